Background: an optimization exercise with open tools, aiming at small area, a short achievable clock period and few clock cycles. Do not read the settings as production practice.
At most, simulation tests tie the RTL to the original design; equivalence was not proved.
The runs stand in the order in which they began. Some may have run side by side, so a run need not build on the results above it, and the first need not be the original design.
The series may have gaps, and a smaller design here may also do less where the tests do not look.
Function not checked in runs 2 to 4: the RTL went through the layout flow alone.
Power is estimated from default activity; no workload was simulated.

==> design/flow/design.v <==
module u128_unit (
    input  wire        clk,
    input  wire        rst,       
    input  wire        req,       
    input  wire        we,        
    input  wire [5:0]  addr,      
    input  wire [31:0] wdata,
    output wire        ready,     
    output reg  [31:0] rdata      
);
    localparam [127:0] MAXV = {128{1'b1}};
    localparam [2:0] E_NONE    = 3'd0;
    localparam [2:0] E_INVALID = 3'd1;
    localparam [2:0] E_OVERFL  = 3'd2;
    localparam [2:0] E_ILLEGAL = 3'd3;
    localparam [7:0] OP_ADD   = 8'h01;
    localparam [7:0] OP_SUB   = 8'h02;
    localparam [7:0] OP_AND   = 8'h03;
    localparam [7:0] OP_OR    = 8'h04;
    localparam [7:0] OP_XOR   = 8'h05;
    localparam [7:0] OP_NOT   = 8'h06;
    localparam [7:0] OP_SHL   = 8'h07;
    localparam [7:0] OP_SHR   = 8'h08;
    localparam [7:0] OP_LZC   = 8'h09;
    localparam [7:0] OP_DSTA  = 8'h10;
    localparam [7:0] OP_DDIG  = 8'h11;
    localparam [7:0] OP_DEND  = 8'h12;
    localparam [7:0] OP_B2D   = 8'h13;
    localparam [5:0] W_CMD    = 6'd12;
    localparam [5:0] W_STATUS = 6'd13;
    localparam [5:0] W_DLEN   = 6'd14;
    reg [127:0] a_q, b_q, r_q, dacc_q;
    reg         dseen_q;
    reg [2:0]   derr_q;
    reg [2:0]   err_q;
    reg [7:0]   dstr_q [0:39];
    reg [5:0]   dlen_q;
    localparam [1:0] S_IDLE = 2'd0;
    localparam [1:0] S_CONV = 2'd1;
    localparam [1:0] S_NORM = 2'd2;
    localparam [1:0] S_DONE = 2'd3;
    reg [1:0]   state_q;
    reg [127:0] bin_q;        
    reg [155:0] bcd_q;        
    reg [7:0]   cnt_q;        
    assign ready = (state_q == S_IDLE);
    wire access = req && ready;
    wire cmd_wr = access && we && (addr == W_CMD);
    wire [7:0]  op  = wdata[7:0];
    wire [7:0]  ch  = wdata[15:8];
    wire [15:0] rsv = wdata[31:16];
    reg op_known;
    always @(*) begin
        case (op)
            OP_ADD, OP_SUB, OP_AND, OP_OR, OP_XOR, OP_NOT, OP_SHL, OP_SHR, OP_LZC,
            OP_DSTA, OP_DDIG, OP_DEND, OP_B2D: op_known = 1'b1;
            default:                           op_known = 1'b0;
        endcase
    end
    wire cmd_legal = op_known && (rsv == 16'd0) && (op == OP_DDIG || ch == 8'd0);
    wire [127:0] add_res = a_q + b_q;
    wire [127:0] sub_res = a_q - b_q;
    wire         shift_big = |b_q[127:7];
    wire [127:0] shl_res   = shift_big ? 128'd0 : (a_q << b_q[6:0]);
    wire [127:0] shr_res   = shift_big ? 128'd0 : (a_q >> b_q[6:0]);
    reg [7:0] lzc_res;
    integer i;
    always @(*) begin
        lzc_res = 8'd128;
        for (i = 0; i < 128; i = i + 1)
            if (a_q[i]) lzc_res = 8'd127 - i[7:0];
    end
    wire         is_digit  = (ch >= 8'h30) && (ch <= 8'h39);
    wire [3:0]   digit     = ch[3:0];
    wire [131:0] dec_next  = ({4'd0, dacc_q} << 3) + ({4'd0, dacc_q} << 1) + {128'd0, digit};
    wire         dec_ovf   = |dec_next[131:128];
    reg [155:0] bcd_adj;
    integer k;
    always @(*) begin
        for (k = 0; k < 39; k = k + 1) begin
            if (bcd_q[4*k +: 4] >= 4'd5)
                bcd_adj[4*k +: 4] = bcd_q[4*k +: 4] + 4'd3;
            else
                bcd_adj[4*k +: 4] = bcd_q[4*k +: 4];
        end
    end
    integer j;
    always @(posedge clk) begin
        if (rst) begin
            a_q     <= 128'd0;
            b_q     <= 128'd0;
            r_q     <= 128'd0;
            dacc_q  <= 128'd0;
            dseen_q <= 1'b0;
            derr_q  <= E_NONE;
            err_q   <= E_NONE;
            dlen_q  <= 6'd0;
            for (j = 0; j < 40; j = j + 1)
                dstr_q[j] <= 8'd0;
            state_q <= S_IDLE;
            bin_q   <= 128'd0;
            bcd_q   <= 156'd0;
            cnt_q   <= 8'd0;
        end else begin
            if (access && we) begin
                case (addr)
                    6'd0: a_q[127:96] <= wdata;
                    6'd1: a_q[95:64]  <= wdata;
                    6'd2: a_q[63:32]  <= wdata;
                    6'd3: a_q[31:0]   <= wdata;
                    6'd4: b_q[127:96] <= wdata;
                    6'd5: b_q[95:64]  <= wdata;
                    6'd6: b_q[63:32]  <= wdata;
                    6'd7: b_q[31:0]   <= wdata;
                    default: ;
                endcase
            end
            if (cmd_wr) begin
                if (!cmd_legal) begin
                    err_q <= E_ILLEGAL;
                end else begin
                    err_q <= E_NONE;
                    case (op)
                        OP_ADD: r_q <= add_res;
                        OP_SUB: r_q <= sub_res;
                        OP_AND: r_q <= a_q & b_q;
                        OP_OR:  r_q <= a_q | b_q;
                        OP_XOR: r_q <= a_q ^ b_q;
                        OP_NOT: r_q <= ~a_q;
                        OP_SHL: r_q <= shl_res;
                        OP_SHR: r_q <= shr_res;
                        OP_LZC: r_q <= {120'd0, lzc_res};
                        OP_DSTA: begin
                            dacc_q  <= 128'd0;
                            dseen_q <= 1'b0;
                            derr_q  <= E_NONE;
                        end
                        OP_DDIG: begin
                            dseen_q <= 1'b1;
                            if (derr_q != E_NONE) begin
                                err_q <= derr_q;
                            end else if (!is_digit) begin
                                derr_q <= E_INVALID;
                                err_q  <= E_INVALID;
                            end else if (dec_ovf) begin
                                dacc_q <= MAXV;
                                derr_q <= E_OVERFL;
                                err_q  <= E_OVERFL;
                            end else begin
                                dacc_q <= dec_next[127:0];
                            end
                        end
                        OP_DEND: begin
                            if (derr_q != E_NONE)
                                err_q <= derr_q;
                            else if (!dseen_q)
                                err_q <= E_INVALID;
                            r_q     <= dacc_q;
                            dacc_q  <= 128'd0;
                            dseen_q <= 1'b0;
                            derr_q  <= E_NONE;
                        end
                        OP_B2D: begin
                            bin_q   <= a_q;
                            bcd_q   <= 156'd0;
                            cnt_q   <= 8'd0;
                            state_q <= S_CONV;
                        end
                        default: ;
                    endcase
                end
            end
            case (state_q)
                S_CONV: begin
                    {bcd_q, bin_q} <= {bcd_adj, bin_q} << 1;
                    cnt_q          <= cnt_q + 8'd1;
                    if (cnt_q == 8'd127) begin
                        cnt_q   <= 8'd39;
                        state_q <= S_NORM;
                    end
                end
                S_NORM: begin
                    if (cnt_q > 8'd1 && bcd_q[155:152] == 4'd0) begin
                        bcd_q <= bcd_q << 4;
                        cnt_q <= cnt_q - 8'd1;
                    end else begin
                        state_q <= S_DONE;
                    end
                end
                S_DONE: begin
                    for (j = 0; j < 39; j = j + 1) begin
                        if (j < cnt_q)
                            dstr_q[j] <= {4'h3, bcd_q[155 - 4*j -: 4]};
                        else
                            dstr_q[j] <= 8'd0;
                    end
                    dstr_q[39] <= 8'd0;
                    dlen_q  <= cnt_q[5:0];
                    state_q <= S_IDLE;
                end
                default: ;
            endcase
        end
    end
    always @(*) begin
        rdata = 32'd0;
        case (addr)
            6'd0:  rdata = a_q[127:96];
            6'd1:  rdata = a_q[95:64];
            6'd2:  rdata = a_q[63:32];
            6'd3:  rdata = a_q[31:0];
            6'd4:  rdata = b_q[127:96];
            6'd5:  rdata = b_q[95:64];
            6'd6:  rdata = b_q[63:32];
            6'd7:  rdata = b_q[31:0];
            6'd8:  rdata = r_q[127:96];
            6'd9:  rdata = r_q[95:64];
            6'd10: rdata = r_q[63:32];
            6'd11: rdata = r_q[31:0];
            W_STATUS: rdata = {23'd0, dseen_q, 1'b0, derr_q, 1'b0, err_q};
            W_DLEN:   rdata = {26'd0, dlen_q};
            6'd16, 6'd17, 6'd18, 6'd19, 6'd20, 6'd21, 6'd22, 6'd23, 6'd24, 6'd25:
                rdata = {dstr_q[4*(addr-6'd16)], dstr_q[4*(addr-6'd16)+1],
                         dstr_q[4*(addr-6'd16)+2], dstr_q[4*(addr-6'd16)+3]};
            6'd28: rdata = dacc_q[127:96];
            6'd29: rdata = dacc_q[95:64];
            6'd30: rdata = dacc_q[63:32];
            6'd31: rdata = dacc_q[31:0];
            default: rdata = 32'd0;
        endcase
    end
endmodule
==> design/flow/run.sh <==
#!/bin/bash
# synth_recipe.tcl (not shown) runs the flow's synth.tcl, then flattens the netlist and writes it again
# the make line also repeats each setting of config.mk as NAME=value (left out here)
make -C /OpenROAD-flow-scripts/flow DESIGN_CONFIG=/design/flow/config.mk WORK_HOME=/design/flow/orfs CLKGATE_MAP_FILE= SYNTH_SCRIPT=/design/flow/synth_recipe.tcl finish
==> design/flow/config.mk <==
export PLATFORM = sky130hd
export DESIGN_NAME = u128_unit
export DESIGN_NICKNAME = u128_unit
export VERILOG_FILES = /design/flow/design.v
export SDC_FILE = /design/flow/constraint.sdc
export NUM_CORES = 4
export LEC_CHECK = 0
export CAP_MARGIN = 20
export CELL_PAD_IN_SITES_DETAIL_PLACEMENT = 2
export CELL_PAD_IN_SITES_GLOBAL_PLACEMENT = 2
export CORE_MARGIN = 2
export CORE_UTILIZATION = 25
export PLACE_DENSITY = 0.4
export SLEW_MARGIN = 20
==> design/flow/constraint.sdc <==
create_clock -name core_clock -period 13.0 [get_ports {clk}]
set_input_delay 2.6000 -clock core_clock [delete_from_list [all_inputs] [get_ports {clk}]]
set_output_delay 2.6000 -clock core_clock [all_outputs]
set_load 0.01 [all_outputs]
==> results of run 1 <==
[cell usage after synthesis (215+ instances only)]
cell type  instances  area share, %
clkbuf_1         965            3.8
mux4_2           268            6.3
o21ai_0          668            3.5
nor2_1          1643            6.5
a21oi_1         1282            6.7
ha_1             726            9.5
a221oi_1         222            2.0
nor3_1           235            1.2
nand2_1         1595            6.3
xnor2_1          290            2.7
inv_1            412            1.6
nand3_1          254            1.3
dfxtp_1         1012             21
mux2i_1          285            3.0
a22oi_1          312            2.5
mux2_2           215            2.5
[sequential cells by signal, indices dropped and copies added (netlist names)]
signal and cells:
r_q 128, dlen_q 6, b_q 128, dseen_q 1, state_q 2, derr_q 2, dstr_q 195, a_q 128
dacc_q 128, err_q 2, cnt_q 8, bcd_q 156, bin_q 128
[cell families (layout without fill, tap and decap cells)]
| family | count (synthesis) | after routing | synth area share (%) |
|---|---|---|---|
| and+or+nand+nor | 4380 | 4380 | 19.87 |
| AOI/OAI and AO/OA | 3919 | 3919 | 27.36 |
| buffers and inverters | 1583 | 1291 | 6.380 |
| DFF | 1012 | 1012 | 21.27 |
| muxes | 769 | 769 | 11.89 |
| adders and majority gates | 729 | 729 | 9.599 |
| xor gates and xnor gates | 395 | 395 | 3.632 |
| other | 0 | 55 | 0 |
[per-layer routing]
metal  up-vias  part of all wire, %  GRT usage [%]  routed length, um
li1      46090                    -              -                  -
met4        72                  8.3          28.58              66160
met1     58820                   41          51.22             331200
met5         -                0.059              0                476
met2      5796                   41          57.47             329100
met3      1539                  9.2          10.00              73290
[final timing paths]
check	from	to	slack (ns)	cells past startpoint
worst max-delay path	b_q[22]	r_q[111]	2.81	27
worst min-delay path	bin_q[119]	bin_q[120]	0.44	2
worst max register to register	b_q[22]	r_q[111]	2.81	27
worst min register to register	bin_q[119]	bin_q[120]	0.44	2
[worst reg2reg max path, cell delays in order, from the launching register on]
cell       delay [ns]
dfxtp_1          0.42
or4_1            0.66
nor4_2           0.36
nand4_1          0.24
nor2b_1          0.41
nand3_1          0.25
nor4_2           0.85
and3_1           0.36
nand2_1          0.07
buf_4            0.20
nor2_1           0.30
buf_4            0.23
nand2_1          0.10
o31a_1           0.27
xnor2_1          0.14
ha_1             0.40
and2_1           0.28
nor2b_1          0.68
nand2_1          0.30
nor4b_1          0.53
a32o_1           0.50
a21oi_1          0.27
a2111oi_2        0.79
nor2_1           0.31
o41ai_1          0.64
a21oi_1          0.18
xor2_1           0.20
o21ai_1          0.09
[where the power goes]
group          total (mW)  internal (mW)  switching (mW)
clock                4.76           2.78            1.98
combinational        1.41          0.360            1.05
sequential           3.11           3.10         0.00451
[layout make-up]
| type | instances | area share, % |
|---|---|---|
| clock buffer | 208 | 4.055 |
| multi-input combinational | 10190 | 64.30 |
| tap | 5016 | 5.804 |
| timing repair buffer | 597 | 4.511 |
| clock inverter | 68 | 0.9626 |
| sequential | 1012 | 18.76 |
| inverter | 418 | 1.479 |
| antenna | 55 | 0.1273 |
[metrics by stage]
step,hold WS [ns],power (mW),area (um2),std cells,utilization [%]
global placement,0.4413,4.515,102200,17210,26.96
CTS,0.4203,9.300,107900,17500,28.46
global route,0.4813,9.481,108000,17520,28.49
finish,0.4378,9.267,108100,17570,28.52
detailed placement,0.4504,4.518,102500,17230,27.03
floorplan,0.4316,3.889,95250,12790,-
==> results.toml, run 1 <==
[finish]
drive_gt1_share_pct = 11.68
regArea_mm2 = 0.02029
area_growth_pct = 13.53
multi_input_area_mm2 = 0.06954
nets = 13140
final_common_cell = "nor2_1"
layout_common_cells = "nor2_1 (1,627), nand2_1 (1,586), a21oi_1 (1,280)"
fill_cells = 43680

[global_routing]
grt_usage_pct = 39.79
grt_pass1_vias = 110300
grt_max_degree = 185
grt_pass1_wl_um = 1055000
grt-ovfl-total = 0
antenna_found_initial = 149

[logic_synthesis]
syn-num-nets = 13560
ys.flop_type = "dfxtp_1"
synthCells = 12790
syn_area_mm2 = 0.09525
syn_avg_cell_area_um2 = 7.449
ys_types = 104
ys.warnings.count = 2
synth-edff-count = 0
synth-seq-cells = 1012
ys_async_sr_fraction_pct = 0
yosysSeqAreaShare_pct = 21.27

[clock_network]
cts_hold_buf = 0
cts_num_sinks = 1012
clock_latency_ns = 0.96
numCtsBuffers = 152
cts-resized-gates = 0
cts_tree = "built"
post_cts_buffers = 0
h-tree-depth = 4
cts_max_path_buffers = 4
clk_pin_slew_ns = 0.06
cts_root_buffer = "clkbuf_16"

[timing]
final-hold-violation-count = 0
setup_viol = 0
tightestPinTransition_ns = 1.387
post-route-period-util_pct = 78.36
fin_tns_setup_ns = 0
finalWorstSetupSlack_ns = 2.813
fin_crit_ns = 10.19
skew_ns = 0.1068
slew_violations = 0
fmax_ghz = 0.09817
slew_headroom_pct = 7.558
rsz0062_at_grt = "false"

[route]
vias = 112300
antenna_left = 0
totalWireLength_um = 800200
avgRoutedWirePerCell_um = 45.55
drc = 0
drt-pass1-iter-count = 10
drt_iter0_markers = 14920
viasPerCell = 6.394

[power_and_ir_drop]
vdd_drop_max_v = 0.00009333
p_leak_nw = 41.37
powerDensity_mw_per_mm2 = 85.69

[run]
maxCapViolations = 0

[placement]
dpl.hpwl_um = 611700
pre_cts_ws_ns = 2.596
gp_congestion = 1.040
placement.io_buffers = 74

[die]
fp.coreArea_mm2 = 0.3792
fp.dieH_um = 621.3
num_rows = 226
initial_utilization_pct = 25.12
pin_count = 75
die-area_mm2 = 0.3860
die_w_um = 621.3

[worst_setup_path]
cp.arrival_ns = 10.96
critPathBufInv = 2
crit_family = "simple AND/OR/NAND/NOR gates"
cp_slowest_cell = "nor4_2"
crit_required_ns = 13.77
critPathKind = "reg2reg"
cp_max_fo = 7
cp_common_cell = "nand2_1"
max_stage_delay_ns = 0.84
crit_path_end_kind = "flop"
start_kind = "flop"

[status]
run_status = "no timing/DRC/antenna violations"

[worst_hold_path]
hold_path.class = "reg2reg"
Testbench counts, summed over its fixed seeds: cycles 16,215.
==> run 2: changes to the inputs <==
==> design/flow/design.v (replaced) <==
module u128_unit (
    input  wire        clk,
    input  wire        rst,       
    input  wire        req,       
    input  wire        we,        
    input  wire [5:0]  addr,      
    input  wire [31:0] wdata,
    output wire        ready,     
    output reg  [31:0] rdata      
);
    localparam integer K     = 4;            
    localparam integer NSTEP = 128 / K;
    localparam [7:0] OP_ADD   = 8'h01;
    localparam [7:0] OP_SUB   = 8'h02;
    localparam [7:0] OP_AND   = 8'h03;
    localparam [7:0] OP_OR    = 8'h04;
    localparam [7:0] OP_XOR   = 8'h05;
    localparam [7:0] OP_NOT   = 8'h06;
    localparam [7:0] OP_SHL   = 8'h07;
    localparam [7:0] OP_SHR   = 8'h08;
    localparam [7:0] OP_LZC   = 8'h09;
    localparam [7:0] OP_DSTA  = 8'h10;
    localparam [7:0] OP_DDIG  = 8'h11;
    localparam [7:0] OP_DEND  = 8'h12;
    localparam [7:0] OP_B2D   = 8'h13;
    reg [127:0] a_q, b_q, r_q, dacc_q;
    reg         dseen_q;
    reg [1:0]   derr_q;           
    reg [1:0]   err_q;            
    reg [155:0] dig_q;            
    reg [5:0]   dlen_q;
    reg         conv_q;           
    reg         norm_q;           
    reg [4:0]   step_q;           
    reg         add_q, sub_q;     
    reg         shl_q, shr_q;     
    reg [6:0]   sh_q;             
    wire busy = conv_q | norm_q | add_q | sub_q | shl_q | shr_q;
    assign ready = ~busy;
    wire access = req & ~busy;
    wire wr     = access & we;
    wire cmd_wr = wr & (addr == 6'd12);
    wire [7:0]  op  = wdata[7:0];
    wire [7:0]  ch  = wdata[15:8];
    wire        rsv_zero = (wdata[31:16] == 16'd0);
    wire        ch_zero  = (ch == 8'd0);
    wire is_add  = (op == OP_ADD);
    wire is_sub  = (op == OP_SUB);
    wire is_and  = (op == OP_AND);
    wire is_or   = (op == OP_OR);
    wire is_xor  = (op == OP_XOR);
    wire is_not  = (op == OP_NOT);
    wire is_shl  = (op == OP_SHL);
    wire is_shr  = (op == OP_SHR);
    wire is_lzc  = (op == OP_LZC);
    wire is_dsta = (op == OP_DSTA);
    wire is_ddig = (op == OP_DDIG);
    wire is_dend = (op == OP_DEND);
    wire is_b2d  = (op == OP_B2D);
    wire op_known = is_add | is_sub | is_and | is_or | is_xor | is_not | is_shl | is_shr |
                    is_lzc | is_dsta | is_ddig | is_dend | is_b2d;
    wire legal  = op_known & rsv_zero & (is_ddig | ch_zero);
    wire cmd_ok = cmd_wr & legal;
    wire         is_digit = (ch[7:4] == 4'h3) & (ch[3:0] <= 4'd9);
    wire         d_hi     = ch[3];
    wire [2:0]   d_x      = ch[2:0] | {3{d_hi}};
    wire         d_y      = d_hi & ch[0];
    wire         arith = add_q | sub_q;
    wire [127:0] add_x = arith ? a_q : {dacc_q[124:0], d_x};
    wire [127:0] add_y = arith ? (b_q ^ {128{sub_q}}) : {dacc_q[126:0], d_y};
    wire         add_c = arith ? sub_q : d_hi;
    reg [128:0] pg_g, pg_p;
    integer bd, bi;
    always @(*) begin
        pg_g[0] = add_c;
        pg_p[0] = 1'b0;
        for (bi = 0; bi < 128; bi = bi + 1) begin
            pg_g[bi+1] = add_x[bi] & add_y[bi];
            pg_p[bi+1] = add_x[bi] ^ add_y[bi];
        end
        for (bd = 1; bd < 129; bd = bd * 2)
            for (bi = 2*bd - 1; bi < 129; bi = bi + 2*bd) begin
                pg_g[bi] = pg_g[bi] | (pg_p[bi] & pg_g[bi-bd]);
                pg_p[bi] = pg_p[bi] & pg_p[bi-bd];
            end
        for (bd = 64; bd >= 1; bd = bd / 2)
            for (bi = 3*bd - 1; bi < 129; bi = bi + 2*bd) begin
                pg_g[bi] = pg_g[bi] | (pg_p[bi] & pg_g[bi-bd]);
                pg_p[bi] = pg_p[bi] & pg_p[bi-bd];
            end
    end
    wire [127:0] sum  = add_x ^ add_y ^ pg_g[127:0];
    wire         cout = pg_g[128];
    wire         dec_ovf = cout | (|dacc_q[127:125]);
    wire shift_big = |b_q[127:7];
    reg [127:0] z_v;
    reg [6:0]   z_c [0:127];
    reg [7:0]   lzc;
    integer zl, zg;
    always @(*) begin
        for (zg = 0; zg < 128; zg = zg + 1) begin
            z_v[zg] = a_q[127 - zg];
            z_c[zg] = 7'd0;
        end
        for (zl = 0; zl < 7; zl = zl + 1)
            for (zg = 0; zg < (64 >> zl); zg = zg + 1) begin
                z_c[zg] = z_v[2*zg] ? z_c[2*zg] : (z_c[2*zg+1] | (7'd1 << zl));
                z_v[zg] = z_v[2*zg] | z_v[2*zg+1];
            end
        lzc = {~z_v[0], z_c[0] & {7{z_v[0]}}};
    end
    reg [5:0] dmax;
    always @(*) begin
        case (lzc)
            8'd0: dmax = 6'd39;
            8'd1: dmax = 6'd39;
            8'd2: dmax = 6'd38;
            8'd3: dmax = 6'd38;
            8'd4: dmax = 6'd38;
            8'd5: dmax = 6'd38;
            8'd6: dmax = 6'd37;
            8'd7: dmax = 6'd37;
            8'd8: dmax = 6'd37;
            8'd9: dmax = 6'd36;
            8'd10: dmax = 6'd36;
            8'd11: dmax = 6'd36;
            8'd12: dmax = 6'd35;
            8'd13: dmax = 6'd35;
            8'd14: dmax = 6'd35;
            8'd15: dmax = 6'd35;
            8'd16: dmax = 6'd34;
            8'd17: dmax = 6'd34;
            8'd18: dmax = 6'd34;
            8'd19: dmax = 6'd33;
            8'd20: dmax = 6'd33;
            8'd21: dmax = 6'd33;
            8'd22: dmax = 6'd32;
            8'd23: dmax = 6'd32;
            8'd24: dmax = 6'd32;
            8'd25: dmax = 6'd32;
            8'd26: dmax = 6'd31;
            8'd27: dmax = 6'd31;
            8'd28: dmax = 6'd31;
            8'd29: dmax = 6'd30;
            8'd30: dmax = 6'd30;
            8'd31: dmax = 6'd30;
            8'd32: dmax = 6'd29;
            8'd33: dmax = 6'd29;
            8'd34: dmax = 6'd29;
            8'd35: dmax = 6'd28;
            8'd36: dmax = 6'd28;
            8'd37: dmax = 6'd28;
            8'd38: dmax = 6'd28;
            8'd39: dmax = 6'd27;
            8'd40: dmax = 6'd27;
            8'd41: dmax = 6'd27;
            8'd42: dmax = 6'd26;
            8'd43: dmax = 6'd26;
            8'd44: dmax = 6'd26;
            8'd45: dmax = 6'd25;
            8'd46: dmax = 6'd25;
            8'd47: dmax = 6'd25;
            8'd48: dmax = 6'd25;
            8'd49: dmax = 6'd24;
            8'd50: dmax = 6'd24;
            8'd51: dmax = 6'd24;
            8'd52: dmax = 6'd23;
            8'd53: dmax = 6'd23;
            8'd54: dmax = 6'd23;
            8'd55: dmax = 6'd22;
            8'd56: dmax = 6'd22;
            8'd57: dmax = 6'd22;
            8'd58: dmax = 6'd22;
            8'd59: dmax = 6'd21;
            8'd60: dmax = 6'd21;
            8'd61: dmax = 6'd21;
            8'd62: dmax = 6'd20;
            8'd63: dmax = 6'd20;
            8'd64: dmax = 6'd20;
            8'd65: dmax = 6'd19;
            8'd66: dmax = 6'd19;
            8'd67: dmax = 6'd19;
            8'd68: dmax = 6'd19;
            8'd69: dmax = 6'd18;
            8'd70: dmax = 6'd18;
            8'd71: dmax = 6'd18;
            8'd72: dmax = 6'd17;
            8'd73: dmax = 6'd17;
            8'd74: dmax = 6'd17;
            8'd75: dmax = 6'd16;
            8'd76: dmax = 6'd16;
            8'd77: dmax = 6'd16;
            8'd78: dmax = 6'd16;
            8'd79: dmax = 6'd15;
            8'd80: dmax = 6'd15;
            8'd81: dmax = 6'd15;
            8'd82: dmax = 6'd14;
            8'd83: dmax = 6'd14;
            8'd84: dmax = 6'd14;
            8'd85: dmax = 6'd13;
            8'd86: dmax = 6'd13;
            8'd87: dmax = 6'd13;
            8'd88: dmax = 6'd13;
            8'd89: dmax = 6'd12;
            8'd90: dmax = 6'd12;
            8'd91: dmax = 6'd12;
            8'd92: dmax = 6'd11;
            8'd93: dmax = 6'd11;
            8'd94: dmax = 6'd11;
            8'd95: dmax = 6'd10;
            8'd96: dmax = 6'd10;
            8'd97: dmax = 6'd10;
            8'd98: dmax = 6'd10;
            8'd99: dmax = 6'd9;
            8'd100: dmax = 6'd9;
            8'd101: dmax = 6'd9;
            8'd102: dmax = 6'd8;
            8'd103: dmax = 6'd8;
            8'd104: dmax = 6'd8;
            8'd105: dmax = 6'd7;
            8'd106: dmax = 6'd7;
            8'd107: dmax = 6'd7;
            8'd108: dmax = 6'd7;
            8'd109: dmax = 6'd6;
            8'd110: dmax = 6'd6;
            8'd111: dmax = 6'd6;
            8'd112: dmax = 6'd5;
            8'd113: dmax = 6'd5;
            8'd114: dmax = 6'd5;
            8'd115: dmax = 6'd4;
            8'd116: dmax = 6'd4;
            8'd117: dmax = 6'd4;
            8'd118: dmax = 6'd4;
            8'd119: dmax = 6'd3;
            8'd120: dmax = 6'd3;
            8'd121: dmax = 6'd3;
            8'd122: dmax = 6'd2;
            8'd123: dmax = 6'd2;
            8'd124: dmax = 6'd2;
            8'd125: dmax = 6'd1;
            8'd126: dmax = 6'd1;
            8'd127: dmax = 6'd1;
            8'd128: dmax = 6'd1;
            default: dmax = 6'd1;
        endcase
    end
    wire [K-1:0] chunk = a_q[127 - K*step_q -: K];
    function [3:0] dd_adj(input [3:0] d);    
        begin
            dd_adj[3] = d[3] | (d[2] & d[1]) | (d[2] & d[0]);
            dd_adj[2] = (d[3] & d[0]) | (d[2] & ~d[1] & ~d[0]);
            dd_adj[1] = (d[3] & ~d[0]) | (~d[2] & d[1]) | (d[1] & d[0]);
            dd_adj[0] = (~d[3] & ~d[2] & d[0]) | (d[2] & d[1] & ~d[0]) | (d[3] & ~d[0]);
        end
    endfunction
    reg [155:0] dd;
    reg [38:0]  ins;              
    integer l, k;
    always @(*) begin
        for (k = 0; k < 39; k = k + 1)
            ins[k] = (dlen_q == 6'd39 - k[5:0]);
        dd = dig_q;
        for (l = 0; l < K; l = l + 1) begin
            for (k = 0; k < 39; k = k + 1)
                dd[4*k +: 4] = dd_adj(dd[4*k +: 4]);
            dd = {dd[154:0], 1'b0};
            for (k = 0; k < 39; k = k + 1)
                dd[4*k] = dd[4*k] | (ins[k] & chunk[K-1-l]);
        end
    end
    always @(posedge clk) begin
        if (rst) begin
            a_q     <= 128'd0;
            b_q     <= 128'd0;
            r_q     <= 128'd0;
            dacc_q  <= 128'd0;
            dseen_q <= 1'b0;
            derr_q  <= 2'd0;
            err_q   <= 2'd0;
            dig_q   <= 156'd0;
            dlen_q  <= 6'd0;
            conv_q  <= 1'b0;
            norm_q  <= 1'b0;
            step_q  <= 5'd0;
            add_q   <= 1'b0;
            sub_q   <= 1'b0;
            shl_q   <= 1'b0;
            shr_q   <= 1'b0;
            sh_q    <= 7'd0;
        end else begin
            if (wr) begin
                case (addr)
                    6'd0: a_q[127:96] <= wdata;
                    6'd1: a_q[95:64]  <= wdata;
                    6'd2: a_q[63:32]  <= wdata;
                    6'd3: a_q[31:0]   <= wdata;
                    6'd4: b_q[127:96] <= wdata;
                    6'd5: b_q[95:64]  <= wdata;
                    6'd6: b_q[63:32]  <= wdata;
                    6'd7: b_q[31:0]   <= wdata;
                    default: ;
                endcase
            end
            if (cmd_wr) begin
                if (!legal) err_q <= 2'd3;
                else        err_q <= 2'd0;
            end
            if (cmd_ok) begin
                add_q <= is_add;
                sub_q <= is_sub;
                if (is_and) r_q <= a_q & b_q;
                if (is_or)  r_q <= a_q | b_q;
                if (is_xor) r_q <= a_q ^ b_q;
                if (is_not) r_q <= ~a_q;
                if (is_lzc) r_q <= {120'd0, lzc};
                if (is_shl | is_shr) begin
                    if (shift_big) begin
                        r_q <= 128'd0;
                    end else begin
                        r_q   <= a_q;
                        sh_q  <= b_q[6:0];
                        shl_q <= is_shl & (b_q[6:0] != 7'd0);
                        shr_q <= is_shr & (b_q[6:0] != 7'd0);
                    end
                end
                if (is_dsta) begin
                    dacc_q  <= 128'd0;
                    dseen_q <= 1'b0;
                    derr_q  <= 2'd0;
                end
                if (is_ddig) begin
                    dseen_q <= 1'b1;
                    if (derr_q != 2'd0) begin
                        err_q <= derr_q;
                    end else if (!is_digit) begin
                        derr_q <= 2'd1;
                        err_q  <= 2'd1;
                    end else if (dec_ovf) begin
                        dacc_q <= {128{1'b1}};
                        derr_q <= 2'd2;
                        err_q  <= 2'd2;
                    end else begin
                        dacc_q <= sum;
                    end
                end
                if (is_dend) begin
                    if (derr_q != 2'd0)
                        err_q <= derr_q;
                    else if (!dseen_q)
                        err_q <= 2'd1;
                    r_q     <= dacc_q;
                    dacc_q  <= 128'd0;
                    dseen_q <= 1'b0;
                    derr_q  <= 2'd0;
                end
                if (is_b2d) begin
                    dig_q  <= 156'd0;
                    dlen_q <= dmax;
                    step_q <= lzc[7] ? 5'd31 : lzc[6:2];
                    conv_q <= 1'b1;
                end
            end
            if (arith) begin
                r_q   <= sum;
                add_q <= 1'b0;
                sub_q <= 1'b0;
            end
            if (shl_q | shr_q) begin
                if (sh_q >= 7'd8) begin
                    r_q  <= shl_q ? {r_q[119:0], 8'd0} : {8'd0, r_q[127:8]};
                    sh_q <= sh_q - 7'd8;
                    if (sh_q == 7'd8) begin
                        shl_q <= 1'b0;
                        shr_q <= 1'b0;
                    end
                end else begin
                    r_q  <= shl_q ? {r_q[126:0], 1'b0} : {1'b0, r_q[127:1]};
                    sh_q <= sh_q - 7'd1;
                    if (sh_q == 7'd1) begin
                        shl_q <= 1'b0;
                        shr_q <= 1'b0;
                    end
                end
            end
            if (conv_q) begin
                dig_q  <= dd;
                step_q <= step_q + 5'd1;
                if (step_q == NSTEP - 1) begin
                    conv_q <= 1'b0;
                    norm_q <= (dd[155:152] == 4'd0) && (dlen_q != 6'd1);
                end
            end
            if (norm_q) begin
                dig_q  <= {dig_q[151:0], 4'd0};
                dlen_q <= dlen_q - 6'd1;
                norm_q <= 1'b0;
            end
        end
    end
    function [7:0] dchar(input integer idx);
        dchar = ({2'b00, {2{idx < dlen_q}}, 4'd0}) | {4'd0, dig_q[155 - 4*idx -: 4]};
    endfunction
    always @(*) begin
        rdata = 32'd0;
        case (addr)
            6'd0:  rdata = a_q[127:96];
            6'd1:  rdata = a_q[95:64];
            6'd2:  rdata = a_q[63:32];
            6'd3:  rdata = a_q[31:0];
            6'd4:  rdata = b_q[127:96];
            6'd5:  rdata = b_q[95:64];
            6'd6:  rdata = b_q[63:32];
            6'd7:  rdata = b_q[31:0];
            6'd8:  rdata = r_q[127:96];
            6'd9:  rdata = r_q[95:64];
            6'd10: rdata = r_q[63:32];
            6'd11: rdata = r_q[31:0];
            6'd13: rdata = {23'd0, dseen_q, 2'b00, derr_q, 2'b00, err_q};
            6'd14: rdata = {26'd0, dlen_q};
            6'd16: rdata = {dchar(0),  dchar(1),  dchar(2),  dchar(3)};
            6'd17: rdata = {dchar(4),  dchar(5),  dchar(6),  dchar(7)};
            6'd18: rdata = {dchar(8),  dchar(9),  dchar(10), dchar(11)};
            6'd19: rdata = {dchar(12), dchar(13), dchar(14), dchar(15)};
            6'd20: rdata = {dchar(16), dchar(17), dchar(18), dchar(19)};
            6'd21: rdata = {dchar(20), dchar(21), dchar(22), dchar(23)};
            6'd22: rdata = {dchar(24), dchar(25), dchar(26), dchar(27)};
            6'd23: rdata = {dchar(28), dchar(29), dchar(30), dchar(31)};
            6'd24: rdata = {dchar(32), dchar(33), dchar(34), dchar(35)};
            6'd25: rdata = {dchar(36), dchar(37), dchar(38), 8'd0};
            6'd28: rdata = dacc_q[127:96];
            6'd29: rdata = dacc_q[95:64];
            6'd30: rdata = dacc_q[63:32];
            6'd31: rdata = dacc_q[31:0];
            default: rdata = 32'd0;
        endcase
    end
endmodule
--- a/design/flow/config.mk
+++ b/design/flow/config.mk
@@ -7,2 +7,3 @@
 export LEC_CHECK = 0
+export ABC_AREA = 1
 export CAP_MARGIN = 20
@@ -13,2 +14,3 @@
 export PLACE_DENSITY = 0.4
+export SETUP_SLACK_MARGIN = 5
 export SLEW_MARGIN = 20
==> results.toml, run 2 <==
[logic_synthesis]
synth-edff-count = 0
syn_avg_cell_area_um2 = 6.069
synthTopCellsByCount = "nand2_1 (2,244), inv_1 (1,338), a21oi_1 (1,160)"
ys_types = 72
synth_top_area_share_pct = 19.84
synthCells = 11590
syn-num-nets = 12090
ys_async_sr_fraction_pct = 0
ys_top_cells_by_area = "dfxtp_1 (20%), nand2_1 (12%), a21oi_1 (8.3%)"
ys.warnings.count = 2
yosysMostFrequentCell = "nand2_1"
synth-seq-cells = 697
synth_area_leader_cell = "dfxtp_1"
ys.flop_type = "dfxtp_1"
syn_area_mm2 = 0.07031
yosysSeqAreaShare_pct = 19.84

[run]
maxCapViolations = 0

[global_routing]
grt_pass1_vias = 92740
grt_max_degree = 118
grt_pass1_wl_um = 823700
grt-ovfl-total = 0
grt_usage_pct = 41.55
antenna_found_initial = 127

[placement]
placement.io_buffers = 74
dpl.hpwl_um = 482800
gp_congestion = 1.058
pre_cts_ws_ns = 2.817

[die]
fp.dieH_um = 534.3
die_w_um = 534.3
fp.coreArea_mm2 = 0.2796
num_rows = 194
pin_count = 75
die-area_mm2 = 0.2855
initial_utilization_pct = 25.14

[route]
drt_iter0_markers = 11900
totalWireLength_um = 616200
antenna_left = 0
avgRoutedWirePerCell_um = 40.33
viasPerCell = 6.194
drt-pass1-iter-count = 6
drc = 0
vias = 94640

[power_and_ir_drop]
p_leak_nw = 33.12
powerDensity_mw_per_mm2 = 75.25
p_total_mw = 6.123
vdd_drop_max_v = 0.0001057

[clock_network]
cts_num_sinks = 697
clk_pin_slew_ns = 0.06
cts_hold_buf = 0
cts_max_path_buffers = 3
clock_latency_ns = 0.85
cts_root_buffer = "clkbuf_16"
numCtsBuffers = 107
cts_tree = "built"
h-tree-depth = 3

[finish]
nets = 11940
drive_gt1_share_pct = 8.564
top_register = "dig_q"
largest_reg_flops = 156
fill_cells = 34190
final_common_cell = "nand2_1"
layout_common_cells = "nand2_1 (2,231), inv_1 (1,309), a21oi_1 (1,156)"
area_growth_pct = 15.72

[worst_setup_path]
start_kind = "input port"
r2r_start = "sub_q"
cp_max_fo = 16
reg2reg_to = "r_q[76]"
cp.arrival_ns = 5.62
rrSetupSlack_ns = 4.93
rr_worst_depth = 23
critPathKind = "in2out"
crit_path_end_kind = "output pin"
crit_required_ns = 10.40

[timing]
skew_ns = 0.05132
fmax_ghz = 0.1217
slew_headroom_pct = 5.250
finalWorstSetupSlack_ns = 4.784
fin_tns_setup_ns = 0
slew_violations = 0
fin_crit_ns = 8.216
setup_viol = 0
final-hold-violation-count = 0
rsz0062_at_grt = "true"
post-route-period-util_pct = 63.20
tightestPinTransition_ns = 1.420

[worst_hold_path]
hold_path_depth = 2
min_from = "r_q[125]"
hold_path.class = "reg2reg"
worstHoldEndpoint = "r_q[125]"

[status]
run_status = "no timing/DRC/antenna violations"
## run 2: report_power, final
part	internal, mW	switching [mW]
Combinational	0.0928	0.352
Clock	2.08	1.45
Sequential	2.14	0.00837
Total	4.31	1.81
## run 2: cells by family after synthesis
| kind of cell | synth area share, % |
|---|---|
| buffers and inverters | 11.66 |
| AO/OA/AOI/OAI | 32.03 |
| multiplexers | 0.08542 |
| flip-flops | 19.84 |
| adder cells (fa/ha/maj) | 8.897 |
| AND/OR/NAND/NOR | 26.64 |
| XOR/XNOR | 0.8453 |
## run 2: routing by layer
layer / vias to the layer above / GRT usage [%] / share of wire (%)
met3: 1161 / 12.06 / 11
met1: 48880 / 56.59 / 43
met4: 76 / 22.76 / 6.4
li1: 39740 / - / -
met5: - / 0 / 0.12
met2: 4782 / 58.15 / 39
## run 2: repair_timing
item | 4_1_cts | 5_1_grt
pin swaps | 44 | 17
gates cloned | 5 | 0
resized for setup | 292 | 36
setup buffers | 53 | 12
setup endpoints to repair | 182 | 131
## run 2: final cells by class
cell class	count	area, um2	area share, %
multi-input combinational	8773	49390	60.69
sequential	697	13960	17.16
inverter	1448	5585	6.864
tap	3724	4659	5.726
timing repair buffer	403	3636	4.469
clock buffer	135	2963	3.641
clock inverter	67	1087	1.336
antenna	30	75.07	0.09226
timing repair inverter	2	13.76	0.01691
## run 2: worst max-delay path, cell delays in order
cell and delay (ns):
clkdlybuf4s15_2 0.23, inv_1 0.10, nor2_4 0.08, buf_4 0.15
nand3_1 0.08, buf_4 0.30, o22ai_2 0.23, nor3_2 0.62
nand4_1 0.56, clkdlybuf4s50_1 0.65
## run 2: stage by stage
| stage | util (%) | hold slack (ns) | area, um2 | std cells |
|---|---|---|---|---|
| floorplan | - | 0.4453 | 70310 | 11590 |
| global placement | 26.93 | 0.4550 | 75320 | 14970 |
| detailed placement | 26.97 | 0.4663 | 75400 | 14980 |
| CTS | 28.98 | 0.4754 | 81020 | 15240 |
| global route | 29.08 | 0.5042 | 81310 | 15250 |
| finish | 29.10 | 0.4734 | 81370 | 15280 |
## run 2: worst max-delay path by stage
stage,start,to,slack (ns),cells past startpoint
after floorplan,addr[4],rdata[2],6.00,9
after global placement,addr[4],rdata[1],2.80,10
after detailed placement,addr[4],rdata[1],2.82,10
after CTS,addr[4],rdata[1],4.87,13
after global routing,addr[0],rdata[18],4.92,14
final,addr[4],rdata[18],4.78,10
==> run 3: changes to the inputs <==
--- a/design/flow/design.v
+++ b/design/flow/design.v
@@ -64,20 +64,16 @@
     wire         is_digit = (ch[7:4] == 4'h3) & (ch[3:0] <= 4'd9);
-    wire         d_hi     = ch[3];
-    wire [2:0]   d_x      = ch[2:0] | {3{d_hi}};
-    wire         d_y      = d_hi & ch[0];
+    wire [4:0]   dec_lo   = {1'b0, dacc_q[0], 3'd0} + {1'b0, dacc_q[2:0], 1'b0} + {1'b0, ch[3:0]};
     wire         arith = add_q | sub_q;
-    wire [127:0] add_x = arith ? a_q : {dacc_q[124:0], d_x};
-    wire [127:0] add_y = arith ? (b_q ^ {128{sub_q}}) : {dacc_q[126:0], d_y};
-    wire         add_c = arith ? sub_q : d_hi;
-    reg [128:0] pg_g, pg_p;
+    wire [127:0] add_x = arith ? a_q : {dacc_q[124:1], 4'd0};
+    wire [127:0] add_y = arith ? (b_q ^ {128{sub_q}}) : {dacc_q[126:3], 4'hf};
+    wire         add_c = arith ? sub_q : dec_lo[4];
+    reg [127:0] pg_g, pg_p;
     integer bd, bi;
     always @(*) begin
-        pg_g[0] = add_c;
-        pg_p[0] = 1'b0;
         for (bi = 0; bi < 128; bi = bi + 1) begin
-            pg_g[bi+1] = add_x[bi] & add_y[bi];
-            pg_p[bi+1] = add_x[bi] ^ add_y[bi];
+            pg_g[bi] = add_x[bi] & add_y[bi];
+            pg_p[bi] = add_x[bi] ^ add_y[bi];
         end
-        for (bd = 1; bd < 129; bd = bd * 2)
-            for (bi = 2*bd - 1; bi < 129; bi = bi + 2*bd) begin
+        for (bd = 1; bd < 128; bd = bd * 2)
+            for (bi = 2*bd - 1; bi < 128; bi = bi + 2*bd) begin
                 pg_g[bi] = pg_g[bi] | (pg_p[bi] & pg_g[bi-bd]);
@@ -85,4 +81,4 @@
             end
-        for (bd = 64; bd >= 1; bd = bd / 2)
-            for (bi = 3*bd - 1; bi < 129; bi = bi + 2*bd) begin
+        for (bd = 32; bd >= 1; bd = bd / 2)
+            for (bi = 3*bd - 1; bi < 128; bi = bi + 2*bd) begin
                 pg_g[bi] = pg_g[bi] | (pg_p[bi] & pg_g[bi-bd]);
@@ -91,6 +87,22 @@
     end
-    wire [127:0] sum  = add_x ^ add_y ^ pg_g[127:0];
-    wire         cout = pg_g[128];
+    wire [128:0] carry = {pg_g | (pg_p & {128{add_c}}), add_c};
+    wire [127:0] sum   = add_x ^ add_y ^ carry[127:0];
+    wire         cout  = carry[128];
+    wire [127:0] dec_next = {sum[127:4], dec_lo[3:0]};
     wire         dec_ovf = cout | (|dacc_q[127:125]);
     wire shift_big = |b_q[127:7];
+    reg [3:0] tt;
+    always @(*) begin
+        tt = 4'b0000;
+        if (is_and) tt = 4'b1000;
+        if (is_or)  tt = 4'b1110;
+        if (is_xor) tt = 4'b0110;
+        if (is_not) tt = 4'b0011;
+        if ((is_shl | is_shr) & ~shift_big) tt = 4'b1100;
+    end
+    reg [127:0] lu;
+    integer li;
+    always @(*)
+        for (li = 0; li < 128; li = li + 1)
+            lu[li] = tt[{a_q[li], b_q[li]}];
     reg [127:0] z_v;
@@ -310,12 +322,6 @@
                 sub_q <= is_sub;
-                if (is_and) r_q <= a_q & b_q;
-                if (is_or)  r_q <= a_q | b_q;
-                if (is_xor) r_q <= a_q ^ b_q;
-                if (is_not) r_q <= ~a_q;
+                if (is_and | is_or | is_xor | is_not | is_shl | is_shr) r_q <= lu;
                 if (is_lzc) r_q <= {120'd0, lzc};
                 if (is_shl | is_shr) begin
-                    if (shift_big) begin
-                        r_q <= 128'd0;
-                    end else begin
-                        r_q   <= a_q;
+                    if (!shift_big) begin
                         sh_q  <= b_q[6:0];
@@ -342,3 +348,3 @@
                     end else begin
-                        dacc_q <= sum;
+                        dacc_q <= dec_next;
                     end
==> design/flow/flow/run.sh (new file) <==
#!/bin/bash
bash standard.sh > standard.log 2>&1
==> design/flow/standard.sh (new file) <==
#!/bin/bash
# synth_recipe.tcl (not shown) runs the flow's synth.tcl, then flattens the netlist and writes it again
# the make line also repeats each setting of config.mk as NAME=value (left out here)
make -C /OpenROAD-flow-scripts/flow DESIGN_CONFIG=/design/flow/config.mk WORK_HOME=/design/flow/orfs CLKGATE_MAP_FILE= SYNTH_SCRIPT=/design/flow/synth_recipe.tcl "${@:-finish}"
--- a/design/flow/config.mk
+++ b/design/flow/config.mk
@@ -12,4 +12,4 @@
 export CORE_MARGIN = 2
-export CORE_UTILIZATION = 25
-export PLACE_DENSITY = 0.4
+export CORE_UTILIZATION = 55
+export PLACE_DENSITY = 0.65
 export SETUP_SLACK_MARGIN = 5
removed: design/flow/run.sh
==> results.toml, run 3 <==
[die]
die_w_um = 351.2
num_rows = 127
fp.dieH_um = 351.2
initial_utilization_pct = 55.34

[status]
lastStage = "3_1_place_gp_skip_io"
stop_error = "[ERROR GPL-0301] Utilization 118.192 % exceeds 100%."
run_status = "did not finish"

[logic_synthesis]
ys.flop_type = "dfxtp_1"
synth_top_area_share_pct = 21.05
syn-num-nets = 11690
ys_types = 73
synth_area_leader_cell = "dfxtp_1"
synth-seq-cells = 697
yosysSeqAreaShare_pct = 21.05
synth-edff-count = 0
ys.warnings.count = 2
ys_top_cells_by_area = "dfxtp_1 (21%), nand2_1 (14%), a21oi_1 (10%)"
ys_async_sr_fraction_pct = 0
syn_area_mm2 = 0.06630
syn_avg_cell_area_um2 = 5.766
synthTopCellsByCount = "nand2_1 (2,412), inv_1 (1,408), a21oi_1 (1,381)"
yosysMostFrequentCell = "nand2_1"
synthCells = 11500
==> run 3: changes by cell type after synthesis, sizes merged, moves of 33 or more <==
cell,change
fa,-62
a21oi,+208
a31oi,-55
a211oi,-114
nor3,-67
inv,+81
nand2,+163
o211ai,-71
nand3,+126
nand4,-40
nor2,+40
a32o,+33
ha,-251
==> run 3: kinds of logic after synthesis <==
group           synth area share [%]
flops                          21.05
fa+ha+maj                      2.827
simple gates                   29.97
buf+inv                        12.55
xor+xnor                       1.255
compound gates                 32.35
==> run 4: changes to the inputs <==
--- a/design/flow/design.v
+++ b/design/flow/design.v
@@ -8,3 +8,3 @@
     output wire        ready,     
-    output reg  [31:0] rdata      
+    output wire [31:0] rdata      
 );
@@ -37,7 +37,13 @@
     reg [6:0]   sh_q;             
-    wire busy = conv_q | norm_q | add_q | sub_q | shl_q | shr_q;
-    assign ready = ~busy;
-    wire access = req & ~busy;
-    wire wr     = access & we;
-    wire cmd_wr = wr & (addr == 6'd12);
+    reg [31:0]  rdata_q;          
+    reg [5:0]   paddr_q;          
+    reg         pval_q;           
+    wire busy   = conv_q | norm_q | add_q | sub_q | shl_q | shr_q;
+    wire rd_hit = pval_q & (addr == paddr_q);
+    assign ready = ~busy & (we | rd_hit);
+    assign rdata = rdata_q;
+    wire wr      = req & we & ~busy;
+    wire rd      = req & ~we & ~busy & rd_hit;
+    wire rd_miss = req & ~we & ~busy & ~rd_hit;
+    wire cmd_wr  = wr & (addr == 6'd12);
     wire [7:0]  op  = wdata[7:0];
@@ -282,2 +288,90 @@
     end
+    reg [127:0] r_d;
+    always @(*) begin
+        r_d = r_q;
+        if (cmd_ok & (is_and | is_or | is_xor | is_not | is_shl | is_shr)) r_d = lu;
+        if (cmd_ok & is_lzc) r_d = {120'd0, lzc};
+        if (cmd_ok & is_dend) r_d = dacc_q;
+        if (arith) r_d = sum;
+        if (shl_q) r_d = (sh_q >= 7'd8) ? {r_q[119:0], 8'd0} : {r_q[126:0], 1'b0};
+        if (shr_q) r_d = (sh_q >= 7'd8) ? {8'd0, r_q[127:8]} : {1'b0, r_q[127:1]};
+        if (rst) r_d = 128'd0;
+    end
+    reg [5:0] dlen_d;
+    always @(*) begin
+        dlen_d = dlen_q;
+        if (cmd_ok & is_b2d) dlen_d = dmax;
+        if (norm_q) dlen_d = dlen_q - 6'd1;
+        if (rst) dlen_d = 6'd0;
+    end
+    reg [5:0] pnext;
+    always @(*) begin
+        pnext = paddr_q;
+        if (cmd_wr)
+            pnext = is_b2d ? 6'd14 : 6'd8;
+        else if (rd)
+            pnext = (addr == 6'd11) ? 6'd13 : (addr == 6'd14) ? 6'd16 : addr + 6'd1;
+        else if (rd_miss)
+            pnext = addr;
+    end
+    wire p_ab   = (pnext[5:3] == 3'd0);
+    wire p_r123 = (pnext == 6'd9) | (pnext == 6'd10) | (pnext == 6'd11);
+    wire r_chg  = cmd_wr | arith | shl_q | shr_q;
+    wire p_dstr = (pnext >= 6'd16) & (pnext <= 6'd25);
+    wire p_dacc = (pnext[5:2] == 4'd7);
+    wire hazard = (p_ab & wr & (addr == pnext)) |
+                  ((pnext == 6'd13) & cmd_wr) |
+                  (p_r123 & r_chg) |
+                  (p_dstr & (busy | (cmd_ok & is_b2d))) |
+                  (p_dacc & cmd_ok & (is_dsta | is_ddig | is_dend));
+    function [7:0] dchar(input integer idx);
+        dchar = ({2'b00, {2{idx < dlen_q}}, 4'd0}) | {4'd0, dig_q[155 - 4*idx -: 4]};
+    endfunction
+    reg [31:0] pword;
+    always @(*) begin
+        pword = 32'd0;
+        case (pnext)
+            6'd0:  pword = a_q[127:96];
+            6'd1:  pword = a_q[95:64];
+            6'd2:  pword = a_q[63:32];
+            6'd3:  pword = a_q[31:0];
+            6'd4:  pword = b_q[127:96];
+            6'd5:  pword = b_q[95:64];
+            6'd6:  pword = b_q[63:32];
+            6'd7:  pword = b_q[31:0];
+            6'd8:  pword = r_d[127:96];
+            6'd9:  pword = r_q[95:64];
+            6'd10: pword = r_q[63:32];
+            6'd11: pword = r_q[31:0];
+            6'd13: pword = {23'd0, dseen_q, 2'b00, derr_q, 2'b00, err_q};
+            6'd14: pword = {26'd0, dlen_d};
+            6'd16: pword = {dchar(0),  dchar(1),  dchar(2),  dchar(3)};
+            6'd17: pword = {dchar(4),  dchar(5),  dchar(6),  dchar(7)};
+            6'd18: pword = {dchar(8),  dchar(9),  dchar(10), dchar(11)};
+            6'd19: pword = {dchar(12), dchar(13), dchar(14), dchar(15)};
+            6'd20: pword = {dchar(16), dchar(17), dchar(18), dchar(19)};
+            6'd21: pword = {dchar(20), dchar(21), dchar(22), dchar(23)};
+            6'd22: pword = {dchar(24), dchar(25), dchar(26), dchar(27)};
+            6'd23: pword = {dchar(28), dchar(29), dchar(30), dchar(31)};
+            6'd24: pword = {dchar(32), dchar(33), dchar(34), dchar(35)};
+            6'd25: pword = {dchar(36), dchar(37), dchar(38), 8'd0};
+            6'd28: pword = dacc_q[127:96];
+            6'd29: pword = dacc_q[95:64];
+            6'd30: pword = dacc_q[63:32];
+            6'd31: pword = dacc_q[31:0];
+            default: pword = 32'd0;
+        endcase
+    end
+    always @(posedge clk) begin
+        r_q     <= r_d;
+        dlen_q  <= dlen_d;
+        rdata_q <= pword;
+        if (rst) begin
+            paddr_q <= 6'd0;
+            pval_q  <= 1'b0;
+        end else begin
+            paddr_q <= pnext;
+            pval_q  <= ~hazard;
+        end
+    end
     always @(posedge clk) begin
@@ -286,3 +380,2 @@
             b_q     <= 128'd0;
-            r_q     <= 128'd0;
             dacc_q  <= 128'd0;
@@ -292,3 +385,2 @@
             dig_q   <= 156'd0;
-            dlen_q  <= 6'd0;
             conv_q  <= 1'b0;
@@ -322,4 +414,2 @@
                 sub_q <= is_sub;
-                if (is_and | is_or | is_xor | is_not | is_shl | is_shr) r_q <= lu;
-                if (is_lzc) r_q <= {120'd0, lzc};
                 if (is_shl | is_shr) begin
@@ -356,3 +446,2 @@
                         err_q <= 2'd1;
-                    r_q     <= dacc_q;
                     dacc_q  <= 128'd0;
@@ -363,3 +452,2 @@
                     dig_q  <= 156'd0;
-                    dlen_q <= dmax;
                     step_q <= lzc[7] ? 5'd31 : lzc[6:2];
@@ -369,3 +457,2 @@
             if (arith) begin
-                r_q   <= sum;
                 add_q <= 1'b0;
@@ -375,3 +462,2 @@
                 if (sh_q >= 7'd8) begin
-                    r_q  <= shl_q ? {r_q[119:0], 8'd0} : {8'd0, r_q[127:8]};
                     sh_q <= sh_q - 7'd8;
@@ -382,3 +468,2 @@
                 end else begin
-                    r_q  <= shl_q ? {r_q[126:0], 1'b0} : {1'b0, r_q[127:1]};
                     sh_q <= sh_q - 7'd1;
@@ -400,3 +485,2 @@
                 dig_q  <= {dig_q[151:0], 4'd0};
-                dlen_q <= dlen_q - 6'd1;
                 norm_q <= 1'b0;
@@ -405,39 +489,2 @@
     end
-    function [7:0] dchar(input integer idx);
-        dchar = ({2'b00, {2{idx < dlen_q}}, 4'd0}) | {4'd0, dig_q[155 - 4*idx -: 4]};
-    endfunction
-    always @(*) begin
-        rdata = 32'd0;
-        case (addr)
-            6'd0:  rdata = a_q[127:96];
-            6'd1:  rdata = a_q[95:64];
-            6'd2:  rdata = a_q[63:32];
-            6'd3:  rdata = a_q[31:0];
-            6'd4:  rdata = b_q[127:96];
-            6'd5:  rdata = b_q[95:64];
-            6'd6:  rdata = b_q[63:32];
-            6'd7:  rdata = b_q[31:0];
-            6'd8:  rdata = r_q[127:96];
-            6'd9:  rdata = r_q[95:64];
-            6'd10: rdata = r_q[63:32];
-            6'd11: rdata = r_q[31:0];
-            6'd13: rdata = {23'd0, dseen_q, 2'b00, derr_q, 2'b00, err_q};
-            6'd14: rdata = {26'd0, dlen_q};
-            6'd16: rdata = {dchar(0),  dchar(1),  dchar(2),  dchar(3)};
-            6'd17: rdata = {dchar(4),  dchar(5),  dchar(6),  dchar(7)};
-            6'd18: rdata = {dchar(8),  dchar(9),  dchar(10), dchar(11)};
-            6'd19: rdata = {dchar(12), dchar(13), dchar(14), dchar(15)};
-            6'd20: rdata = {dchar(16), dchar(17), dchar(18), dchar(19)};
-            6'd21: rdata = {dchar(20), dchar(21), dchar(22), dchar(23)};
-            6'd22: rdata = {dchar(24), dchar(25), dchar(26), dchar(27)};
-            6'd23: rdata = {dchar(28), dchar(29), dchar(30), dchar(31)};
-            6'd24: rdata = {dchar(32), dchar(33), dchar(34), dchar(35)};
-            6'd25: rdata = {dchar(36), dchar(37), dchar(38), 8'd0};
-            6'd28: rdata = dacc_q[127:96];
-            6'd29: rdata = dacc_q[95:64];
-            6'd30: rdata = dacc_q[63:32];
-            6'd31: rdata = dacc_q[31:0];
-            default: rdata = 32'd0;
-        endcase
-    end
 endmodule
==> design/flow/flow/run.sh (replaced) <==
#!/bin/bash
# The standard layout flow, with repair_timing aiming for a setup slack
# of 6.5 ns at the design's clock period; tool output goes to standard.log.
bash standard.sh SETUP_SLACK_MARGIN=6.5 finish > standard.log 2>&1
--- a/design/flow/config.mk
+++ b/design/flow/config.mk
@@ -9,7 +9,7 @@
 export CAP_MARGIN = 20
-export CELL_PAD_IN_SITES_DETAIL_PLACEMENT = 2
-export CELL_PAD_IN_SITES_GLOBAL_PLACEMENT = 2
+export CELL_PAD_IN_SITES_DETAIL_PLACEMENT = 1
+export CELL_PAD_IN_SITES_GLOBAL_PLACEMENT = 1
 export CORE_MARGIN = 2
-export CORE_UTILIZATION = 55
-export PLACE_DENSITY = 0.65
+export CORE_UTILIZATION = 35
+export PLACE_DENSITY = 0.45
 export SETUP_SLACK_MARGIN = 5
==> results.toml, run 4 <==
[logic_synthesis]
synth-seq-cells = 736
synth_top_area_share_pct = 22.00
yosysSeqAreaShare_pct = 22.00
synth-edff-count = 0
yosysMostFrequentCell = "nand2_1"
ys.warnings.count = 2
syn_avg_cell_area_um2 = 5.750
ys_top_cells_by_area = "dfxtp_1 (22%), nand2_1 (15%), a21oi_1 (11%)"
ys.flop_type = "dfxtp_1"
ys_types = 80
synth_area_leader_cell = "dfxtp_1"
syn-num-nets = 11840
syn_area_mm2 = 0.06698
synthCells = 11650
ys_async_sr_fraction_pct = 0
synthTopCellsByCount = "nand2_1 (2,643), a21oi_1 (1,424), inv_1 (1,327)"

[finish]
top_register = "dig_q"
final_util_pct = 39.25
final_area_mm2 = 0.07464
drive_gt1_share_pct = 6.383
area_growth_pct = 11.45
largest_reg_flops = 156
final_cells = 14060
layout_common_cells = "nand2_1 (2,615), a21oi_1 (1,418), inv_1 (1,311)"
nets = 11590
final_common_cell = "nand2_1"

[worst_setup_path]
reg2reg_to = "dacc_q[6]"
rr_worst_depth = 23
crit_path_end_kind = "flop"
max_stage_delay_ns = 0.53
r2r_start = "sub_q"
start_kind = "input port"
cp.arrival_ns = 7.43
critPathKind = "in2reg"
crit_required_ns = 13.74
rrSetupSlack_ns = 6.34
cp_common_cell = "nor2_1"
cp_slowest_cell = "inv_2"
worstPathCellList = "clkdlybuf4s15_2, nor2_1, inv_1, nor3_1, inv_2, nor2_2, inv_1, nor2_1, inv_2, o21ai_4, nand2_2, nor2_1, nand2_2, inv_2, nand2_1, o2111ai_1, nor2_1, nand3_1, nor2_2, nand2_1"
cp_max_fo = 14

[timing]
skew_ns = 0.05207
tightestPinTransition_ns = 1.394
fin_crit_ns = 6.694
fmax_ghz = 0.1494
slew_headroom_pct = 7.059
slew_violations = 0
final-hold-violation-count = 0
fin_tns_setup_ns = 0
post-route-period-util_pct = 51.49
setup_viol = 0
rsz0062_at_grt = "true"

[global_routing]
grt_pass1_vias = 87940
grt-ovfl-total = 0
grt_usage_pct = 52.59
grt_max_degree = 183
antenna_found_initial = 89
grt_pass1_wl_um = 718400

[clock_network]
cts_max_path_buffers = 3
numCtsBuffers = 99
cts_root_buffer = "clkbuf_16"
clk_pin_slew_ns = 0.06
h-tree-depth = 3
cts_num_sinks = 736
clock_latency_ns = 0.86
cts_tree = "built"

[route]
antenna_left = 0
totalWireLength_um = 532500
vias = 94560
drt_iter0_markers = 13450
viasPerCell = 6.727
avgRoutedWirePerCell_um = 37.88
drt-pass1-iter-count = 9
drc = 0

[die]
fp.dieH_um = 441.5
fp.coreArea_mm2 = 0.1902
initial_utilization_pct = 35.22
die-area_mm2 = 0.1949
pin_count = 75
die_w_um = 441.5
num_rows = 160

[run]
maxCapViolations = 0

[worst_hold_path]
worstHoldEndpoint = "r_q[68]"
hold_path_depth = 2
hold_path.class = "reg2reg"
min_from = "r_q[68]"

[status]
run_status = "no timing/DRC/antenna violations"

[placement]
place_area_mm2 = 0.06973
dpl.hpwl_um = 394800
placement.io_buffers = 74
dp.cells = 13750
gp_congestion = 1.130

[power_and_ir_drop]
vdd_drop_max_v = 0.0001038
p_leak_nw = 29.61
powerDensity_mw_per_mm2 = 77.28
## run 4: cell count changes after synthesis, sizes merged, moves of 31 or more
cell	previous run	this run
clkbuf	530	492
o211ai	194	148
dfxtp	697	736
nand3	777	709
o22ai	457	499
nand2	2485	2674
nor2	1178	1339
o21ai	1038	968
inv	1479	1390
o221ai	68	122
a32o	34	3
buf	116	168
a31oi	125	87
a21oi	1385	1427
## run 4: worst max-delay path by stage
stage | start | end | slack (ns) | cells after the start
2_1_floorplan | addr[3] | ready | 6.70 | 6
3_3_place_gp | wdata[2] | r_q[65] | 3.68 | 22
3_5_place_dp | wdata[2] | r_q[65] | 3.52 | 22
4_1_cts | wdata[6] | r_q[7] | 6.42 | 23
5_1_grt | wdata[1] | rdata_q[6] | 6.47 | 24
6_report | wdata[2] | rdata_q[12] | 6.31 | 20
## run 4: power breakdown
part / leakage (nW) / switching (mW) / internal [mW]
clock: 1.62 / 1.36 / 1.63
sequential: 5.93 / 0.00770 / 2.26
combinational: 22.1 / 0.410 / 0.104
total: 29.6 / 1.78 / 3.99
## run 4: cell families after synthesis
group,after synthesis,share of synthesized area (%)
simple gates,4971,30.63
compound gates,3625,31.16
buf+inv,2061,11.94
flops,736,22.00
fa+ha+maj,153,2.892
xor+xnor,103,1.381
## run 4: critical path: cells and delay by family
family / cells / cell delay (ns)
compound gates: 2 / 0.64
buf+inv: 6 / 1.52
simple gates: 12 / 2.64
## run 4: timing repair
item / in CTS / in global routing
setup buffers: 30 / 11
pin swaps: 10 / 11
hold buffers: 0 / 0
hold endpoints to repair: 0 / 0
endpoints found under the setup margin: 463 / 430
gates resized for setup: 164 / 117
cloned: 5 / 2
## run 4: final cells by class
class | count | area [um2]
repair buffers | 294 | 2745
repair inverters | 1 | 5.005
diodes | 77 | 192.7
inverters | 1401 | 5380
clock inverters | 35 | 357.8
fillers | 25610 | 115500
well taps | 2511 | 3142
multi-input cells | 8857 | 45170
flip-flops and latches | 736 | 14750
clock buffers | 144 | 2907
## run 4: through the flow
stage | power [mW] | worst slack [ns] | hold slack [ns]
global route | 5.821 | 6.475 | 0.4905
finish | 5.768 | 6.306 | 0.4681
floorplan | 2.561 | 6.705 | 0.4436
detailed placement | 2.777 | 3.519 | 0.4595
CTS | 5.681 | 6.424 | 0.4690
global placement | 2.775 | 3.677 | 0.4512
## run 4: metal layers
metal	global-route usage, %	vias to the layer above	wire (um)	part of all wire [%]
li1	-	39120	-	-
met1	60.13	46060	191900	36
met2	72.99	6985	209600	39
met3	23.11	2356	71160	13
met4	48.15	38	59280	11
met5	0.8065	-	543	0.10
==> run 5: changes to the inputs <==
--- a/design/flow/design.v
+++ b/design/flow/design.v
@@ -98,2 +98,3 @@
     wire         dec_ovf = cout | (|dacc_q[127:125]);
+    wire [127:0] dacc_v  = dacc_q | {128{derr_q == 2'd2}};
     wire shift_big = |b_q[127:7];
@@ -293,3 +294,3 @@
         if (cmd_ok & is_lzc) r_d = {120'd0, lzc};
-        if (cmd_ok & is_dend) r_d = dacc_q;
+        if (cmd_ok & is_dend) r_d = dacc_v;
         if (arith) r_d = sum;
@@ -329,36 +330,54 @@
     endfunction
+    wire [31:0] wv [0:31];
+    assign wv[0]  = a_q[127:96];
+    assign wv[1]  = a_q[95:64];
+    assign wv[2]  = a_q[63:32];
+    assign wv[3]  = a_q[31:0];
+    assign wv[4]  = b_q[127:96];
+    assign wv[5]  = b_q[95:64];
+    assign wv[6]  = b_q[63:32];
+    assign wv[7]  = b_q[31:0];
+    assign wv[8]  = r_d[127:96];
+    assign wv[9]  = r_q[95:64];
+    assign wv[10] = r_q[63:32];
+    assign wv[11] = r_q[31:0];
+    assign wv[12] = 32'd0;
+    assign wv[13] = {23'd0, dseen_q, 2'b00, derr_q, 2'b00, err_q};
+    assign wv[14] = {26'd0, dlen_d};
+    assign wv[15] = 32'd0;
+    assign wv[16] = {dchar(0),  dchar(1),  dchar(2),  dchar(3)};
+    assign wv[17] = {dchar(4),  dchar(5),  dchar(6),  dchar(7)};
+    assign wv[18] = {dchar(8),  dchar(9),  dchar(10), dchar(11)};
+    assign wv[19] = {dchar(12), dchar(13), dchar(14), dchar(15)};
+    assign wv[20] = {dchar(16), dchar(17), dchar(18), dchar(19)};
+    assign wv[21] = {dchar(20), dchar(21), dchar(22), dchar(23)};
+    assign wv[22] = {dchar(24), dchar(25), dchar(26), dchar(27)};
+    assign wv[23] = {dchar(28), dchar(29), dchar(30), dchar(31)};
+    assign wv[24] = {dchar(32), dchar(33), dchar(34), dchar(35)};
+    assign wv[25] = {dchar(36), dchar(37), dchar(38), 8'd0};
+    assign wv[26] = 32'd0;
+    assign wv[27] = 32'd0;
+    assign wv[28] = dacc_v[127:96];
+    assign wv[29] = dacc_v[95:64];
+    assign wv[30] = dacc_v[63:32];
+    assign wv[31] = dacc_v[31:0];
+    wire [63:0] oh_addr = 64'd1 << addr;
+    wire [63:0] oh_hold = 64'd1 << paddr_q;
+    reg  [63:0] oh_seq;
+    always @(*) begin
+        oh_seq     = {oh_addr[62:0], oh_addr[63]};
+        oh_seq[12] = 1'b0;
+        oh_seq[13] = oh_addr[11] | oh_addr[12];
+        oh_seq[15] = 1'b0;
+        oh_seq[16] = oh_addr[14] | oh_addr[15];
+    end
+    wire [63:0] psel = cmd_wr  ? (is_b2d ? (64'd1 << 14) : (64'd1 << 8)) :
+                       rd      ? oh_seq :
+                       rd_miss ? oh_addr : oh_hold;
     reg [31:0] pword;
+    integer pj;
     always @(*) begin
         pword = 32'd0;
-        case (pnext)
-            6'd0:  pword = a_q[127:96];
-            6'd1:  pword = a_q[95:64];
-            6'd2:  pword = a_q[63:32];
-            6'd3:  pword = a_q[31:0];
-            6'd4:  pword = b_q[127:96];
-            6'd5:  pword = b_q[95:64];
-            6'd6:  pword = b_q[63:32];
-            6'd7:  pword = b_q[31:0];
-            6'd8:  pword = r_d[127:96];
-            6'd9:  pword = r_q[95:64];
-            6'd10: pword = r_q[63:32];
-            6'd11: pword = r_q[31:0];
-            6'd13: pword = {23'd0, dseen_q, 2'b00, derr_q, 2'b00, err_q};
-            6'd14: pword = {26'd0, dlen_d};
-            6'd16: pword = {dchar(0),  dchar(1),  dchar(2),  dchar(3)};
-            6'd17: pword = {dchar(4),  dchar(5),  dchar(6),  dchar(7)};
-            6'd18: pword = {dchar(8),  dchar(9),  dchar(10), dchar(11)};
-            6'd19: pword = {dchar(12), dchar(13), dchar(14), dchar(15)};
-            6'd20: pword = {dchar(16), dchar(17), dchar(18), dchar(19)};
-            6'd21: pword = {dchar(20), dchar(21), dchar(22), dchar(23)};
-            6'd22: pword = {dchar(24), dchar(25), dchar(26), dchar(27)};
-            6'd23: pword = {dchar(28), dchar(29), dchar(30), dchar(31)};
-            6'd24: pword = {dchar(32), dchar(33), dchar(34), dchar(35)};
-            6'd25: pword = {dchar(36), dchar(37), dchar(38), 8'd0};
-            6'd28: pword = dacc_q[127:96];
-            6'd29: pword = dacc_q[95:64];
-            6'd30: pword = dacc_q[63:32];
-            6'd31: pword = dacc_q[31:0];
-            default: pword = 32'd0;
-        endcase
+        for (pj = 0; pj < 32; pj = pj + 1)
+            pword = pword | (wv[pj] & {32{psel[pj]}});
     end
@@ -433,8 +452,8 @@
                         err_q  <= 2'd1;
-                    end else if (dec_ovf) begin
-                        dacc_q <= {128{1'b1}};
-                        derr_q <= 2'd2;
-                        err_q  <= 2'd2;
                     end else begin
                         dacc_q <= dec_next;
+                        if (dec_ovf) begin
+                            derr_q <= 2'd2;
+                            err_q  <= 2'd2;
+                        end
                     end
==> design/flow/flow/run.sh (replaced) <==
#!/bin/bash
# The standard layout flow, with buf_4 as the port buffer cell and
# repair_timing aiming for a setup slack of 6.8 ns at the design's clock
# period; tool output goes to standard.log.
bash standard.sh "BUFFER_PORTS_ARGS=-buffer_cell sky130_fd_sc_hd__buf_4" SETUP_SLACK_MARGIN=6.8 finish > standard.log 2>&1
==> results.toml, run 5 <==
[logic_synthesis]
synthTopCellsByCount = "nand2_1 (2,929), nor2_1 (1,442), inv_1 (1,299)"
ys_top_cells_by_area = "dfxtp_1 (22%), nand2_1 (16%), a21oi_1 (9.2%)"
syn-num-nets = 12120
ys.warnings.count = 2
yosysSeqAreaShare_pct = 21.66
ys_async_sr_fraction_pct = 0
ys_types = 72
synth_area_leader_cell = "dfxtp_1"
syn_avg_cell_area_um2 = 5.708
ys.flop_type = "dfxtp_1"
syn_area_mm2 = 0.06804
yosysMostFrequentCell = "nand2_1"
synth_top_area_share_pct = 21.66
synthCells = 11920
synth-seq-cells = 736
synth-edff-count = 0

[clock_network]
cts_tree = "built"
cts_root_buffer = "clkbuf_16"
h-tree-depth = 3
cts_hold_buf = 0
numCtsBuffers = 104
clock_latency_ns = 0.83
clk_pin_slew_ns = 0.06
cts_num_sinks = 736
cts_max_path_buffers = 3

[power_and_ir_drop]
p_int_mw = 4.210
swShare_pct = 30.17
p_leak_nw = 31.38
seqPwrFrac_pct = 37.7
vdd_drop_max_v = 0.00009314
comb_power_share_pct = 9.2
net-switching-power_mw = 1.819
pwr-share-clk_pct = 53.2
powerDensity_mw_per_mm2 = 79.77

[worst_setup_path]
cp_common_cell = "nand2_1"
critPathKind = "reg2reg"
crit_path_end_kind = "flop"
cp_max_fo = 72
cp-endpoint = "rdata_q[7]"
startpoint = "add_q"
start_kind = "flop"
crit_required_ns = 13.75
max_stage_delay_ns = 0.51
reg2reg_to = "rdata_q[7]"
r2r_start = "add_q"
rrSetupSlack_ns = 6.40
cp.arrival_ns = 7.35
cp_slowest_cell = "o21ai_4"
rr_worst_depth = 28

[global_routing]
grt-ovfl-total = 0
antenna_found_initial = 82
grt_max_degree = 136
grt_pass1_vias = 89980
grt_usage_pct = 52.13
grt_pass1_wl_um = 727000

[die]
initial_utilization_pct = 35.29
die-area_mm2 = 0.1979
die_w_um = 444.9
num_rows = 161
fp.coreArea_mm2 = 0.1928
pin_count = 75
fp.dieH_um = 444.9

[timing]
finalWorstSetupSlack_ns = 6.397
rsz0062_at_grt = "true"
fin_tns_setup_ns = 0
fin_crit_ns = 6.603
skew_ns = 0.04165
setup_viol = 0
fmax_ghz = 0.1515
final-hold-violation-count = 0
post-route-period-util_pct = 50.79
tightestPinTransition_ns = 1.332
slew_violations = 0
slew_headroom_pct = 11.09

[finish]
area_growth_pct = 11.08
layout_common_cells = "nand2_1 (2,895), nor2_1 (1,399), inv_1 (1,277)"
top_register = "dig_q"
final_common_cell = "nand2_1"
fill_cells = 26170
multi_input_area_mm2 = 0.04600
drive_gt1_share_pct = 7.465
regArea_mm2 = 0.01475
largest_reg_flops = 156
nets = 11870

[placement]
gp_congestion = 1.161
pre_cts_ws_ns = 4.174
placement.io_buffers = 74
dpl.hpwl_um = 405400

[route]
totalWireLength_um = 538000
drc = 0
antenna_left = 0
drt-pass1-iter-count = 9
drt_iter0_markers = 14800
avgRoutedWirePerCell_um = 37.56
viasPerCell = 6.693
vias = 95870

[worst_hold_path]
hold_path_depth = 2
min_from = "sh_q[6]"
hold_path.class = "reg2reg"

[run]
maxCapViolations = 0

[status]
run_status = "no timing/DRC/antenna violations"
[run 5: changes by cell type after synthesis, moves of 30 or more]
cell,previous run,this run
a211oi_1,168,347
a21oi_1,1424,1250
a31oi_1,87,51
clkbuf_1,488,455
nand2_1,2643,2929
nand3_1,699,763
nor2_1,1306,1442
o21ai_0,888,757
o21ai_2,7,37
o221ai_1,122,47
o22ai_1,499,435
[run 5: what timing repair did]
item / 4_1_cts / 5_1_grt
pin swaps: 9 / 17
setup endpoints to repair: 395 / 261
gates cloned: 4 / 0
setup buffers: 15 / 14
endpoints found under the hold margin: 0 / 0
resized for setup: 104 / 116
[run 5: per-stage QoR]
step                instance area (um2)  total power [mW]  util [%]  hold slack [ns]  cells
global placement                  70680             2.804     36.66           0.4578  14060
floorplan                         68040             2.562         -           0.4435  11920
CTS                               74890             5.946     38.85           0.4654  14260
detailed placement                70710             2.807     36.68           0.4560  14060
finish                            75570             6.029     39.20           0.4628  14320
global route                      75450             6.082     39.14           0.4870  14280
[run 5: cell type report]
cell class | count | share of cell area (%)
repair buffers | 306 | 3.417
clock buffers | 143 | 3.959
clock inverters | 39 | 0.7318
well taps | 2526 | 4.182
diodes | 50 | 0.1656
flip-flops and latches | 736 | 19.51
repair inverters | 1 | 0.01159
multi-input cells | 9124 | 60.86
inverters | 1399 | 7.159
[run 5: worst min path at each step]
| stage | slack, ns | endpoint |
|---|---|---|
| floorplan | 0.44 | r_q[17] |
| global placement | 0.46 | sh_q[6] |
| detailed placement | 0.46 | sh_q[6] |
| CTS | 0.47 | sh_q[6] |
| global route | 0.49 | sh_q[6] |
| finish | 0.46 | sh_q[6] |
[run 5: logic make-up after synthesis]
kind of cell,Yosys count,synth area share [%]
AOI/OAI and AO/OA,3363,28.96
xor gates and xnor gates,96,1.263
adders and majority gates,154,2.865
buffers and inverters,2062,11.96
DFF,736,21.66
and+or+nand+nor,5509,33.30
[run 5: critical path: cells and delay by family (launching register included)]
kind | cells | cell delay (ns)
AOI/OAI and AO/OA | 2 | 0.61
adders and majority gates | 1 | 0.39
and+or+nand+nor | 18 | 3.32
DFF | 1 | 0.35
buffers and inverters | 7 | 1.69
[run 5: power groups by stage]
stage | logic, mW | clock network, mW | registers, mW
final | 0.552 | 3.21 | 2.27
after global routing | 0.552 | 3.26 | 2.27
after CTS | 0.493 | 3.18 | 2.27
after detailed placement | 0.488 | 0 | 2.32
after global placement | 0.484 | 0 | 2.32
after floorplan | 0.248 | 0 | 2.31
[run 5: per-layer routing]
| layer | up-vias | wire length [um] | track usage [%] |
|---|---|---|---|
| met5 | - | 552 | 0.07326 |
| met4 | 48 | 49950 | 39.56 |
| met3 | 1903 | 80350 | 23.55 |
| met2 | 7317 | 202900 | 69.48 |
| li1 | 39710 | - | - |
| met1 | 46890 | 204300 | 64.62 |
Testbench counts for the RTL of run 5, summed over its fixed seeds: cycles 8,305.
==> run 6: changes to the inputs <==
--- a/design/flow/design.v
+++ b/design/flow/design.v
@@ -41,8 +41,10 @@
     wire busy   = conv_q | norm_q | add_q | sub_q | shl_q | shr_q;
-    wire rd_hit = pval_q & (addr == paddr_q);
-    assign ready = ~busy & (we | rd_hit);
+    wire p_eq   = (addr == paddr_q);
+    wire rd_hit = pval_q & p_eq;
+    assign ready = (we & ~busy) | (p_eq & pval_q & ~busy);
     assign rdata = rdata_q;
     wire wr      = req & we & ~busy;
-    wire rd      = req & ~we & ~busy & rd_hit;
-    wire rd_miss = req & ~we & ~busy & ~rd_hit;
+    wire rdreq   = req & ~we & ~busy;
+    wire rd      = rdreq & rd_hit;
+    wire rd_miss = rdreq & ~rd_hit;
     wire cmd_wr  = wr & (addr == 6'd12);
@@ -373,5 +375,5 @@
     end
-    wire [63:0] psel = cmd_wr  ? (is_b2d ? (64'd1 << 14) : (64'd1 << 8)) :
-                       rd      ? oh_seq :
-                       rd_miss ? oh_addr : oh_hold;
+    wire [63:0] psel = cmd_wr           ? (is_b2d ? (64'd1 << 14) : (64'd1 << 8)) :
+                       (rdreq & pval_q) ? oh_seq : oh_hold;
+    wire pmatch = ~rdreq | p_eq;
     reg [31:0] pword;
@@ -392,3 +394,3 @@
             paddr_q <= pnext;
-            pval_q  <= ~hazard;
+            pval_q  <= ~hazard & pmatch;
         end
==> design/flow/flow/run.sh (replaced) <==
#!/bin/bash
# The standard layout flow, with buf_4 as the port buffer cell and
# repair_timing aiming for a setup slack of 7 ns at the design's clock
# period; tool output goes to standard.log.
bash standard.sh "BUFFER_PORTS_ARGS=-buffer_cell sky130_fd_sc_hd__buf_4" SETUP_SLACK_MARGIN=7 finish > standard.log 2>&1
==> results.toml, run 6 <==
[status]
run_status = "no timing/DRC/antenna violations"

[logic_synthesis]
syn-num-nets = 12210
syn_area_mm2 = 0.06920
ys_async_sr_fraction_pct = 0
yosysMostFrequentCell = "nand2_1"
syn_avg_cell_area_um2 = 5.761
synthTopCellsByCount = "nand2_1 (2,968), inv_1 (1,317), nor2_1 (1,273)"
synth-edff-count = 0
synthCells = 12010
synth-seq-cells = 736
ys.flop_type = "dfxtp_1"
synth_area_leader_cell = "dfxtp_1"
ys_top_cells_by_area = "dfxtp_1 (21%), nand2_1 (16%), a21oi_1 (8.7%)"
ys_types = 80
yosysSeqAreaShare_pct = 21.29
synth_top_area_share_pct = 21.29
ys.warnings.count = 2

[worst_setup_path]
cp_slowest_cell = "nor4_4"
crit_required_ns = 10.40
start_kind = "input port"
worstPathCellList = "buf_12, inv_6, nor2_4, nor4_4, nand3_2, nor2_4, inv_2, a21oi_2, buf_4"
cp_common_cell = "nor2_4"
cp.arrival_ns = 3.81
max_stage_delay_ns = 0.33
cp_max_fo = 3
critPathKind = "in2out"
crit_path_end_kind = "output pin"

[route]
totalWireLength_um = 550700
antenna_left = 0
vias = 96530
drt-pass1-iter-count = 9
drc = 0
viasPerCell = 6.611
avgRoutedWirePerCell_um = 37.71
drt_iter0_markers = 13950

[placement]
dp.cells = 14270
place_area_mm2 = 0.07211
gp_congestion = 1.173
dpl.hpwl_um = 416800
placement.io_buffers = 74
pre_cts_ws_ns = 4.892

[global_routing]
grt_max_degree = 158
grt-ovfl-total = 0
antenna_found_initial = 106
use_met2_pct = 72.93
grt_pass1_wl_um = 748100
busiest_layer = "met2"
grt.met3_usage_pct = 23.46
grt_use_met1_pct = 60.76
grt_pass1_vias = 90960
grt_usage_pct = 52.41

[finish]
nets = 12000
final_area_mm2 = 0.07741
final_cells = 14600
largest_reg_flops = 156
fill_cells = 26450
final_common_cell = "nand2_1"
final_util_pct = 39.29
layout_common_cells = "nand2_1 (2,947), inv_1 (1,298), nor2_1 (1,242)"
top_register = "dig_q"
area_growth_pct = 11.87
drive_gt1_share_pct = 8.975

[clock_network]
numCtsBuffers = 104
cts_root_buffer = "clkbuf_16"
cts_tree = "built"
cts_num_sinks = 736
clock_latency_ns = 0.82
cts_hold_buf = 0
h-tree-depth = 3
clk_pin_slew_ns = 0.06
cts_max_path_buffers = 3

[timing]
fin_tns_setup_ns = 0
hold_ws_ns = 0.4763
rsz0062_at_grt = "true"
slew_headroom_pct = 4.697
slew_violations = 0
fmax_ghz = 0.1560
post-route-period-util_pct = 49.30
setup_viol = 0
fin_crit_ns = 6.409
final-hold-violation-count = 0
tightestPinTransition_ns = 1.430
finalWorstSetupSlack_ns = 6.591
skew_ns = 0.03893

[power_and_ir_drop]
pwr-share-clk_pct = 53.3
comb_power_share_pct = 9.0
p_int_mw = 4.205
p_leak_nw = 33.12
p_total_mw = 6.021
swShare_pct = 30.16
vdd_drop_max_v = 0.0001134
net-switching-power_mw = 1.816
powerDensity_mw_per_mm2 = 77.78
seqPwrFrac_pct = 37.7

[die]
die-area_mm2 = 0.2013
fp.dieH_um = 448.7
initial_utilization_pct = 35.13
pin_count = 75
fp.coreArea_mm2 = 0.1970
die_w_um = 448.7
num_rows = 163

[run]
maxCapViolations = 0

[worst_hold_path]
hold_path.class = "reg2reg"
-- run 6: changes by cell type in the layout (fill, tap and decap cells not counted), moves of 25 or more --
cell	previous run	this run
or2_2	21	73
a21oi_1	1245	1197
a211oi_1	344	289
o21ai_1	86	111
o22ai_1	433	329
nor2_1	1399	1242
nor3_1	108	75
o211ai_1	135	162
nand3_1	755	836
o2111ai_1	30	74
o21ai_0	742	809
nand2_1	2895	2947
a21oi_2	8	41
-- run 6: layout make-up --
cell class                 count  area, um2  share of cell area, %
timing repair buffer         340       2988                  3.860
tap                         2640       3303                  4.267
multi-input combinational   9175      47020                  60.74
inverter                    1445       5550                  7.170
sequential                   736      14750                  19.05
clock buffer                 151       3122                  4.033
antenna                       73      182.7                 0.2360
clock inverter                41      504.2                 0.6513
-- run 6: power by group through the flow --
stage / Combinational, mW / Sequential [mW] / Clock (mW)
finish: 0.543 / 2.27 / 3.21
detailed placement: 0.473 / 2.32 / 0
CTS: 0.483 / 2.27 / 3.18
global route: 0.539 / 2.27 / 3.25
floorplan: 0.251 / 2.31 / 0
global placement: 0.474 / 2.32 / 0
-- run 6: critical path: cells and delay by family --
family,cells,cell delay (ns)
AO/OA/AOI/OAI,1,0.17
AND/OR/NAND/NOR,4,0.68
buffers and inverters,4,0.36
-- run 6: per-layer routing --
layer  wire [um]  vias up
met5        1039        -
met2      216500     6879
met3       75020     2298
met1      201600    47130
li1            -    40140
met4       56510       80
-- run 6: path summary, 6_finish.rpt --
path | from | end | slack [ns] | cells past startpoint
setup / recovery | addr[1] | ready | 6.59 | 9
hold / removal | dacc_q[126] | dacc_q[126] | 0.48 | 2
setup reg to reg | add_q | rdata_q[19] | 6.68 | 32
hold reg to reg | dacc_q[126] | dacc_q[126] | 0.48 | 2
-- run 6: kinds of logic after synthesis --
| family | count (synthesis) | share of synthesized area, % |
|---|---|---|
| xor+xnor | 95 | 1.229 |
| simple gates | 5604 | 34.40 |
| fa+ha+maj | 154 | 2.817 |
| flops | 736 | 21.29 |
| compound gates | 3321 | 28.34 |
| buf+inv | 2103 | 11.91 |
-- run 6: what timing repair did --
item,in CTS,in global routing
pin swaps,13,19
setup buffers,38,22
cloned,1,2
endpoints found under the setup margin,390,265
gates resized for setup,106,125
Testbench counts for the RTL of run 6, summed over its fixed seeds: cycles 8,305.

-- afterwards: timing with drivers on the ports --
How much do the figures lean on ideal ports? The routed layouts below were timed once more, with nothing changed but the port constraints.
Step 1, drivers: a clkbuf_16 drives clk and a buf_2 each remaining input, both assumed.
Step 2 adds t to the input delays and takes it off the output delays; t is the mean of the earliest and latest rising clock arrival at the registers after step 1. Input paths then give back, and output paths get back, about the clock's delay inside the block.
Slacks: no drivers / after step 1 / after step 2; pairs: no drivers / after step 1.
run	shift t [ns]	setup WS [ns]	worst setup path after step 2	pins driven straight from the clock port
run 1	1.046	2.813 / 2.746 / 2.332	input to register	1
run 2	0.925	4.784 / 4.673 / 3.891	input to register	1
run 4	0.928	6.306 / 6.253 / 5.325	input to register	1
run 5	0.904	6.397 / 6.397 / 5.705	input to register	1
run 6	0.905	6.591 / 6.499 / 5.709	input to register	1
After both steps setup and hold are still met in every run listed. For run 4, which loses most, drivers alone change the setup slack by -0.053 ns; drivers and shift together by -0.981 ns.
